Background: an optimization exercise with open tools, aiming at small area, a short achievable clock period and few clock cycles per item. Do not read the settings as production practice.
At most, simulation tests tie the RTL to the original design; equivalence was not proved.
Order is by start time. A run may have started before the one above it ended, and the first run may already hold edits.
The series may have gaps, and a smaller design here may also do less where the tests do not look.
For runs 2 and 3, only the layout was checked, not whether the RTL still works.
Power is estimated from default activity; no workload was simulated.

--- flow/design.v ---
module ibc_rescale (
    input  wire [7:0] c,         
    input  wire [2:0] ob_m1,     
    input  wire [2:0] nb_m1,     
    output wire [7:0] q          
);
    wire [8:0]  ob = {6'd0, ob_m1} + 9'd1;
    wire [8:0]  nb = {6'd0, nb_m1} + 9'd1;
    wire [7:0]  max_ob = 8'hFF >> (4'd8 - ob[3:0]);
    wire [7:0]  max_nb = 8'hFF >> (4'd8 - nb[3:0]);
    wire [7:0]  cc = (c > max_ob) ? max_ob : c;
    wire [16:0] num = {cc, 1'b0} * max_nb + {9'd0, max_ob};
    wire [8:0]  den = {max_ob, 1'b0};
    wire [16:0] quo = num / {8'd0, den};
    assign q = quo[7:0];
endmodule
module ibc_pal_pack (
    input  wire        clk,
    input  wire        rst,           
    input  wire        in_valid,
    output wire        in_ready,
    input  wire [7:0]  in_r,
    input  wire [7:0]  in_g,
    input  wire [7:0]  in_b,
    input  wire [7:0]  in_a,
    input  wire [2:0]  in_bpc_m1,     
    input  wire [2:0]  in_bits_m1,    
    input  wire        in_alpha,      
    output reg         out_valid,
    input  wire        out_ready,
    output reg  [31:0] out_value
);
    wire [7:0] rr, gg, bb, aa;
    ibc_rescale u_r (.c(in_r), .ob_m1(in_bpc_m1), .nb_m1(in_bits_m1), .q(rr));
    ibc_rescale u_g (.c(in_g), .ob_m1(in_bpc_m1), .nb_m1(in_bits_m1), .q(gg));
    ibc_rescale u_b (.c(in_b), .ob_m1(in_bpc_m1), .nb_m1(in_bits_m1), .q(bb));
    ibc_rescale u_a (.c(in_a), .ob_m1(in_bpc_m1), .nb_m1(in_bits_m1), .q(aa));
    wire [5:0]  nbits = {3'd0, in_bits_m1} + 6'd1;
    wire [31:0] r32 = {24'd0, rr};
    wire [31:0] g32 = {24'd0, gg};
    wire [31:0] b32 = {24'd0, bb};
    wire [31:0] a32 = {24'd0, aa};
    wire [31:0] packed_a = (r32 << (3 * nbits)) | (g32 << (2 * nbits)) | (b32 << nbits) | a32;
    wire [31:0] packed_n = (r32 << (2 * nbits)) | (g32 << nbits) | b32;
    wire [31:0] pack_v   = in_alpha ? packed_a : packed_n;
    assign in_ready = !out_valid || out_ready;
    always @(posedge clk) begin
        if (rst) begin
            out_valid <= 1'b0;
            out_value <= 32'd0;
        end else if (in_ready) begin
            out_valid <= in_valid;
            if (in_valid)
                out_value <= pack_v;
        end
    end
endmodule
--- flow/constraint.sdc ---
create_clock -name core_clock -period 48.0 [get_ports {clk}]
set_input_delay 9.6000 -clock core_clock [delete_from_list [all_inputs] [get_ports {clk}]]
set_output_delay 9.6000 -clock core_clock [all_outputs]
set_load 0.01 [all_outputs]
--- flow/config.mk ---
export PLATFORM = sky130hd
export DESIGN_NAME = ibc_pal_pack
export DESIGN_NICKNAME = ibc_pal_pack
export VERILOG_FILES = /design/flow/design.v
export SDC_FILE = /design/flow/constraint.sdc
export NUM_CORES = 4
export LEC_CHECK = 0
export CAP_MARGIN = 20
export CORE_MARGIN = 2
export CORE_UTILIZATION = 40
export PLACE_DENSITY = 0.6
export SLEW_MARGIN = 20
--- flow/run.sh ---
#!/bin/bash
# synth_recipe.tcl (not shown) runs the flow's synth.tcl, then flattens the netlist and writes it again
# the make line also repeats each setting of config.mk as NAME=value (left out here)
make -C /OpenROAD-flow-scripts/flow DESIGN_CONFIG=/design/flow/config.mk WORK_HOME=/design/flow/orfs CLKGATE_MAP_FILE= SYNTH_SCRIPT=/design/flow/synth_recipe.tcl finish
==> summary.txt, run 1 <==
Final Hold Fails: 0
GRT overflow: 0
Rows: 112
Slew Limit Fails: 0
Post-synth EDFFs: 0
Hold path startpoint: out_value[19]
Critical Path RT: 48.13 ns
Worst R2R Start: out_valid
Total Wirelength: 130 mm
Tot GR Track Use: 0.259
Share of layout cells above drive strength 1: 0.137
DIE WIDTH: 311 µm
Slowest stage delay, CP: 0.54 ns
CTS buffer count: 5
Clock-pin slew on the worst setup and hold paths: 0.05 ns
Netlist cell types: 149
Vias per cell: 6.03
Layout net count: 6104
Post-Syn Area per Cell: 7.26 µm²
Layout fillers: 9499
Die Area: 96400 µm²
Slew @ Worst Pin: 1.15 ns
Tcrit/Tclk final: 0.951
H-tree levels: 2
Clock Skew: 0.00189 ns
FMAX: 21.9 MHz
CP Capture Type: flip-flop
Main synth FF type: dfxtp_1
Post-DP HPWL: 104 mm
Num Clock Sinks: 33
Core ar.: 93200 µm²
Final RePlAce weighted congestion: 0.984
Status: timing/DRC/antenna clean
Vias in the first global route: 38500
R2R depth: 8
Clock buffer depth: 2
Final hold slack: 0.455 ns
Cell area after synthesis: 37600 µm²
Slew headroom: 0.224
Max FO, Critical Path: 34
Initial antenna violation count: 4
Yosys Warn Count: 1
Final min period: 45.63 ns
Seq/Total Area, Yosys: 0.0176
Ant diodes: 0
Synth-to-Final Area Change: 13.4%
Max-cap violations: 0
Hold Path Sink: out_value[19]
Worst path slowest cell: fa_1
Initial DRC count: 3009
Worst R2R Setup Slack: 45.78 ns
Crit path launch type: primary input
FF+latch count, synth: 33
Largest net degree at the start of global routing: 63
CTS tree: built
Worst endpoint data arrival time: 45.76 ns
Starting Density: 0.403
I/O Buffers: 76
DRT Pass-1 Iters: 6
Clock Latency Late Sink: 0.29 ns
CP Class: in -> reg
Synth Net Count: 5894
Most Frequent Cell on Critical Path: ha_1
Final setup fails: 0
Root buf cell: clkbuf_16
Reg-to-reg endpoint: out_value[7]
Via Count: 40100
Worst hold-check path type: reg -> reg
DRT antenna net count: 0
DRC: 0
Mapped Cells: 5177
Async set or reset register ratio after synthesis: 0
RSZ-0062 raised after global routing: yes
Vert. Die Dim: 311 µm
Hold depth: 2
Hold-fix buffers, CTS: 0
Wire per inst: 19.6 µm
Ports: 77
First-pass GRT wire length: 208 mm
## per-layer routing
| layer | global-route usage | part of all wire | vias to the layer above |
|---|---|---|---|
| met5 | 0 | 0 | - |
| li1 | - | - | 19500 |
| met2 | 0.445 | 0.46 | 1205 |
| met4 | 0.0856 | 0.039 | 0 |
| met1 | 0.340 | 0.44 | 19100 |
| met3 | 0.0222 | 0.054 | 253 |
## kinds of logic (layout without fill, tap and decap cells)
kind of cell / Yosys count / in the layout / share of synthesized area
multiplexers: 180 / 180 / 0.0525
buffers and inverters: 527 / 736 / 0.0569
XOR/XNOR: 343 / 343 / 0.0818
flip-flops: 33 / 33 / 0.0176
adder cells (fa/ha/maj): 680 / 680 / 0.255
AO/OA/AOI/OAI: 1583 / 1584 / 0.298
AND/OR/NAND/NOR: 1831 / 1832 / 0.238
## worst max-delay path: cells and delay by family
| kind | cells | cell delay, ns |
|---|---|---|
| AO/OA/AOI/OAI | 69 | 13.73 |
| XOR/XNOR | 5 | 0.92 |
| adder cells (fa/ha/maj) | 22 | 7.43 |
| buffers and inverters | 13 | 2.39 |
| multiplexers | 8 | 2.63 |
| AND/OR/NAND/NOR | 50 | 8.95 |
## Yosys cell counts (all sizes together) (17+ instances only)
master,n,share of area
nand3,121,0.016
a21o,111,0.022
o2111ai,20,0.0048
or2,47,0.0078
a22oi,22,0.0044
o21ai,283,0.038
o21a,121,0.024
nor2,552,0.055
a211oi,84,0.019
and2,94,0.016
a2111oi,22,0.0069
a221oi,17,0.0054
mux2,97,0.030
clkbuf,117,0.012
o21bai,27,0.0055
a211o,29,0.0068
a311oi,20,0.0050
nand4,43,0.0075
xor2,126,0.030
or3,60,0.010
nor2b,74,0.012
o211ai,74,0.015
buf,50,0.0086
a31o,17,0.0040
nor3,175,0.024
inv,352,0.035
and3,45,0.0077
ha,526,0.18
nand2b,71,0.012
dfxtp,33,0.018
o31a,18,0.0042
xnor2,213,0.050
fa,148,0.079
a21boi,20,0.0040
a31oi,50,0.0085
o31ai,85,0.019
nor4,34,0.0066
o22ai,19,0.0033
a21oi,351,0.047
nand2,431,0.043
mux2i,81,0.022
## timing repair
| action | 4_1_cts | 5_1_grt |
|---|---|---|
| gates resized for setup | 7 | 248 |
| endpoints found under the hold margin | 0 | 0 |
| setup endpoints to repair | 21 | 32 |
| setup buffers | 0 | 49 |
| gates cloned | 0 | 3 |
| pin swaps | 0 | 32 |
## per-stage QoR
| step | setup slack (ns) | setup TNS, ns | util | instance area (µm²) | cells |
|---|---|---|---|---|---|
| floorplan | 0.0590 | 0 | - | 37600 | 5177 |
| global placement | 0.0219 | 0 | 0.440 | 41000 | 6582 |
| detailed placement | -0.708 | -11.85 | 0.440 | 41000 | 6582 |
| CTS | 0.00535 | 0 | 0.442 | 41200 | 6590 |
| global route | -0.265 | -1.72 | 0.457 | 42600 | 6642 |
| finish | 2.37 | 0 | 0.457 | 42600 | 6642 |
## area by class of cell
| class | instances | area (µm²) | share of cell area |
|---|---|---|---|
| Tap cell | 1254 | 1570 | 0.0368 |
| Sequential cell | 33 | 661 | 0.0155 |
| Timing Repair Buffer | 371 | 3010 | 0.0707 |
| Inverter | 357 | 1350 | 0.0316 |
| Clock buffer | 6 | 129 | 0.00302 |
| Clock inverter | 2 | 10.0 | 0.000235 |
| Multi-Input combinational cell | 4619 | 35900 | 0.842 |
## sequential cells by signal, summed over array words and instances, names as in the netlist
register   cells
out_valid      1
out_value     32
## worst max-delay path by stage
stage / startpoint / end / slack (ns) / depth (start not counted)
2_1_floorplan: in_bpc_m1[1] / out_value[7] / 0.06 / 187
3_3_place_gp: in_bpc_m1[2] / out_value[3] / 0.02 / 179
3_5_place_dp: in_bpc_m1[2] / out_value[14] / -0.71 / 180
4_1_cts: in_bpc_m1[2] / out_value[3] / 0.005 / 180
5_1_grt: in_bpc_m1[2] / out_value[14] / -0.27 / 182
6_report: in_bpc_m1[2] / out_value[0] / 2.37 / 167
## cells in the final DEF (no fill, tap or decap), types with 41 or more instances in the layout
master	netlist	layout
buf_4	5	288
and3_1	43	42
fa_1	148	148
o31ai_1	77	71
clkdlybuf4s50_1	0	74
o211ai_1	72	72
o21a_1	121	119
nor3_1	171	160
inv_1	349	347
nor2_1	549	536
a211oi_1	70	63
nand2_1	430	426
a31oi_1	49	44
mux2_2	88	88
mux2i_1	80	73
a21o_1	111	111
and2_1	90	90
nor2b_1	74	72
o21ai_0	252	223
a21oi_1	349	303
or3_1	59	57
a21oi_2	2	46
nand3_1	119	113
o21ai_1	25	44
nand4_1	41	41
xor2_1	125	121
nand2b_1	71	70
xnor2_1	212	212
ha_1	526	519
Testbench counts, summed over its fixed seeds: cycles 16,008, items 16,000.
Power of run 1 is left out: the tool's default activity adds up to more than one toggle a clock period on the data nets, which glitch-free logic cannot reach.
==> run 2: changes to the inputs <==
==> flow/design.v (replaced) <==
module ibc_rescale (
    input  wire [7:0] c,         
    input  wire [2:0] ob_m1,     
    input  wire [2:0] nb_m1,     
    output wire [7:0] q          
);
    wire [7:0] hi_mask = 8'hFE << ob_m1;
    wire       over    = |(c & hi_mask);
    reg  [15:0] w;
    always @(*) begin
        case (ob_m1)
            3'd0: w = {16{c[0]}};
            3'd1: w = {8{c[1:0]}};
            3'd2: w = {{5{c[2:0]}}, c[2]};
            3'd3: w = {4{c[3:0]}};
            3'd4: w = {{3{c[4:0]}}, c[4]};
            3'd5: w = {{2{c[5:0]}}, c[5:2]};
            3'd6: w = {{2{c[6:0]}}, c[6:5]};
            default: w = {2{c[7:0]}};
        endcase
    end
    wire [15:0] ws = w | {16{over}};
    wire [15:0] y  = ws >> (~nb_m1);
    wire [7:0]  i_ = y[15:8];
    wire [7:0]  a  = y[7:0];
    wire [7:0]  b  = ws[15:8];
    reg gt;
    integer k;
    always @(*) begin
        gt = 1'b0;
        for (k = 0; k < 7; k = k + 1)
            gt = (a[k] & ~b[k]) | (~(a[k] ^ b[k]) & gt);
    end
    wire up = a[7] & ~b[7] & gt;
    wire dn = ~a[7] & b[7] & ~gt;
    reg [7:0] q_r;
    reg       run;
    always @(*) begin
        run = up | dn;
        for (k = 0; k < 8; k = k + 1) begin
            q_r[k] = i_[k] ^ run;
            run    = run & (i_[k] ^ dn);
        end
    end
    assign q = q_r;
endmodule
module ibc_pal_pack (
    input  wire        clk,
    input  wire        rst,           
    input  wire        in_valid,
    output wire        in_ready,
    input  wire [7:0]  in_r,
    input  wire [7:0]  in_g,
    input  wire [7:0]  in_b,
    input  wire [7:0]  in_a,
    input  wire [2:0]  in_bpc_m1,     
    input  wire [2:0]  in_bits_m1,    
    input  wire        in_alpha,      
    output reg         out_valid,
    input  wire        out_ready,
    output reg  [31:0] out_value
);
    wire [7:0] rr, gg, bb, aa;
    ibc_rescale u_r (.c(in_r), .ob_m1(in_bpc_m1), .nb_m1(in_bits_m1), .q(rr));
    ibc_rescale u_g (.c(in_g), .ob_m1(in_bpc_m1), .nb_m1(in_bits_m1), .q(gg));
    ibc_rescale u_b (.c(in_b), .ob_m1(in_bpc_m1), .nb_m1(in_bits_m1), .q(bb));
    ibc_rescale u_a (.c(in_a), .ob_m1(in_bpc_m1), .nb_m1(in_bits_m1), .q(aa));
    wire [3:0]  nbits = {1'b0, in_bits_m1} + 4'd1;
    wire [15:0] rg = ({8'd0, rr} << nbits) | {8'd0, gg};
    wire [23:0] rgb = ({8'd0, rg} << nbits) | {16'd0, bb};
    wire [31:0] pack_v = in_alpha ? (({8'd0, rgb} << nbits) | {24'd0, aa}) : {8'd0, rgb};
    reg         skid_valid;
    reg  [31:0] skid_value;
    assign in_ready = !skid_valid;
    always @(posedge clk) begin
        if (rst) begin
            out_valid  <= 1'b0;
            skid_valid <= 1'b0;
        end else if (!out_valid || out_ready) begin
            out_valid  <= skid_valid || in_valid;
            skid_valid <= 1'b0;
        end else begin
            skid_valid <= skid_valid || in_valid;
        end
        if (!out_valid || out_ready)
            out_value <= skid_valid ? skid_value : pack_v;
        if (!skid_valid)
            skid_value <= pack_v;
    end
endmodule
--- a/flow/config.mk
+++ b/flow/config.mk
@@ -7,2 +7,3 @@
 export LEC_CHECK = 0
+export ABC_AREA = 1
 export CAP_MARGIN = 20
==> run 2 against run 1 <==
Against the previous run:
- critical endpoint is now out_value[12]
- sequential share of layout area increased by 13 points
- flip-flop and latch count increased by 33
- routed wire length decreased by 73%
- synthesized area decreased by 74%
- die area decreased by 73%
- clock-buffer cell count increased by 4
- clock skew increased by 0.0081 ns
- setup slack improved by 29 ns
- first-iteration DRC count decreased by 55%
- critical path type unchanged
==> summary.txt, run 2 <==
Final Hold Fails: 0
Cell with the most instances after synthesis: nand2_1
Layout Utilization: 0.456
Post-Syn Area per Cell: 5.54 µm²
Tot GR Track Use: 0.268
Post-Layout Cell Count: 2129
Initial DRC count: 1368
Vert. Die Dim: 162 µm
Hold-fix buffers, CTS: 0
Status: timing/DRC/antenna clean
Final RePlAce weighted congestion: 1.02
Final min period: 16.53 ns
Max-cap violations: 0
Slowest stage delay, CP: 1.11 ns
Clock Skew: 0.0100 ns
Slew headroom: 0.351
Post-DP HPWL: 26.5 mm
Async set or reset register ratio after synthesis: 0
Clock buffer depth: 2
Post-synth EDFFs: 32
RSZ-0062 raised after global routing: no
Worst path slowest cell: clkdlybuf4s50_1
Static Leak: 5.42 nW
Synth Net Count: 1859
Clock-pin slew on the worst setup and hold paths: 0.06 ns
Setup TNS: 0 ns
# resized after CTS: 0
DRC: 0
Synth area leaders: nand2_1 (19%), nand3_1 (14%), edfxtp_1 (9.7%)
Critical Path Stages: 48
DRT antenna net count: 0
Via Count: 12300
Seq/Total Area, Yosys: 0.165
Slew Limit Fails: 0
GRT overflow: 0
Main synth FF type: dfxtp_1
Largest net degree at the start of global routing: 91
Root buf cell: clkbuf_16
Die Area: 26100 µm²
PD cells: 25.0 nW/µm²
VDD IR max: 25.5 µV
DIE WIDTH: 162 µm
Netlist cell types: 58
H-tree levels: 3
Worst R2R Setup Slack: 46.10 ns
Initial antenna violation count: 0
Vias in the first global route: 11200
Layout net count: 1868
CTS buffer count: 9
Tot Pwr: 277 µW
Post-placement cell count: 2113
Ant diodes: 0
Area leader, netlist: nand2_1
Synth top area share: 0.192
Starting Density: 0.408
Mapped Cells: 1791
DRT Pass-1 Iters: 6
Hold Path Sink: skid_value[5]
FF+latch count, synth: 66
FMAX: 60.5 MHz
Hold depth: 2
I/O Buffers: 76
Final setup fails: 0
Most Frequent Cell on Critical Path: nand2_1
Yosys Warn Count: 2
R2R depth: 5
Tcrit/Tclk final: 0.344
Num Clock Sinks: 66
Worst endpoint data arrival time: 16.70 ns
Post-synth top cells: nand2_1 (508), nand3_1 (284), nor2_1 (181), inv_1 (150), o21ai_0 (105)
First-pass GRT wire length: 57.5 mm
CP Class: in -> reg
Share of layout cells above drive strength 1: 0.0532
Clock Latency Late Sink: 0.34 ns
CP Capture Type: flip-flop
Most common cell after layout, fill and taps aside: nand2_1
Max FO, Critical Path: 25
Final hold slack: 0.451 ns
Critical Path RT: 48.17 ns
Wire per inst: 16.5 µm
Most frequent cells in the layout: nand2_1 (508), nand3_1 (284), nor2_1 (180)
Rows: 57
Ports: 77
Worst hold-check path type: reg -> reg
Total setup buffers inserted after CTS: 0
Crit path launch type: primary input
Hold path startpoint: skid_value[5]
Total Wirelength: 35.2 mm
Cell area after synthesis: 9930 µm²
Reg-to-reg endpoint: out_value[23]
CTS tree: built
Core ar.: 24300 µm²
Worst R2R Start: skid_valid
Largest registers in the final layout: out_value (32), skid_value (32)
CP delay by family, top: simple AND/OR/NAND/NOR gates
Synth-to-Final Area Change: 11.8%
CP Buf/Inv Count: 5
Slew @ Worst Pin: 0.970 ns
Vias per cell: 5.76
## run 2: cell type report
class,instances,area [µm²]
Multi-Input combinational cell,1461,7230
Clock inverter,6,65.1
Timing Repair Buffer,90,863
Sequential cell,66,1640
Clock buffer,10,239
Inverter,172,648
Fill cell,2664,13200
Tap cell,324,405
## run 2: cell families after synthesis
group	count (synthesis)	share of synthesized area
xor gates and xnor gates	29	0.0256
and+or+nand+nor	1116	0.500
DFF	66	0.165
muxes	6	0.00605
buffers and inverters	264	0.107
AOI/OAI and AO/OA	285	0.165
adders and majority gates	25	0.0315
## run 2: worst min-delay path, cell delays in order (launching register included)
cell and delay, ns:
dfxtp_1 0.30, nand2_1 0.05, nand2_1 0.07
## run 2: per-stage QoR
stage / instance area (µm²) / setup WS (ns)
after global routing: 11100 / 30.71
final: 11100 / 31.47
after detailed placement: 10800 / 31.27
after CTS: 11100 / 31.60
after global placement: 10800 / 31.33
after floorplan: 9930 / 32.62
## run 2: how the worst max path moves through the flow
stage	start	endpoint	slack, ns
6_report	in_bpc_m1[2]	out_value[12]	31.47
5_1_grt	in_bpc_m1[2]	out_value[25]	30.71
4_1_cts	in_bpc_m1[2]	out_value[12]	31.60
3_5_place_dp	in_bpc_m1[2]	out_value[12]	31.27
3_3_place_gp	in_bpc_m1[2]	out_value[14]	31.33
2_1_floorplan	in_bits_m1[0]	out_value[25]	32.62
## run 2: metal layers
metal / global-route usage / share of wire
met1: 0.387 / 0.46
met2: 0.415 / 0.43
met3: 0.0403 / 0.082
met4: 0.0686 / 0.024
met5: 0 / 0
## run 2: where the power goes
part	total, mW	internal (mW)	switching (mW)
clock network	0.0668	0.0417	0.0252
registers	0.0725	0.0700	0.00250
logic	0.138	0.0472	0.0907
==> run 3: changes to the inputs <==
==> flow/design.v (replaced) <==
module ibc_rescale (
    input  wire [7:0] c,         
    input  wire [2:0] ob_m1,     
    input  wire [7:0] nb_mask,   
    input  wire [2:0] r,         
    output wire [7:0] q          
);
    wire [7:0] hi_mask = 8'hFE << ob_m1;
    wire       over    = |(c & hi_mask);
    function [14:0] stream(input [7:0] v, input [2:0] o);
        case (o)
            3'd0: stream = {15{v[0]}};
            3'd1: stream = {{7{v[1:0]}}, v[1]};
            3'd2: stream = {5{v[2:0]}};
            3'd3: stream = {{3{v[3:0]}}, v[3:1]};
            3'd4: stream = {{3{v[4:0]}}};
            3'd5: stream = {{2{v[5:0]}}, v[5:3]};
            3'd6: stream = {{2{v[6:0]}}, v[6]};
            default: stream = {v[7:0], v[7:1]};
        endcase
    endfunction
    wire [14:0] ws = stream(c, ob_m1) | {15{over}};
    wire [7:0] b = ws[14:7];                     
    wire [14:0] sh = ws << r;
    wire [7:0] a = sh[14:7];                     
    function ge7(input [6:0] x, input [6:0] y);
        integer k;
        begin
            ge7 = 1'b1;
            for (k = 0; k < 7; k = k + 1)
                ge7 = (x[k] & ~y[k]) | (~(x[k] ^ y[k]) & ge7);
        end
    endfunction
    wire ge = ge7(a[6:0], b[6:0]);
    wire up = a[7] & ~b[7] & ge;
    wire dn = ~a[7] & b[7] & ~ge;
    function [7:0] step(input [7:0] v, input [7:0] m, input u, input d);
        integer k;
        reg run;
        begin
            run = u | d;
            for (k = 0; k < 8; k = k + 1) begin
                step[k] = (v[k] ^ run) & m[k];
                run     = run & ((v[k] ^ d) | ~m[k]);
            end
        end
    endfunction
    assign q = step(b, nb_mask, up, dn);
endmodule
module ibc_pal_pack (
    input  wire        clk,
    input  wire        rst,           
    input  wire        in_valid,
    output wire        in_ready,
    input  wire [7:0]  in_r,
    input  wire [7:0]  in_g,
    input  wire [7:0]  in_b,
    input  wire [7:0]  in_a,
    input  wire [2:0]  in_bpc_m1,     
    input  wire [2:0]  in_bits_m1,    
    input  wire        in_alpha,      
    output reg         out_valid,
    input  wire        out_ready,
    output reg  [31:0] out_value
);
    reg        e_valid;
    reg  [7:0] e_r, e_g, e_b, e_a;
    reg  [2:0] e_ob_m1, e_nb_m1;
    reg        e_alpha;
    wire [7:0] nb_mask = ~(8'h7F >> e_nb_m1);
    function [2:0] nb_mod_ob(input [2:0] ob_m1, input [2:0] nb_m1);
        integer o, m;
        begin
            nb_mod_ob = 3'd0;
            for (o = 0; o < 8; o = o + 1)
                for (m = 0; m < 8; m = m + 1)
                    if (ob_m1 == o && nb_m1 == m)
                        nb_mod_ob = (m + 1) % (o + 1);
        end
    endfunction
    wire [2:0] r = nb_mod_ob(e_ob_m1, e_nb_m1);
    wire [7:0] rr, gg, bb, aa;       
    ibc_rescale u_r (.c(e_r), .ob_m1(e_ob_m1), .nb_mask(nb_mask), .r(r), .q(rr));
    ibc_rescale u_g (.c(e_g), .ob_m1(e_ob_m1), .nb_mask(nb_mask), .r(r), .q(gg));
    ibc_rescale u_b (.c(e_b), .ob_m1(e_ob_m1), .nb_mask(nb_mask), .r(r), .q(bb));
    ibc_rescale u_a (.c(e_a), .ob_m1(e_ob_m1), .nb_mask(nb_mask), .r(r), .q(aa));
    wire [31:0] fa = {rr, gg, bb, aa};
    wire [31:0] fn = {8'd0, rr, gg, bb};
    wire [31:0] pk_a [1:8];          
    wire [31:0] pk_n [1:8];          
    genvar gn, gi;
    generate
        for (gn = 1; gn <= 8; gn = gn + 1) begin : g_nb
            for (gi = 0; gi < 32; gi = gi + 1) begin : g_bit
                if (gi < 4 * gn)
                    assign pk_a[gn][gi] = fa[8 * (gi / gn) + 8 - gn + (gi % gn)];
                else
                    assign pk_a[gn][gi] = 1'b0;
                if (gi < 3 * gn)
                    assign pk_n[gn][gi] = fn[8 * (gi / gn) + 8 - gn + (gi % gn)];
                else
                    assign pk_n[gn][gi] = 1'b0;
            end
        end
    endgenerate
    wire [31:0] pack_v =
        {32{e_nb_m1 == 3'd0}} & (e_alpha ? pk_a[1] : pk_n[1]) |
        {32{e_nb_m1 == 3'd1}} & (e_alpha ? pk_a[2] : pk_n[2]) |
        {32{e_nb_m1 == 3'd2}} & (e_alpha ? pk_a[3] : pk_n[3]) |
        {32{e_nb_m1 == 3'd3}} & (e_alpha ? pk_a[4] : pk_n[4]) |
        {32{e_nb_m1 == 3'd4}} & (e_alpha ? pk_a[5] : pk_n[5]) |
        {32{e_nb_m1 == 3'd5}} & (e_alpha ? pk_a[6] : pk_n[6]) |
        {32{e_nb_m1 == 3'd6}} & (e_alpha ? pk_a[7] : pk_n[7]) |
        {32{e_nb_m1 == 3'd7}} & (e_alpha ? pk_a[8] : pk_n[8]);
    reg         skid_valid;
    reg  [31:0] skid_value;
    assign in_ready = !skid_valid || !e_valid;
    wire out_free = !out_valid || out_ready;
    always @(posedge clk) begin
        if (rst) begin
            e_valid    <= 1'b0;
            out_valid  <= 1'b0;
            skid_valid <= 1'b0;
        end else begin
            if (in_ready)
                e_valid <= in_valid;
            else if (out_free)
                e_valid <= 1'b0;     
            if (out_free) begin
                out_valid  <= skid_valid || e_valid;
                skid_valid <= skid_valid && e_valid;
            end else begin
                skid_valid <= skid_valid || e_valid;
            end
        end
        if (in_ready) begin
            e_r     <= in_r;
            e_g     <= in_g;
            e_b     <= in_b;
            e_a     <= in_a;
            e_ob_m1 <= in_bpc_m1;
            e_nb_m1 <= in_bits_m1;
            e_alpha <= in_alpha;
        end
        if (out_free)
            out_value <= skid_valid ? skid_value : pack_v;
        if (!skid_valid || out_free)
            skid_value <= pack_v;
    end
endmodule
==> run 3 against run 2 <==
Against the previous run:
- cell area grew 11%
- critical path type is now reg -> out
- clock-buffer cell count shrank 1
- setup slack gained 5.1 ns
- hold slack gained 0.066 ns
- routed wire length grew 6.5%
- still clean
- fmax grew 45%
- first-iteration DRC count shrank 3.2%
- utilization is essentially flat
==> summary.txt, run 3 <==
Status: timing/DRC/antenna clean
Mapped Cells: 1778
CP Class: reg -> out
RSZ-0062 raised after global routing: no
Netlist cell types: 57
DRC: 0
Starting Density: 0.409
Synth top area share: 0.280
Largest net degree at the start of global routing: 88
Post-DP HPWL: 28.8 mm
GRT overflow: 0
Worst endpoint data arrival time: 1.81 ns
Worst hold-check path type: reg -> reg
Synth-to-Final Area Change: 11.7%
Post-Layout Cell Count: 2160
Max-cap violations: 0
Main synth FF type: edfxtp_1
Vert. Die Dim: 170 µm
Critical Path RT: 38.40 ns
Static Leak: 5.85 nW
DRT antenna net count: 0
Clock Latency Late Sink: 0.37 ns
DIE WIDTH: 170 µm
# resized after CTS: 0
Tcrit/Tclk final: 0.238
Seq/Total Area, Yosys: 0.286
Ports: 77
Slew Limit Fails: 0
Share of layout cells above drive strength 1: 0.0742
CTS buffer count: 9
Max FO, Critical Path: 41
Wire per inst: 17.4 µm
Vias per cell: 5.59
Clock Skew: 0.0101 ns
VDD IR max: 17.2 µV
Final RePlAce weighted congestion: 0.968
Slew headroom: 0.230
Cell with the most instances after synthesis: nand2_1
Cell area after synthesis: 11000 µm²
Final min period: 11.41 ns
Num Clock Sinks: 106
Clock buffer depth: 2
First-pass GRT wire length: 60.4 mm
Final Hold Fails: 0
PD cells: 28.0 nW/µm²
Largest registers in the final layout: out_value (32), skid_value (32)
Most frequent cells in the layout: nand2_1 (555), nand3_1 (205), inv_1 (202)
Total setup buffers inserted after CTS: 0
FF+latch count, synth: 106
Hold-fix buffers, CTS: 0
DRT Pass-1 Iters: 6
Initial antenna violation count: 0
Synth area leaders: edfxtp_1 (28%), nand2_1 (19%), nand3_1 (9.3%)
Async set or reset register ratio after synthesis: 0
Via Count: 12100
Final setup fails: 0
CTS tree: built
Die Area: 28900 µm²
Rows: 60
Setup TNS: 0 ns
CP Capture Type: output port
Post-synth EDFFs: 103
Slew @ Worst Pin: 1.15 ns
Tot GR Track Use: 0.263
Root buf cell: clkbuf_16
Initial DRC count: 1324
Most common cell after layout, fill and taps aside: nand2_1
Yosys Warn Count: 2
Layout fillers: 2884
Synth Net Count: 1845
Post-synth top cells: nand2_1 (556), nand3_1 (205), inv_1 (202), nor2_1 (183)
Clock-pin slew on the worst setup and hold paths: 0.08 ns
I/O Buffers: 76
Post-Syn Area per Cell: 6.21 µm²
Ant diodes: 0
FMAX: 87.6 MHz
Vias in the first global route: 11000
Core ar.: 27000 µm²
Post-placement cell count: 2144
Layout net count: 1881
Area leader, netlist: edfxtp_1
Total Wirelength: 37.5 mm
H-tree levels: 3
Crit path launch type: flip-flop
run 3: changes by cell type in the layout (fill, tap and decap cells not counted), moves of 10 or more:
cell      before  now
nand2_1      508  555
dfxtp_1       34    3
nand3_1      284  205
xor2_1        23    2
o21ai_1       45   18
nand4_1       45   59
nor4_1        13   28
inv_1        150  202
nor2_2         7   17
nand2_2       10   22
edfxtp_1      32  103
a31oi_1       11    1
run 3: path summary, 6_finish.rpt:
check,depth (start not counted),start,endpoint,slack [ns]
setup / recovery,3,e_valid,in_ready,36.59
setup reg to reg,41,e_ob_m1[2],out_value[6],40.32
hold / removal,2,skid_value[23],out_value[23],0.52
hold reg to reg,2,skid_value[23],out_value[23],0.52
run 3: critical path, stage by stage, from the launching register on:
cell and delay (ns):
dfxtp_1 0.32, nand2_2 0.06, buf_4 0.40, clkdlybuf4s50_1 0.63
run 3: report_power, final:
part / internal, mW / switching (mW) / total (mW)
Sequential: 0.114 / 0.00429 / 0.118
Clock: 0.0363 / 0.0387 / 0.0750
Combinational: 0.0505 / 0.102 / 0.153
run 3: per-stage QoR:
step | hold slack, ns | area, µm² | power (mW) | setup slack, ns | util
final | 0.516 | 12300 | 0.346 | 36.59 | 0.456
after global routing | 0.541 | 12300 | 0.373 | 36.48 | 0.456
after CTS | 0.519 | 12300 | 0.346 | 36.55 | 0.456
after detailed placement | 0.500 | 12000 | 0.271 | 36.97 | 0.446
after global placement | 0.496 | 12000 | 0.269 | 36.98 | 0.446
after floorplan | 0.491 | 11000 | 0.227 | 37.02 | -
run 3: kinds of logic (layout without fill, tap and decap cells):
| kind of cell | after synthesis | count (layout) | share of synthesized area |
|---|---|---|---|
| AOI/OAI and AO/OA | 200 | 200 | 0.100 |
| xor gates and xnor gates | 2 | 2 | 0.00159 |
| adders and majority gates | 24 | 24 | 0.0272 |
| buffers and inverters | 298 | 339 | 0.108 |
| DFF | 106 | 106 | 0.286 |
| muxes | 4 | 4 | 0.00363 |
| and+or+nand+nor | 1144 | 1144 | 0.474 |
run 3: final cells by class:
| class | count | area (µm²) | area share |
|---|---|---|---|
| repair buffers | 95 | 903 | 0.0733 |
| inverters | 228 | 860 | 0.0697 |
| clock buffers | 9 | 225 | 0.0183 |
| multi-input cells | 1374 | 6700 | 0.543 |
| flip-flops and latches | 106 | 3150 | 0.256 |
| clock inverters | 7 | 63.8 | 0.00517 |
| well taps | 341 | 427 | 0.0346 |
run 3: layer usage:
metal	global-route usage	vias up	wire, µm
met5	0	-	0
met4	0.0910	0	1070
met3	0.0372	79	3070
met2	0.422	597	16900
met1	0.364	5418	16500
li1	-	5979	-
==> run 4: changes to the inputs <==
==> flow/design.v (replaced) <==
module ibc_rescale (
    input  wire [7:0]  c,         
    input  wire [7:0]  hi_mask,   
    input  wire [63:0] sel_b,     
    input  wire [63:0] sel_a,     
    input  wire [7:0]  nb_mask,   
    output wire [7:0]  q          
);
    wire over = |(c & hi_mask);
    wire [7:0] a, b;
    genvar j;
    generate
        for (j = 0; j < 8; j = j + 1) begin : g_win
            assign b[7 - j] = |(c & sel_b[8 * j +: 8]);
            assign a[7 - j] = |(c & sel_a[8 * j +: 8]);
        end
    endgenerate
    function ge7(input [6:0] x, input [6:0] y);
        integer k;
        begin
            ge7 = 1'b1;
            for (k = 0; k < 7; k = k + 1)
                ge7 = (x[k] & ~y[k]) | (~(x[k] ^ y[k]) & ge7);
        end
    endfunction
    wire ge = ge7(a[6:0], b[6:0]);
    wire up = a[7] & ~b[7] & ge;
    wire dn = ~a[7] & b[7] & ~ge;
    function [7:0] step(input [7:0] v, input [7:0] m, input u, input d);
        integer k;
        reg run;
        begin
            run = u | d;
            for (k = 0; k < 8; k = k + 1) begin
                step[k] = v[k] ^ run;
                run     = run & ((v[k] ^ d) | ~m[k]);
            end
        end
    endfunction
    assign q = step(b, nb_mask, up, dn) | {8{over}};
endmodule
module ibc_rescale_sel (
    input  wire [2:0]  ob_m1,
    input  wire [2:0]  nb_m1,
    output wire [7:0]  hi_mask,
    output wire [63:0] sel_b,
    output wire [63:0] sel_a,
    output wire [7:0]  nb_mask
);
    function [63:0] win(input [2:0] o_m1, input [2:0] n_m1, input shifted);
        integer o, m, j, k;
        begin
            win = 64'd0;
            for (o = 0; o < 8; o = o + 1)
                for (m = 0; m < 8; m = m + 1)
                    for (j = 0; j < 8; j = j + 1)
                        if (o_m1 == o && n_m1 == m) begin
                            k = shifted ? (m + 1 + j) : j;
                            win[8 * j + o - (k % (o + 1))] = 1'b1;
                        end
        end
    endfunction
    assign hi_mask = 8'hFE << ob_m1;
    assign nb_mask = ~(8'h7F >> nb_m1);
    assign sel_b   = win(ob_m1, 3'd0, 1'b0);
    assign sel_a   = win(ob_m1, nb_m1, 1'b1);
endmodule
module ibc_pal_pack (
    input  wire        clk,
    input  wire        rst,           
    input  wire        in_valid,
    output wire        in_ready,
    input  wire [7:0]  in_r,
    input  wire [7:0]  in_g,
    input  wire [7:0]  in_b,
    input  wire [7:0]  in_a,
    input  wire [2:0]  in_bpc_m1,     
    input  wire [2:0]  in_bits_m1,    
    input  wire        in_alpha,      
    output reg         out_valid,
    input  wire        out_ready,
    output reg  [31:0] out_value
);
    reg        e_valid;
    reg  [7:0] e_f0, e_f1, e_f2, e_f3;
    reg  [2:0] e_ob_m1, e_nb_m1;
    wire [7:0]  hi_mask, nb_mask;
    wire [63:0] sel_b, sel_a;
    ibc_rescale_sel u_sel (.ob_m1(e_ob_m1), .nb_m1(e_nb_m1), .hi_mask(hi_mask),
                           .sel_b(sel_b), .sel_a(sel_a), .nb_mask(nb_mask));
    wire [31:0] f;                   
    ibc_rescale u_f0 (.c(e_f0), .hi_mask(hi_mask), .sel_b(sel_b), .sel_a(sel_a), .nb_mask(nb_mask), .q(f[31:24]));
    ibc_rescale u_f1 (.c(e_f1), .hi_mask(hi_mask), .sel_b(sel_b), .sel_a(sel_a), .nb_mask(nb_mask), .q(f[23:16]));
    ibc_rescale u_f2 (.c(e_f2), .hi_mask(hi_mask), .sel_b(sel_b), .sel_a(sel_a), .nb_mask(nb_mask), .q(f[15:8]));
    ibc_rescale u_f3 (.c(e_f3), .hi_mask(hi_mask), .sel_b(sel_b), .sel_a(sel_a), .nb_mask(nb_mask), .q(f[7:0]));
    wire [31:0] pk [1:8];
    genvar gn, gi;
    generate
        for (gn = 1; gn <= 8; gn = gn + 1) begin : g_nb
            for (gi = 0; gi < 32; gi = gi + 1) begin : g_bit
                if (gi < 4 * gn)
                    assign pk[gn][gi] = f[8 * (gi / gn) + 8 - gn + (gi % gn)];
                else
                    assign pk[gn][gi] = 1'b0;
            end
        end
    endgenerate
    wire [31:0] pack_v =
        {32{e_nb_m1 == 3'd0}} & pk[1] |
        {32{e_nb_m1 == 3'd1}} & pk[2] |
        {32{e_nb_m1 == 3'd2}} & pk[3] |
        {32{e_nb_m1 == 3'd3}} & pk[4] |
        {32{e_nb_m1 == 3'd4}} & pk[5] |
        {32{e_nb_m1 == 3'd5}} & pk[6] |
        {32{e_nb_m1 == 3'd6}} & pk[7] |
        {32{e_nb_m1 == 3'd7}} & pk[8];
    reg         skid_valid;
    reg  [31:0] skid_value;
    reg  ready;
    assign in_ready = ready;
    wire out_free = !out_valid || out_ready;
    always @(posedge clk) begin
        if (rst) begin
            ready      <= 1'b1;
            e_valid    <= 1'b0;
            out_valid  <= 1'b0;
            skid_valid <= 1'b0;
        end else begin
            if (in_ready)
                ready <= !(in_valid && !out_free && (skid_valid || e_valid));
            else
                ready <= out_free;
            if (in_ready)
                e_valid <= in_valid;
            else if (out_free)
                e_valid <= 1'b0;     
            if (out_free) begin
                out_valid  <= skid_valid || e_valid;
                skid_valid <= skid_valid && e_valid;
            end else begin
                skid_valid <= skid_valid || e_valid;
            end
        end
        if (in_ready) begin
            e_f0    <= in_alpha ? in_r : 8'd0;
            e_f1    <= in_alpha ? in_g : in_r;
            e_f2    <= in_alpha ? in_b : in_g;
            e_f3    <= in_alpha ? in_a : in_b;
            e_ob_m1 <= in_bpc_m1;
            e_nb_m1 <= in_bits_m1;
        end
        if (out_free)
            out_value <= skid_valid ? skid_value : pack_v;
        if (!skid_valid || out_free)
            skid_value <= pack_v;
    end
endmodule
==> run 4 against run 3 <==
Against the previous run:
- via count fell by 1.8%
- cell area fell by 3.5%
- critical path depth fell by 1
==> summary.txt, run 4 <==
Status: timing/DRC/antenna clean
Max FO, Critical Path: 41
Synth top area share: 0.291
DRT Pass-1 Iters: 6
GRT overflow: 0
Final min period: 11.41 ns
Hold path startpoint: e_valid
Largest registers in the final layout: out_value (32), skid_value (32)
Max-cap violations: 0
DRT antenna net count: 0
Area leader, netlist: edfxtp_1
Final RePlAce weighted congestion: 1.13
Vias per cell: 5.98
Layout net count: 1710
Hold depth: 2
Worst endpoint data arrival time: 1.81 ns
Rows: 59
Post-synth EDFFs: 102
Root buf cell: clkbuf_16
Netlist cell types: 54
PD cells: 28.7 nW/µm²
CP Capture Type: output port
Synth-to-Final Area Change: 13.0%
Tot GR Track Use: 0.345
Slew @ Worst Pin: 1.10 ns
Share of layout cells above drive strength 1: 0.0904
Wire per inst: 24.1 µm
H-tree levels: 3
Tcrit/Tclk final: 0.238
Clock-pin slew on the worst setup and hold paths: 0.09 ns
Clock Skew: 0.0134 ns
RSZ-0062 raised after global routing: no
Critical Path RT: 38.40 ns
Post-DP HPWL: 37.6 mm
Post-Syn Area per Cell: 6.61 µm²
Setup TNS: 0 ns
I/O Buffers: 76
R2R depth: 37
FMAX: 87.7 MHz
CP Class: reg -> out
Hold Path Sink: e_valid
Most common cell after layout, fill and taps aside: nand2_1
Vias in the first global route: 11500
Post-placement cell count: 1967
Worst R2R Start: e_nb_m1[2]
Cell with the most instances after synthesis: nand2_1
Tot Pwr: 342 µW
Initial DRC count: 1320
Final hold slack: 0.484 ns
CTS buffer count: 9
Synth Net Count: 1659
Cell area after synthesis: 10500 µm²
Slew Limit Fails: 0
Hold-fix buffers, CTS: 0
Crit path launch type: flip-flop
Largest net degree at the start of global routing: 49
Main synth FF type: edfxtp_1
DIE WIDTH: 166 µm
Vert. Die Dim: 166 µm
Die Area: 27600 µm²
Via Count: 11900
Core ar.: 26000 µm²
Seq/Total Area, Yosys: 0.298
Post-synth top cells: nand2_1 (537), inv_1 (195), nor2_1 (142), nand3_1 (107), edfxtp_1 (102)
Final Hold Fails: 0
FF+latch count, synth: 106
Post-Layout Cell Count: 1983
Total setup buffers inserted after CTS: 0
Mapped Cells: 1592
Total Wirelength: 47.9 mm
Clock Latency Late Sink: 0.38 ns
Yosys Warn Count: 3
Initial antenna violation count: 0
Num Clock Sinks: 106
Final setup fails: 0
Synth area leaders: edfxtp_1 (29%), nand2_1 (19%), inv_1 (7.0%)
Reg-to-reg endpoint: out_value[12]
Slew headroom: 0.258
# resized after CTS: 0
Ports: 77
Static Leak: 5.60 nW
Worst R2R Setup Slack: 40.62 ns
First-pass GRT wire length: 71.7 mm
Ant diodes: 0
Most frequent cells in the layout: nand2_1 (537), inv_1 (195), nor2_1 (141)
CTS tree: built
Starting Density: 0.405
Clock buffer depth: 2
VDD IR max: 15.3 µV
Worst hold-check path type: reg -> reg
DRC: 0
Async set or reset register ratio after synthesis: 0
Layout fillers: 2701
run 4: changes by cell type after synthesis, sizes merged, moves of 14 or more:
cell / change
nor2: -32
o22ai: +48
nand2: -20
inv: -21
nor4: -18
a221oi: +17
nand3: -87
a22oi: +21
o2111ai: +14
o21ai: -63
buf: -18
nand4: -23
nor3: -16
run 4: worst max path at each step:
stage | start | to | depth (start not counted)
2_1_floorplan | out_ready | ready | 5
3_3_place_gp | in_alpha | e_f1[4] | 3
3_5_place_dp | in_alpha | e_f1[6] | 3
4_1_cts | ready | in_ready | 2
5_1_grt | ready | in_ready | 2
6_report | ready | in_ready | 2
run 4: per-stage QoR:
step	instance area, µm²	setup WS [ns]	utilization
2_1_floorplan	10500	37.17	-
3_3_place_gp	11600	36.93	0.446
3_5_place_dp	11600	36.91	0.446
4_1_cts	11900	36.58	0.458
5_1_grt	11900	36.54	0.458
6_report	11900	36.59	0.458
run 4: critical path, stage by stage (launching register included):
cell	delay [ns]
dfxtp_2	0.33
buf_4	0.43
clkdlybuf4s50_1	0.65
run 4: metal layers:
| layer | GRT usage | vias up | wire length [µm] |
|---|---|---|---|
| met5 | 0 | - | 0 |
| met2 | 0.578 | 651 | 22400 |
| met3 | 0.0439 | 181 | 3560 |
| met4 | 0.225 | 0 | 3530 |
| li1 | - | 5464 | - |
| met1 | 0.419 | 5565 | 18300 |
run 4: layout make-up:
type	instances	area, µm²	area share
clock buffers	9	225	0.0189
multi-input cells	1220	6340	0.533
repair buffers	95	903	0.0759
well taps	335	419	0.0352
flip-flops and latches	106	3140	0.264
clock inverters	7	72.6	0.00610
inverters	211	797	0.0670
run 4: logic make-up after synthesis:
family	count (synthesis)	share of synthesized area
flops	106	0.298
mux	8	0.00856
compound gates	245	0.154
simple gates	943	0.410
buf+inv	266	0.101
fa+ha+maj	24	0.0285
run 4: power by group:
| part | internal [mW] | switching [mW] |
|---|---|---|
| clock network | 0.0369 | 0.0426 |
| logic | 0.0453 | 0.0927 |
| registers | 0.113 | 0.0112 |
Testbench counts for the RTL of run 4, summed over its fixed seeds: cycles 16,016, items 16,000.
==> run 5: changes to the inputs <==
==> flow/flow/run.sh (new file) <==
#!/bin/bash
# Own layout flow: the standard flow (standard.sh), with two changes in how the layout
# is made:
#  - synthesis maps the logic with an area-oriented ABC script (flow/abc_area.script,
#    used through ABC_AREA=1 from a copy of ORFS's scripts folder); everything else in
#    the synthesis, and so every register and its name, is the standard synthesis's;
#  - the resizer's timing repair aims for extra setup slack (SETUP_SLACK_MARGIN), so it
#    speeds up the paths from the input ports and to the output ports.
# Each tool's output goes to a log file of its own in the work folder.
set -euo pipefail
W=$(pwd)
rm -rf "$W/scripts_local"
cp -r "$FLOW_HOME/scripts" "$W/scripts_local"
cp "$W/flow/abc_area.script" "$W/scripts_local/abc_area.script"

bash standard.sh SCRIPTS_DIR="$W/scripts_local" synth > "$W/synth.log" 2>&1
bash standard.sh SETUP_SLACK_MARGIN="${MARGIN:-37}" finish > "$W/layout.log" 2>&1
test -s "$W/out/final.def"
==> flow/flow/abc_area.script (new file) <==
strash
&get -n
&fraig -x
&put
scorr
dc2
strash
dch -f
amap
==> flow/standard.sh (new file) <==
#!/bin/bash
# synth_recipe.tcl (not shown) runs the flow's synth.tcl, then flattens the netlist and writes it again
# the make line also repeats each setting of config.mk as NAME=value (left out here)
make -C /OpenROAD-flow-scripts/flow DESIGN_CONFIG=/design/flow/config.mk WORK_HOME=/design/flow/orfs CLKGATE_MAP_FILE= SYNTH_SCRIPT=/design/flow/synth_recipe.tcl "${@:-finish}"
removed: flow/run.sh
==> run 5 against run 4 <==
Against the previous run:
- die area fell by 17%
- utilization rose by 3.3 points
- via count fell by 11%
- still clean
- clock power fell by 8.2%
- cell count fell by 25%
- total power fell by 7.5%
- register-to-register slack got worse by 3.3 ns
- global-route usage rose by 3.4 points
- fmax rose by 4.8%
- synthesized cell count fell by 32%
- critical path depth fell by 1
- hold slack improved by 0.018 ns
==> summary.txt, run 5 <==
Post-placement cell count: 1461
Num Clock Sinks: 106
Via Count: 10600
First-pass GRT wire length: 62.8 mm
Final min period: 10.89 ns
Clock buffer depth: 2
Area leader, netlist: edfxtp_1
CP delay by family, top: buffers and inverters
Worst endpoint data arrival time: 1.29 ns
RSZ-0062 raised after global routing: no
FMAX: 91.8 MHz
Static Leak: 3.61 nW
Setup TNS: 0 ns
Seq/Total Area, Yosys: 0.362
Slew headroom: 0.181
GRT overflow: 0
Area post-placement: 10000 µm²
DRT antenna net count: 0
Total Wirelength: 43.2 mm
Slew @ Worst Pin: 1.22 ns
Mapped Cells: 1079
CTS buffer count: 9
Worst hold-check path type: reg -> reg
Crit path launch type: flip-flop
Root buf cell: clkbuf_16
Tcrit/Tclk final: 0.227
DIE WIDTH: 151 µm
Slowest stage delay, CP: 0.57 ns
Tot GR Track Use: 0.379
Starting Density: 0.410
Synth area leaders: edfxtp_1 (35%), nor2_1 (9.2%), o221ai_1 (7.0%)
Yosys Warn Count: 3
Initial DRC count: 2142
Slew Limit Fails: 0
Ant diodes: 0
Clock Skew: 0.00937 ns
Wire per inst: 29.2 µm
Synth Net Count: 1146
CP Buf/Inv Count: 1
Final setup fails: 0
Netlist cell types: 37
Async set or reset register ratio after synthesis: 0
Layout net count: 1268
Ports: 77
Final RePlAce weighted congestion: 1.09
Final Instance Area: 10400 µm²
Cells along the critical path: clkdlybuf4s50_1
Hold path startpoint: e_valid
CP Class: reg -> out
Largest registers in the final layout: out_value (32), skid_value (32)
Max-cap violations: 0
Critical Path RT: 38.40 ns
Initial antenna violation count: 0
CP Capture Type: output port
Most frequent cells in the layout: nor2_1 (212), clkinv_1 (142), edfxtp_1 (102)
Max FO, Critical Path: 2
Synth top area share: 0.353
Crit path from: out_valid
Clock Latency Late Sink: 0.37 ns
VDD IR max: 18.5 µV
Post-DP HPWL: 31.8 mm
PD cells: 30.5 nW/µm²
CTS tree: built
DRT Pass-1 Iters: 7
Rows: 53
Post-synth top cells: nor2_1 (213), clkinv_1 (143), edfxtp_1 (102), o22ai_1 (95), o21ai_0 (79)
Cell area after synthesis: 8680 µm²
Worst R2R Setup Slack: 37.37 ns
Vert. Die Dim: 151 µm
I/O Buffers: 76
Post-Syn Area per Cell: 8.04 µm²
Worst R2R Start: e_nb_m1[1]
Layout Utilization: 0.491
Vias in the first global route: 9534
Status: timing/DRC/antenna clean
Vias per cell: 7.14
Most common cell after layout, fill and taps aside: nor2_1
Worst path slowest cell: clkdlybuf4s50_1
FF+latch count, synth: 106
Die Area: 22900 µm²
Synth-to-Final Area Change: 19.7%
DRC: 0
Share of layout cells above drive strength 1: 0.0489
H-tree levels: 3
Hold-fix buffers, CTS: 0
Largest net degree at the start of global routing: 39
Cell with the most instances after synthesis: nor2_1
Main synth FF type: edfxtp_1
Clock-pin slew on the worst setup and hold paths: 0.08 ns
Post-Layout Cell Count: 1481
Final Hold Fails: 0
Core ar.: 21200 µm²
Post-synth EDFFs: 102
run 5: cells by family (layout without fill, tap and decap cells):
kind of cell | after synthesis | count (layout) | synth area share
adder cells (fa/ha/maj) | 24 | 24 | 0.0346
AND/OR/NAND/NOR | 337 | 337 | 0.161
flip-flops | 106 | 106 | 0.362
AO/OA/AOI/OAI | 469 | 469 | 0.381
buffers and inverters | 143 | 270 | 0.0619
run 5: power breakdown:
group          internal (mW)  leakage, nW  total [mW]  switching, mW
registers              0.113         1.15       0.122        0.00879
clock network         0.0362        0.138      0.0730         0.0367
logic                 0.0433         2.32       0.121         0.0779
total                  0.193         3.61       0.316          0.123
run 5: repair_timing:
| action | 4_1_cts | 5_1_grt |
|---|---|---|
| endpoints found under the setup margin | 27 | 6 |
| setup buffers | 3 | 0 |
| resized for setup | 7 | 3 |
| hold endpoints to repair | 0 | 0 |
| gates cloned | 1 | 0 |
run 5: worst min-delay path, delay by kind of cell, from the launching register on:
family | cells | cell delay (ns)
compound gates | 1 | 0.07
buf+inv | 1 | 0.06
flops | 1 | 0.33
run 5: worst paths after layout:
check / end / depth (start not counted)
setup / recovery: out_valid / 1
hold / removal: out_valid / 2
setup reg to reg: out_value[2] / 38
hold reg to reg: out_valid / 2
run 5: layer usage:
| metal | vias up | routed length [µm] | track usage |
|---|---|---|---|
| li1 | 4535 | - | - |
| met1 | 4921 | 16800 | 0.503 |
| met2 | 917 | 17600 | 0.545 |
| met3 | 199 | 5870 | 0.124 |
| met5 | - | 0 | 0 |
| met4 | 0 | 2880 | 0.200 |
run 5: stage by stage:
step | hold slack (ns) | setup WS, ns | total power, mW
4_1_cts | 0.505 | 37.06 | 0.311
5_1_grt | 0.526 | 37.01 | 0.330
2_1_floorplan | 0.459 | 37.07 | 0.189
3_3_place_gp | 0.485 | 35.91 | 0.239
3_5_place_dp | 0.493 | 35.82 | 0.239
6_report | 0.502 | 37.11 | 0.316
run 5: final cells by class:
| cell class | count | area, µm² |
|---|---|---|
| Clock buffer | 9 | 225 |
| Clock inverter | 7 | 60.1 |
| Fill cell | 2098 | 10800 |
| Inverter | 143 | 543 |
| Multi-Input combinational cell | 830 | 5030 |
| Sequential cell | 106 | 3150 |
| Tap cell | 275 | 344 |
| Timing Repair Buffer | 110 | 1030 |
| Timing Repair inverter | 1 | 5.00 |
==> run 6: changes to the inputs <==
--- a/flow/design.v
+++ b/flow/design.v
@@ -120,2 +120,3 @@
     assign in_ready = ready;
+    wire take = !(e_valid && skid_valid);
     wire out_free = !out_valid || out_ready;
@@ -128,3 +129,3 @@
         end else begin
-            if (in_ready)
+            if (take)
                 ready <= !(in_valid && !out_free && (skid_valid || e_valid));
@@ -132,3 +133,3 @@
                 ready <= out_free;
-            if (in_ready)
+            if (take)
                 e_valid <= in_valid;
@@ -143,3 +144,3 @@
         end
-        if (in_ready) begin
+        if (take) begin
             e_f0    <= in_alpha ? in_r : 8'd0;
--- a/flow/flow/run.sh
+++ b/flow/flow/run.sh
@@ -16,3 +16,3 @@
 bash standard.sh SCRIPTS_DIR="$W/scripts_local" synth > "$W/synth.log" 2>&1
-bash standard.sh SETUP_SLACK_MARGIN="${MARGIN:-37}" finish > "$W/layout.log" 2>&1
+bash standard.sh SETUP_SLACK_MARGIN="${MARGIN:-38}" finish > "$W/layout.log" 2>&1
 test -s "$W/out/final.def"
==> run 6 against run 5 <==
Against the previous run:
- cell area rose by 3.9%
- routed wire length fell by 1.7%
- fmax rose by 3.4%
- flip-flop and latch count did not move
- clock-buffer cell count rose by 1
- total power fell by 0.11%
- global-route usage fell by 1.0 points
- clock skew rose by 0.0062 ns
- first-iteration DRC count fell by 30%
- highest routed layer unchanged
==> summary.txt, run 6 <==
Status: timing/DRC/antenna clean
Cell area after synthesis: 8680 µm²
Worst hold-check path type: reg -> reg
Yosys Warn Count: 3
Final min period: 10.53 ns
Vias in the first global route: 9627
CP Buf/Inv Count: 1
Via Count: 10500
Share of layout cells above drive strength 1: 0.142
PD cells: 29.3 nW/µm²
Final Instance Area: 10800 µm²
Num Clock Sinks: 106
Synth Net Count: 1150
Slowest stage delay, CP: 0.40 ns
Mapped Cells: 1083
Sw Share: 0.394
Critical Path RT: 38.40 ns
First-pass GRT wire length: 61.8 mm
Reg power frac: 0.386
DIE WIDTH: 151 µm
VDD IR max: 15.1 µV
Internal Power: 191 µW
CTS tree: built
Post-synth EDFFs: 102
Netlist cell types: 33
GRT overflow: 0
Clock Latency Late Sink: 0.37 ns
Largest net degree at the start of global routing: 44
Largest registers in the final layout: out_value (32), skid_value (32)
Max FO, Critical Path: 1
Comb power frac: 0.378
Clock-pin slew on the worst setup and hold paths: 0.08 ns
FF+latch count, synth: 106
Post-DP HPWL: 30.6 mm
Total Wirelength: 42.5 mm
Area leader, netlist: edfxtp_1
Synth-to-Final Area Change: 24.3%
Initial DRC count: 1495
Clock buffer depth: 2
Cells along the critical path: buf_2
Crit path launch type: flip-flop
H-tree levels: 3
Final RePlAce weighted congestion: 1.05
Share of power burned in the clock network: 0.236
Layout net count: 1295
Core ar.: 21200 µm²
Vert. Die Dim: 151 µm
Initial antenna violation count: 0
Ports: 77
DRT Pass-1 Iters: 17
Worst path slowest cell: edfxtp_1
Clock Skew: 0.0155 ns
CP Capture Type: output port
I/O Buffers: 76
Starting Density: 0.410
DRC: 0
Post-synth top cells: nor2_1 (195), clkinv_1 (143), edfxtp_1 (102), o22ai_1 (88), o21ai_0 (82)
Slew @ Worst Pin: 1.32 ns
RSZ-0062 raised after global routing: yes
Final setup fails: 0
Ant diodes: 0
DRT antenna net count: 0
Final Hold Fails: 0
Worst endpoint data arrival time: 0.93 ns
Worst R2R Setup Slack: 38.39 ns
Tcrit/Tclk final: 0.219
Slew headroom: 0.117
Main synth FF type: edfxtp_1
FMAX: 95.0 MHz
Die Area: 22900 µm²
Wire per inst: 28.2 µm
Rows: 53
CP delay by family, top: flip-flops
Synth top area share: 0.353
Max-cap violations: 0
Tot GR Track Use: 0.369
Root buf cell: clkbuf_16
Most frequent cells in the layout: nor2_1 (182), clkinv_1 (115), edfxtp_1 (102)
Slew Limit Fails: 0
CTS buffer count: 9
Setup TNS: 0 ns
Most common cell after layout, fill and taps aside: nor2_1
Async set or reset register ratio after synthesis: 0
Switching power total: 125 µW
Synth area leaders: edfxtp_1 (35%), nor2_1 (8.4%), o221ai_1 (7.4%)
CP Class: reg -> out
Post-Syn Area per Cell: 8.01 µm²
Final hold slack: 0.525 ns
Cell with the most instances after synthesis: nor2_1
Vias per cell: 6.97
Seq/Total Area, Yosys: 0.362
Static Leak: 3.92 nW
Area post-placement: 10100 µm²
Hold-fix buffers, CTS: 0
==> run 6: per-layer routing <==
metal	wire (µm)	vias to the layer above	share of wire	GRT usage
li1	-	4589	-	-
met1	15800	4866	0.37	0.446
met2	18600	806	0.44	0.593
met3	4220	256	0.099	0.0877
met4	3770	0	0.089	0.226
met5	0	-	0	0
==> run 6: repair_timing <==
item,4_1_cts,5_1_grt
setup buffers,5,4
cloned,7,3
gates resized for setup,227,43
pin swaps,6,1
endpoints found under the setup margin,155,180
==> run 6: worst register-to-register path: cells and delay by family (launching register included) <==
family / cells / cell delay (ns)
buffers and inverters: 8 / 1.65
adder cells (fa/ha/maj): 1 / 0.32
AND/OR/NAND/NOR: 12 / 2.58
AO/OA/AOI/OAI: 18 / 4.21
flip-flops: 1 / 0.64
==> run 6: path summary, 6_finish.rpt <==
| path | from | endpoint | cells past startpoint |
|---|---|---|---|
| setup / recovery | out_value[1] | out_value[1] | 1 |
| hold / removal | e_valid | out_valid | 2 |
| hold reg to reg | e_valid | out_valid | 2 |
| setup reg to reg | e_ob_m1[2] | out_value[7] | 39 |
==> run 6: cell families (layout without fill, tap and decap cells) <==
group | count (synthesis) | count (layout) | synth area share
flops | 106 | 106 | 0.362
compound gates | 478 | 478 | 0.383
buf+inv | 143 | 290 | 0.0619
simple gates | 332 | 335 | 0.159
fa+ha+maj | 24 | 24 | 0.0346
==> run 6: layout make-up <==
type	instances	area [µm²]
fill	1998	10400
multi-input combinational	837	5290
sequential	106	3140
timing repair buffer	124	1020
inverter	143	617
tap	275	344
clock buffer	10	229
timing repair inverter	7	100
clock inverter	6	51.3
==> run 6: power groups by stage <==
stage                     registers [mW]  clock network [mW]  logic, mW
after floorplan                    0.123                   0     0.0682
after global placement             0.123                   0      0.113
after detailed placement           0.124                   0      0.114
after CTS                          0.121              0.0748      0.113
after global routing               0.123              0.0786      0.129
final                              0.122              0.0747      0.119
==> run 6: per-stage QoR <==
stage          power (mW)  std cells  worst slack (ns)   util
2_1_floorplan       0.191       1083             37.66      -
3_3_place_gp        0.237       1472             36.42  0.478
3_5_place_dp        0.238       1472             37.09  0.477
4_1_cts             0.309       1500             37.49  0.499
5_1_grt             0.330       1508             37.45  0.510
6_report            0.316       1508             37.47  0.510
Testbench counts for the RTL of run 6, summed over its fixed seeds: cycles 16,016, items 16,000.
==> run 7: changes to the inputs <==
==> flow/flow/run.sh (replaced) <==
#!/bin/bash
# Own layout flow: the standard flow (standard.sh), with these changes in how the
# layout is made:
#  - synthesis maps the logic with an area-oriented ABC script (flow/abc_area.script,
#    used through ABC_AREA=1 from a copy of ORFS's scripts folder) and leaves adders to
#    ABC (no ADDER_MAP_FILE); everything else in the synthesis, and so every register
#    and its name and cell type, is the standard synthesis's;
#  - the resizer's timing repair aims for extra setup slack (SETUP_SLACK_MARGIN), so it
#    speeds up the paths from the input ports and to the output ports;
#  - every input and output port still gets a buffer, but a plain buf_1 in place of the
#    delay cell buffer_ports picks by default; the resizer sizes it up where timing needs.
# Each tool's output goes to a log file of its own in the work folder.
set -euo pipefail
W=$(pwd)
rm -rf "$W/scripts_local"
cp -r "$FLOW_HOME/scripts" "$W/scripts_local"
cp "$W/flow/abc_area.script" "$W/scripts_local/abc_area.script"

bash standard.sh SCRIPTS_DIR="$W/scripts_local" ADDER_MAP_FILE= synth > "$W/synth.log" 2>&1
bash standard.sh SETUP_SLACK_MARGIN="${MARGIN:-37.5}" \
    BUFFER_PORTS_ARGS="-buffer_cell sky130_fd_sc_hd__buf_1" finish > "$W/layout.log" 2>&1
test -s "$W/out/final.def"
==> flow/flow/abc_area.script (replaced) <==
strash
&get -n
&fraig -x
&put
scorr
dc2
strash
&get -n
&deepsyn -T 120
&put
dch -f
amap
==> run 7 against run 6 <==
Against the previous run:
- critical endpoint is now out_value[20]
- total power decreased by 10%
- global-route usage down 7.6 points
- utilization is 4.1 points lower
- cell area decreased by 22%
- synthesized cell count is 16% lower
- clock power is 3% higher
- highest routed layer unchanged
- routed wire length decreased by 32%
- setup slack better by 0.041 ns
- via count decreased by 23%
- sequential share of layout area increased by 8.1 points
==> summary.txt, run 7 <==
Status: timing/DRC/antenna clean
Crit path capture: out_value[20]
Total setup buffers inserted after CTS: 0
Most common cell after layout, fill and taps aside: nor2_1
DIE WIDTH: 140 µm
Ant diodes: 0
Worst endpoint data arrival time: 0.89 ns
Max-cap violations: 0
Slew @ Worst Pin: 1.21 ns
Post-Syn Area per Cell: 8.10 µm²
Synth area leaders: edfxtp_1 (42%), nor2_1 (9.5%), o21ai_0 (6.5%)
Core ar.: 18000 µm²
CTS tree: built
Async set or reset register ratio after synthesis: 0
Yosys Warn Count: 3
Share of layout cells above drive strength 1: 0.0478
Vias per cell: 6.45
Largest registers in the final layout: out_value (32), skid_value (32)
Layout fillers: 1905
Clock Skew: 0.0192 ns
FF+latch count, synth: 106
RSZ-0062 raised after global routing: yes
Via Count: 8087
GRT overflow: 0
CP Buf/Inv Count: 1
First-pass GRT wire length: 44.3 mm
Mapped Cells: 911
Critical Path RT: 38.40 ns
Cell area after synthesis: 7380 µm²
Clock-pin slew on the worst setup and hold paths: 0.08 ns
Rows: 49
DRT Pass-1 Iters: 7
Clock Latency Late Sink: 0.38 ns
Final setup fails: 0
Footprint of the multi-input gates: 3770 µm²
Largest net degree at the start of global routing: 40
Static Leak: 2.86 nW
Reg-to-reg endpoint: out_value[6]
Most frequent cells in the layout: nor2_1 (186), clkinv_1 (127), edfxtp_1 (102)
I/O Buffers: 76
Final Instance Area: 8450 µm²
Cell with the most instances after synthesis: nor2_1
Slew Limit Fails: 0
Seq/Total Area, Yosys: 0.426
PD cells: 33.6 nW/µm²
DRC: 0
Post-synth top cells: nor2_1 (186), clkinv_1 (128), edfxtp_1 (102), o21ai_0 (96), nand2_1 (61)
Crit path launch type: flip-flop
Root buf cell: clkbuf_16
Wire per inst: 23.1 µm
Worst R2R Setup Slack: 39.66 ns
Max FO, Critical Path: 1
Clock buffer depth: 2
CP Class: reg -> out
Critical Path Stages: 1
Area post-placement: 8140 µm²
Post-synth EDFFs: 102
Total Wirelength: 29.0 mm
CTS buffer count: 9
Post-DP HPWL: 21.6 mm
Die Area: 19500 µm²
Worst hold-check path type: reg -> reg
Synth top area share: 0.415
Layout net count: 1063
Storage element area: 3140 µm²
Initial DRC count: 1152
CP delay by family, top: flip-flops
Synth Net Count: 954
Main synth FF type: edfxtp_1
Worst path slowest cell: edfxtp_1
FMAX: 95.4 MHz
Vert. Die Dim: 140 µm
Crit path from: out_value[20]
Final min period: 10.49 ns
Tcrit/Tclk final: 0.218
Area leader, netlist: edfxtp_1
VDD IR max: 20.6 µV
Slew headroom: 0.173
DRT antenna net count: 0
H-tree levels: 3
Initial antenna violation count: 0
CP Capture Type: output port
Cells along the critical path: clkbuf_2
Final RePlAce weighted congestion: 1.04
Worst R2R Start: e_nb_m1[2]
Starting Density: 0.409
Setup TNS: 0 ns
Synth-to-Final Area Change: 14.5%
Final Hold Fails: 0
Ports: 77
Tot Pwr: 284 µW
Tot GR Track Use: 0.293
Slowest stage delay, CP: 0.38 ns
R2R depth: 31
Num Clock Sinks: 106
Vias in the first global route: 7509
Netlist cell types: 41
-- run 7: changes by cell type in the layout (fill, tap and decap cells not counted), sizes merged, moves of 15 or more --
cell         change
o22ai           -33
clkinv          -18
a221oi          -15
o221ai          -46
ha              -24
dlygate4sd2     -27
-- run 7: how the worst min path moves through the flow --
| stage | slack, ns | from | to | depth (start not counted) |
|---|---|---|---|---|
| 6_report | 0.53 | skid_value[12] | out_value[12] | 1 |
| 5_1_grt | 0.54 | skid_value[12] | out_value[12] | 1 |
| 4_1_cts | 0.53 | skid_value[12] | out_value[12] | 1 |
| 3_5_place_dp | 0.51 | skid_value[3] | out_value[3] | 1 |
| 3_3_place_gp | 0.51 | skid_value[6] | out_value[6] | 1 |
| 2_1_floorplan | 0.50 | skid_value[18] | out_value[18] | 2 |
-- run 7: cell type report --
cell class                 count  area share
sequential                   106       0.372
tap                          229      0.0339
clock inverter                 7     0.00815
clock buffer                   9      0.0267
inverter                     128      0.0578
timing repair buffer          98      0.0544
multi-input combinational    677       0.447
-- run 7: stage by stage --
stage | hold WS (ns) | cells | util | setup slack, ns
after floorplan | 0.500 | 911 | - | 37.58
after global placement | 0.512 | 1238 | 0.452 | 36.96
after detailed placement | 0.514 | 1238 | 0.452 | 36.89
after CTS | 0.534 | 1254 | 0.468 | 37.50
after global routing | 0.542 | 1254 | 0.469 | 37.48
final | 0.533 | 1254 | 0.469 | 37.51
-- run 7: kinds of logic after synthesis --
family	after synthesis	synth area share
buf+inv	128	0.0651
flops	106	0.426
simple gates	291	0.159
compound gates	386	0.350
-- run 7: report_power, final --
part           switching [mW]  internal [mW]  leakage [nW]
Clock                  0.0398         0.0369         0.145
Sequential            0.00529          0.113          1.15
Combinational          0.0604         0.0287          1.57
-- run 7: routing by layer --
layer,routed length (µm),GRT usage,vias to the layer above
met5,0,0,-
met4,1840,0.178,0
met3,2650,0.0478,140
met2,12700,0.449,577
met1,11800,0.388,3657
li1,-,-,3713
-- run 7: repair_timing --
action | CTS | global route
resized for setup | 1 | 8
endpoints found under the setup margin | 24 | 12
pin swaps | 0 | 0
hold buffers | 0 | 0
==> run 8: changes to the inputs <==
--- a/flow/design.v
+++ b/flow/design.v
@@ -1,18 +1,26 @@
 module ibc_rescale (
-    input  wire [7:0]  c,         
-    input  wire [7:0]  hi_mask,   
-    input  wire [63:0] sel_b,     
-    input  wire [63:0] sel_a,     
-    input  wire [7:0]  nb_mask,   
-    output wire [7:0]  q          
+    input  wire [7:0] c,         
+    input  wire [2:0] ob_m1,     
+    input  wire [7:0] nb_mask,   
+    input  wire [2:0] r,         
+    output wire [7:0] q          
 );
-    wire over = |(c & hi_mask);
-    wire [7:0] a, b;
-    genvar j;
-    generate
-        for (j = 0; j < 8; j = j + 1) begin : g_win
-            assign b[7 - j] = |(c & sel_b[8 * j +: 8]);
-            assign a[7 - j] = |(c & sel_a[8 * j +: 8]);
-        end
-    endgenerate
+    wire [7:0] hi_mask = 8'hFE << ob_m1;
+    wire       over    = |(c & hi_mask);
+    function [14:0] stream(input [7:0] v, input [2:0] o);
+        case (o)
+            3'd0: stream = {15{v[0]}};
+            3'd1: stream = {{7{v[1:0]}}, v[1]};
+            3'd2: stream = {5{v[2:0]}};
+            3'd3: stream = {{3{v[3:0]}}, v[3:1]};
+            3'd4: stream = {{3{v[4:0]}}};
+            3'd5: stream = {{2{v[5:0]}}, v[5:3]};
+            3'd6: stream = {{2{v[6:0]}}, v[6]};
+            default: stream = {v[7:0], v[7:1]};
+        endcase
+    endfunction
+    wire [14:0] ws = stream(c, ob_m1);
+    wire [7:0] b = ws[14:7];                     
+    wire [14:0] sh = ws << r;
+    wire [7:0] a = sh[14:7];                     
     function ge7(input [6:0] x, input [6:0] y);
@@ -41,28 +49,2 @@
 endmodule
-module ibc_rescale_sel (
-    input  wire [2:0]  ob_m1,
-    input  wire [2:0]  nb_m1,
-    output wire [7:0]  hi_mask,
-    output wire [63:0] sel_b,
-    output wire [63:0] sel_a,
-    output wire [7:0]  nb_mask
-);
-    function [63:0] win(input [2:0] o_m1, input [2:0] n_m1, input shifted);
-        integer o, m, j, k;
-        begin
-            win = 64'd0;
-            for (o = 0; o < 8; o = o + 1)
-                for (m = 0; m < 8; m = m + 1)
-                    for (j = 0; j < 8; j = j + 1)
-                        if (o_m1 == o && n_m1 == m) begin
-                            k = shifted ? (m + 1 + j) : j;
-                            win[8 * j + o - (k % (o + 1))] = 1'b1;
-                        end
-        end
-    endfunction
-    assign hi_mask = 8'hFE << ob_m1;
-    assign nb_mask = ~(8'h7F >> nb_m1);
-    assign sel_b   = win(ob_m1, 3'd0, 1'b0);
-    assign sel_a   = win(ob_m1, nb_m1, 1'b1);
-endmodule
 module ibc_pal_pack (
@@ -86,11 +68,19 @@
     reg  [2:0] e_ob_m1, e_nb_m1;
-    wire [7:0]  hi_mask, nb_mask;
-    wire [63:0] sel_b, sel_a;
-    ibc_rescale_sel u_sel (.ob_m1(e_ob_m1), .nb_m1(e_nb_m1), .hi_mask(hi_mask),
-                           .sel_b(sel_b), .sel_a(sel_a), .nb_mask(nb_mask));
+    wire [7:0] nb_mask = ~(8'h7F >> e_nb_m1);
+    function [2:0] nb_mod_ob(input [2:0] ob_m1, input [2:0] nb_m1);
+        integer o, m;
+        begin
+            nb_mod_ob = 3'd0;
+            for (o = 0; o < 8; o = o + 1)
+                for (m = 0; m < 8; m = m + 1)
+                    if (ob_m1 == o && nb_m1 == m)
+                        nb_mod_ob = (m + 1) % (o + 1);
+        end
+    endfunction
+    wire [2:0] r = nb_mod_ob(e_ob_m1, e_nb_m1);
     wire [31:0] f;                   
-    ibc_rescale u_f0 (.c(e_f0), .hi_mask(hi_mask), .sel_b(sel_b), .sel_a(sel_a), .nb_mask(nb_mask), .q(f[31:24]));
-    ibc_rescale u_f1 (.c(e_f1), .hi_mask(hi_mask), .sel_b(sel_b), .sel_a(sel_a), .nb_mask(nb_mask), .q(f[23:16]));
-    ibc_rescale u_f2 (.c(e_f2), .hi_mask(hi_mask), .sel_b(sel_b), .sel_a(sel_a), .nb_mask(nb_mask), .q(f[15:8]));
-    ibc_rescale u_f3 (.c(e_f3), .hi_mask(hi_mask), .sel_b(sel_b), .sel_a(sel_a), .nb_mask(nb_mask), .q(f[7:0]));
+    ibc_rescale u_f0 (.c(e_f0), .ob_m1(e_ob_m1), .nb_mask(nb_mask), .r(r), .q(f[31:24]));
+    ibc_rescale u_f1 (.c(e_f1), .ob_m1(e_ob_m1), .nb_mask(nb_mask), .r(r), .q(f[23:16]));
+    ibc_rescale u_f2 (.c(e_f2), .ob_m1(e_ob_m1), .nb_mask(nb_mask), .r(r), .q(f[15:8]));
+    ibc_rescale u_f3 (.c(e_f3), .ob_m1(e_ob_m1), .nb_mask(nb_mask), .r(r), .q(f[7:0]));
     wire [31:0] pk [1:8];
--- a/flow/config.mk
+++ b/flow/config.mk
@@ -10,4 +10,5 @@
 export CORE_MARGIN = 2
-export CORE_UTILIZATION = 40
-export PLACE_DENSITY = 0.6
+export CORE_UTILIZATION = 50
+export CTS_BUF_LIST = sky130_fd_sc_hd__clkbuf_8
+export PLACE_DENSITY = 0.65
 export SLEW_MARGIN = 20
==> run 8 against run 7 <==
Against the previous run:
- die area is 21% lower
- register-to-register slack worse by 0.82 ns
- sequential share of layout area is 1.6 points higher
- sequential power hardly changed
- utilization is 11 points higher
- clock skew is 0.0012 ns lower
- cell count is 6.5% lower
- largest cell class unchanged
- largest power group unchanged
- highest routed layer unchanged
==> summary.txt, run 8 <==
Via Count: 7774
Wire per inst: 20.7 µm
Area leader, netlist: edfxtp_1
Tot Pwr: 263 µW
Compound-Gate Fraction of Synth Area: 0.330
Layout fillers: 1277
Dpl ws: 36.98 ns
Seq/Total Area, Yosys: 0.437
Tot GR Track Use: 0.318
Worst path slowest cell: edfxtp_1
CTS buffer count: 9
Post-synthesis adder-cell area fraction: 0
Main synth FF type: edfxtp_1
Simple-gate area share of the yosys netlist: 0.165
Met3 usage: 0.0435
Synth-to-Final Area Change: 12.6%
Total setup buffers inserted after CTS: 0
FF+latch count, synth: 106
Cells along the critical path: clkbuf_2
Post-synth EDFFs: 102
Cell with the most instances after synthesis: nor2_1
Synth area leaders: edfxtp_1 (43%), nor2_1 (10%), clkinv_1 (6.8%)
Hold-fix buffers, CTS: 0
I/O Buffers: 76
Layout net count: 1030
DIE WIDTH: 124 µm
Post-synth top cells: nor2_1 (192), clkinv_1 (130), edfxtp_1 (102), o22ai_1 (76), o21ai_0 (73)
Final RePlAce weighted congestion: 1.05
Netlist cell types: 38
CP Capture Type: output port
First-pass GRT wire length: 37.5 mm
Status: timing/DRC/antenna clean
DRC: 0
Cell area after synthesis: 7200 µm²
Critical Path RT: 38.40 ns
Final setup fails: 0
CP Class: reg -> out
Mapped Cells: 883
Static Leak: 2.85 nW
Yosys Warn Count: 2
Synth Net Count: 926
Main combinational cell family by area after synthesis: compound AO/OA/AOI/OAI gates
Slowest stage delay, CP: 0.41 ns
Starting Density: 0.515
H-tree levels: 3
Met1 GRT Util: 0.404
Max-cap violations: 0
Worst hold-check path type: reg -> reg
Ports: 77
Ant diodes: 0
Slew headroom: 0.307
Core ar.: 14000 µm²
Initial antenna violation count: 0
Multiplexer share of the synthesized area: 0
Total Wirelength: 24.2 mm
Post-synthesis xor/xnor area fraction: 0
Most used routing layer in global routing: met2
Share of layout cells above drive strength 1: 0.0696
Most frequent cells in the layout: nor2_1 (192), clkinv_1 (128), edfxtp_1 (102)
Slew Limit Fails: 0
Initial DRC count: 945
RSZ-0062 raised after global routing: yes
Num Clock Sinks: 106
DRT Pass-1 Iters: 6
Synth top area share: 0.425
Slew @ Worst Pin: 1.03 ns
Final Hold Fails: 0
PD cells: 32.5 nW/µm²
Setup WS post-layout: 37.45 ns
Vias per cell: 6.63
VDD IR max: 20.9 µV
GRT met2 Usage: 0.533
FMAX: 94.8 MHz
Post-DP HPWL: 18.3 mm
CP Buf/Inv Count: 1
Async set or reset register ratio after synthesis: 0
Clock Skew: 0.0180 ns
Setup TNS: 0 ns
Final min period: 10.55 ns
DRT antenna net count: 0
Crit path launch type: flip-flop
CP delay by family, top: flip-flops
Rows: 43
Layout Utilization: 0.579
Max FO, Critical Path: 1
Clock Latency Late Sink: 0.40 ns
Clock-pin slew on the worst setup and hold paths: 0.11 ns
Clock buffer depth: 2
Largest net degree at the start of global routing: 40
Root buf cell: clkbuf_8
Vert. Die Dim: 124 µm
GRT overflow: 0
Post-Syn Area per Cell: 8.15 µm²
Largest registers in the final layout: out_value (32), skid_value (32)
Vias in the first global route: 7137
Tcrit/Tclk final: 0.220
Die Area: 15400 µm²
CTS tree: built
Worst endpoint data arrival time: 0.95 ns
Most common cell after layout, fill and taps aside: nor2_1
[run 8: changes by cell type in the layout (fill, tap and decap cells not counted), moves of 11 or more]
cell,previous run,this run
buf_1,69,45
clkbuf_2,7,30
o21ai_0,96,73
a21oi_1,58,47
o22ai_1,55,76
[run 8: layer usage]
layer | wire length [µm] | vias up
met5 | 0 | -
met4 | 1020 | 0
met3 | 1800 | 88
met2 | 11600 | 501
met1 | 9820 | 3595
li1 | - | 3590
[run 8: final timing paths]
kind	slack [ns]	endpoint	from	cells after the start
max	37.45	out_value[2]	out_value[2]	1
min reg2reg	0.54	out_value[17]	skid_value[17]	1
max reg2reg	38.84	out_value[4]	e_ob_m1[0]	27
min	0.54	out_value[17]	skid_value[17]	1
[run 8: what timing repair did]
item / CTS / global route
gates resized for setup: 2 / 31
setup endpoints to repair: 43 / 33
cloned: 0 / 0
[run 8: layout make-up]
cell class | instances | area (µm²) | share of cell area
Sequential cell | 106 | 3140 | 0.388
Multi-Input combinational cell | 647 | 3590 | 0.443
Clock buffer | 9 | 124 | 0.0153
Inverter | 130 | 494 | 0.0610
Clock inverter | 7 | 77.6 | 0.00957
Timing Repair Buffer | 93 | 452 | 0.0557
Tap cell | 180 | 225 | 0.0278
[run 8: where the power goes]
part	switching, mW	internal [mW]	leakage [nW]
clock network	0.0337	0.0246	0.0992
logic	0.0572	0.0293	1.60
registers	0.00524	0.113	1.15
total	0.0961	0.167	2.85
[run 8: per-stage QoR]
stage / std cells / area, µm² / hold slack (ns)
after CTS: 1172 / 8070 / 0.543
after global routing: 1172 / 8110 / 0.557
after floorplan: 883 / 7220 / 0.500
after detailed placement: 1156 / 7860 / 0.516
after global placement: 1156 / 7860 / 0.512
final: 1172 / 8110 / 0.542
[run 8: kinds of logic after synthesis]
group / count (synthesis)
AND/OR/NAND/NOR: 295
buffers and inverters: 130
flip-flops: 106
AO/OA/AOI/OAI: 352
Testbench counts for the RTL of run 8, summed over its fixed seeds: cycles 16,016, items 16,000.
==> run 9: changes to the inputs <==
--- a/flow/config.mk
+++ b/flow/config.mk
@@ -11,3 +11,5 @@
 export CORE_UTILIZATION = 50
-export CTS_BUF_LIST = sky130_fd_sc_hd__clkbuf_8
+export CTS_BUF_LIST = sky130_fd_sc_hd__clkbuf_16
+export CTS_CLUSTER_DIAMETER = 200
+export CTS_CLUSTER_SIZE = 36
 export PLACE_DENSITY = 0.65
==> run 9 against run 8 <==
Against the previous run:
- still clean on timing, DRC and antenna
- non-clock buffer count unchanged
- sequential share of layout area down 0.40 points
- routed wire length down 0.23%
- clock-buffer cell count unchanged
- die area unchanged
- first-iteration DRC count up 2.8%
- sequential power about the same
- critical path type unchanged
- largest power group unchanged
==> summary.txt, run 9 <==
Clock buffer depth: 2
Post-synth EDFFs: 102
Netlist cell types: 38
DRT antenna net count: 0
Max FO, Critical Path: 1
Post-synth top cells: nor2_1 (192), clkinv_1 (130), edfxtp_1 (102), o22ai_1 (76), o21ai_0 (73)
First-pass GRT wire length: 37.7 mm
Post-Syn Area per Cell: 8.15 µm²
FMAX: 95.2 MHz
Slew headroom: 0.321
Status: timing/DRC/antenna clean
Synth-to-Final Area Change: 13.7%
Slew Limit Fails: 0
Async set or reset register ratio after synthesis: 0
Worst R2R Start: e_ob_m1[0]
Area post-placement: 7860 µm²
Final min period: 10.51 ns
Main synth FF type: edfxtp_1
Reg-to-reg endpoint: out_value[4]
DRC: 0
Max-cap violations: 0
CP delay by family, top: flip-flops
Crit path launch type: flip-flop
Compound-Gate Fraction of Synth Area: 0.330
Synth Net Count: 926
Multiplexer share of the synthesized area: 0
Post-DP HPWL: 18.3 mm
Tot GR Track Use: 0.320
Yosys Warn Count: 2
Post-placement cell count: 1156
Setup TNS: 0 ns
Most common cell after layout, fill and taps aside: nor2_1
Post-synthesis xor/xnor area fraction: 0
Post-Layout Cell Count: 1172
GRT overflow: 0
VDD IR max: 16.1 µV
CTS buffer count: 9
Die Area: 15400 µm²
Initial DRC count: 971
H-tree levels: 3
I/O Buffers: 76
Hold-fix buffers, CTS: 0
CTS tree: built
Share of layout cells above drive strength 1: 0.0524
Total Wirelength: 24.2 mm
Layout fillers: 1245
Rows: 43
Layout net count: 1030
Final setup fails: 0
Mapped Cells: 883
PD cells: 34.3 nW/µm²
Synth top area share: 0.425
Worst hold-check path type: reg -> reg
DRT Pass-1 Iters: 8
Final Instance Area: 8190 µm²
Largest registers in the final layout: out_value (32), skid_value (32)
CP Capture Type: output port
RSZ-0062 raised after global routing: yes
Root buf cell: clkbuf_16
Via Count: 7797
Ports: 77
R2R depth: 27
Hold depth: 2
Hold Path Sink: out_value[9]
Ant diodes: 0
Most frequent cells in the layout: nor2_1 (192), clkinv_1 (128), edfxtp_1 (102)
Largest net degree at the start of global routing: 40
Tcrit/Tclk final: 0.219
Clock Latency Late Sink: 0.36 ns
Main combinational cell family by area after synthesis: compound AO/OA/AOI/OAI gates
Vias per cell: 6.65
Post-synthesis adder-cell area fraction: 0
Vert. Die Dim: 124 µm
CP Class: reg -> out
Wire per inst: 20.6 µm
Worst path slowest cell: edfxtp_1
Cell with the most instances after synthesis: nor2_1
Static Leak: 2.84 nW
Area leader, netlist: edfxtp_1
Cell area after synthesis: 7200 µm²
Slowest stage delay, CP: 0.40 ns
Simple-gate area share of the yosys netlist: 0.165
Synth area leaders: edfxtp_1 (43%), nor2_1 (10%), clkinv_1 (6.8%)
Worst endpoint data arrival time: 0.91 ns
Final RePlAce weighted congestion: 1.05
Final Hold Fails: 0
Clock Skew: 0.0138 ns
FF+latch count, synth: 106
Worst R2R Setup Slack: 38.66 ns
DIE WIDTH: 124 µm
Seq/Total Area, Yosys: 0.437
CP Buf/Inv Count: 1
Critical Path RT: 38.40 ns
Core ar.: 14000 µm²
Clock-pin slew on the worst setup and hold paths: 0.08 ns
Slew @ Worst Pin: 1.01 ns
Vias in the first global route: 7153
Cells along the critical path: clkbuf_2
Starting Density: 0.515
Hold path startpoint: skid_value[9]
Num Clock Sinks: 106
Initial antenna violation count: 0
[run 9: cell counts after synthesis]
Identical to the previous run, type by type.
[run 9: timing repair]
action                                  4_1_cts  5_1_grt
setup buffers                                 0        0
gates resized for setup                       1       16
endpoints found under the setup margin       23       17
[run 9: power by group]
part,internal (mW),switching [mW],total [mW]
clock,0.0409,0.0352,0.0761
sequential,0.113,0.00523,0.118
combinational,0.0289,0.0572,0.0861
total,0.183,0.0976,0.280
[run 9: metrics by stage]
stage / hold WS (ns) / worst slack [ns] / util / total power [mW]
after floorplan: 0.500 / 37.58 / - / 0.176
after global placement: 0.512 / 37.08 / 0.562 / 0.200
after detailed placement: 0.516 / 36.98 / 0.562 / 0.203
after CTS: 0.538 / 37.49 / 0.584 / 0.277
after global routing: 0.549 / 37.47 / 0.585 / 0.294
final: 0.532 / 37.49 / 0.585 / 0.280
[run 9: metal layers]
metal,share of wire,GRT usage
met1,0.40,0.408
met2,0.47,0.534
met3,0.078,0.0435
met5,0,0
met4,0.046,0.161
[run 9: logic make-up after synthesis]
| family | after synthesis |
|---|---|
| simple gates | 295 |
| compound gates | 352 |
| flops | 106 |
| buf+inv | 130 |
[run 9: how the worst max path moves through the flow]
stage / cells past startpoint / to / start
finish: 1 / out_value[2] / out_value[2]
global route: 1 / out_value[5] / out_value[5]
CTS: 1 / out_value[2] / out_value[2]
detailed placement: 4 / e_f1[5] / in_alpha
global placement: 4 / e_f2[6] / in_alpha
floorplan: 4 / ready / out_ready
[run 9: layout make-up]
type | count | area [µm²] | area share
well taps | 180 | 225 | 0.0275
flip-flops and latches | 106 | 3140 | 0.384
clock inverters | 7 | 77.6 | 0.00948
inverters | 130 | 495 | 0.0605
repair buffers | 93 | 432 | 0.0527
multi-input cells | 647 | 3590 | 0.438
clock buffers | 9 | 225 | 0.0275
[run 9: tightest hold or removal path: cells and delay by family, from the launching register on]
kind	cells	cell delay [ns]
compound gates	1	0.06
simple gates	1	0.05
flops	1	0.32
==> run 10: changes to the inputs <==
==> flow/flow/abc_area.script (replaced) <==
strash
&get -n
&fraig -x
&put
scorr
dc2
strash
&get -n
&deepsyn -T 300
&put
dch -f
amap
--- a/flow/config.mk
+++ b/flow/config.mk
@@ -11,5 +11,3 @@
 export CORE_UTILIZATION = 50
-export CTS_BUF_LIST = sky130_fd_sc_hd__clkbuf_16
-export CTS_CLUSTER_DIAMETER = 200
-export CTS_CLUSTER_SIZE = 36
+export CTS_BUF_LIST = sky130_fd_sc_hd__clkbuf_8
 export PLACE_DENSITY = 0.65
==> run 10 against run 9 <==
Against the previous run:
- synthesized area is 0.68% lower
- largest power group unchanged
- cell area is 1.4% lower
- highest routed layer unchanged
- clock skew is 0.0085 ns higher
- largest cell class unchanged
- sequential share of layout area is 0.58 points higher
- routed wire length is 4.1% lower
- combinational power is 3.6% lower
==> summary.txt, run 10 <==
Status: timing/DRC/antenna clean
Largest net degree at the start of global routing: 41
Ports: 77
VDD IR max: 16.7 µV
Cells along the critical path: clkbuf_2
FF+latch count, synth: 106
CTS buffer count: 9
Initial DRC count: 934
Layout Utilization: 0.579
Post-Syn Area per Cell: 8.22 µm²
CP Buf/Inv Count: 1
Worst R2R Setup Slack: 39.10 ns
Clock buffer depth: 2
DIE WIDTH: 124 µm
Tcrit/Tclk final: 0.219
Synth area leaders: edfxtp_1 (43%), nor2_1 (9.2%), clkinv_1 (6.7%)
Static Leak: 2.80 nW
Share of layout cells above drive strength 1: 0.0746
Cell with the most instances after synthesis: nor2_1
Critical Path Stages: 1
Clock-pin slew on the worst setup and hold paths: 0.12 ns
CP Class: reg -> out
Wire per inst: 20.0 µm
Storage element area: 3140 µm²
Clock Latency Late Sink: 0.40 ns
Synth Net Count: 913
Final min period: 10.53 ns
CTS tree: built
FMAX: 94.9 MHz
Rows: 43
Slew @ Worst Pin: 1.18 ns
Final RePlAce weighted congestion: 1.15
Setup WS post-layout: 37.47 ns
Slew headroom: 0.215
GRT overflow: 0
Synth-to-Final Area Change: 12.8%
Layout net count: 1017
Tot Pwr: 259 µW
Die Area: 15300 µm²
Synth top area share: 0.428
Most common cell after layout, fill and taps aside: nor2_1
Final setup fails: 0
Starting Density: 0.513
Mapped Cells: 870
Layout fillers: 1288
Critical Path RT: 38.40 ns
Post-DP HPWL: 17.2 mm
CP Capture Type: output port
Worst endpoint data arrival time: 0.93 ns
Via Count: 7667
CP delay by family, top: flip-flops
Final Hold Fails: 0
Setup TNS: 0 ns
DRC: 0
Vert. Die Dim: 124 µm
DRT antenna net count: 0
First-pass GRT wire length: 36.1 mm
Main synth FF type: edfxtp_1
Area leader, netlist: edfxtp_1
Clock Skew: 0.0223 ns
Dpl ws: 37.00 ns
Largest registers in the final layout: out_value (32), skid_value (32)
Crit path launch type: flip-flop
PD cells: 32.1 nW/µm²
Worst R2R Start: e_ob_m1[1]
Total Wirelength: 23.2 mm
Most frequent cells in the layout: nor2_1 (176), clkinv_1 (125), edfxtp_1 (102)
Slowest stage delay, CP: 0.39 ns
Num Clock Sinks: 106
Initial antenna violation count: 0
Netlist cell types: 34
Reg-to-reg endpoint: out_value[10]
Cell area after synthesis: 7150 µm²
Yosys Warn Count: 2
Hold path startpoint: skid_value[5]
RSZ-0062 raised after global routing: yes
I/O Buffers: 76
Slew Limit Fails: 0
Hold Path Sink: out_value[5]
Footprint of the multi-input gates: 3560 µm²
Tot GR Track Use: 0.306
Async set or reset register ratio after synthesis: 0
Max-cap violations: 0
Ant diodes: 0
Seq/Total Area, Yosys: 0.440
Max FO, Critical Path: 1
R2R depth: 26
H-tree levels: 3
Post-synth EDFFs: 102
Crit path from: out_value[13]
Hold depth: 1
Root buf cell: clkbuf_8
Worst hold-check path type: reg -> reg
Vias in the first global route: 6885
DRT Pass-1 Iters: 6
Post-synth top cells: nor2_1 (176), clkinv_1 (127), edfxtp_1 (102), o21ai_0 (68), o22ai_1 (67)
Core ar.: 13900 µm²
Worst path slowest cell: edfxtp_1
Vias per cell: 6.62
==> run 10: final cells by class <==
type,count,area share
Multi-Input combinational cell,637,0.441
Inverter,127,0.0599
Clock inverter,7,0.00977
Sequential cell,106,0.390
Clock buffer,9,0.0154
Tap cell,180,0.0279
Timing Repair Buffer,93,0.0563
==> run 10: repair_timing <==
| action | in CTS | in global routing |
|---|---|---|
| setup endpoints to repair | 49 | 34 |
| hold buffers | 0 | 0 |
| hold endpoints to repair | 0 | 0 |
| resized for setup | 2 | 33 |
| setup buffers | 0 | 0 |
==> run 10: cells by family (layout without fill, tap and decap cells) <==
logic type / after synthesis / after routing / share of synthesized area
AOI/OAI and AO/OA: 353 / 353 / 0.332
and+or+nand+nor: 284 / 284 / 0.162
buffers and inverters: 127 / 236 / 0.0667
DFF: 106 / 106 / 0.440
==> run 10: through the flow <==
| stage | hold WS (ns) | std cells | area (µm²) |
|---|---|---|---|
| 6_report | 0.527 | 1159 | 8070 |
| 5_1_grt | 0.529 | 1159 | 8070 |
| 4_1_cts | 0.530 | 1159 | 8030 |
| 3_5_place_dp | 0.516 | 1143 | 7820 |
| 3_3_place_gp | 0.511 | 1143 | 7820 |
| 2_1_floorplan | 0.500 | 870 | 7180 |
==> run 10: per-layer routing <==
metal,share of wire,wire length (µm),global-route usage,up-vias
met5,0,0,0,-
met4,0.035,812,0.124,0
met3,0.083,1920,0.0504,93
li1,-,-,-,3542
met1,0.40,9340,0.396,3512
met2,0.48,11100,0.512,520
==> run 10: report_power, final <==
| part | internal [mW] | total (mW) | switching (mW) |
|---|---|---|---|
| clock | 0.0248 | 0.0589 | 0.0341 |
| sequential | 0.112 | 0.117 | 0.00457 |
| combinational | 0.0279 | 0.0830 | 0.0551 |
==> run 10: how the worst max path moves through the flow <==
| stage | to |
|---|---|
| floorplan | ready |
| global placement | e_f2[6] |
| detailed placement | e_f1[7] |
| CTS | out_value[28] |
| global route | out_value[3] |
| finish | out_value[13] |
==> run 11: changes to the inputs <==
--- a/flow/design.v
+++ b/flow/design.v
@@ -134,7 +134,7 @@
         end
+        e_f0    <= {8{take &&  in_alpha}} & in_r | {8{!take}} & e_f0;
+        e_f1    <= {8{take &&  in_alpha}} & in_g | {8{take && !in_alpha}} & in_r | {8{!take}} & e_f1;
+        e_f2    <= {8{take &&  in_alpha}} & in_b | {8{take && !in_alpha}} & in_g | {8{!take}} & e_f2;
+        e_f3    <= {8{take &&  in_alpha}} & in_a | {8{take && !in_alpha}} & in_b | {8{!take}} & e_f3;
         if (take) begin
-            e_f0    <= in_alpha ? in_r : 8'd0;
-            e_f1    <= in_alpha ? in_g : in_r;
-            e_f2    <= in_alpha ? in_b : in_g;
-            e_f3    <= in_alpha ? in_a : in_b;
             e_ob_m1 <= in_bpc_m1;
@@ -142,6 +142,8 @@
         end
-        if (out_free)
-            out_value <= skid_valid ? skid_value : pack_v;
-        if (!skid_valid || out_free)
-            skid_value <= pack_v;
+        out_value  <= {32{out_free && skid_valid}}  & skid_value |
+                      {32{out_free && !skid_valid}} & pack_v     |
+                      {32{!out_free}}               & out_value;
+        skid_value <= {32{!skid_valid}}            & pack_v |
+                      {32{out_free}}               & pack_v |
+                      {32{skid_valid && !out_free}} & skid_value;
     end
==> run 11 against run 10 <==
Against the previous run:
- still clean
- flip-flop and latch count stayed put
- cell area down 2.2%
- non-clock buffer count grew 4
- clock-buffer cell count did not move
- clock skew decreased by 0.0099 ns
- hold slack worse by 0.070 ns
- largest power group unchanged
==> summary.txt, run 11 <==
Ports: 77
Worst path slowest cell: dfxtp_2
Worst endpoint data arrival time: 0.87 ns
DRT antenna net count: 0
Largest registers in the final layout: out_value (32), skid_value (32)
CP Buf/Inv Count: 1
Max FO, Critical Path: 2
Clock Skew: 0.0124 ns
Crit path from: out_value[9]
Crit path launch type: flip-flop
Async set or reset register ratio after synthesis: 0
Mapped Cells: 991
Main synth FF type: dfxtp_1
Hold path startpoint: skid_value[23]
Clock buffer depth: 2
Largest net degree at the start of global routing: 36
Post-synth top cells: nor2_1 (225), clkinv_1 (144), dfxtp_1 (100), o21ai_0 (81), nand2_1 (71)
Die Area: 14500 µm²
Storage element area: 2220 µm²
Setup WS post-layout: 37.53 ns
Most common cell after layout, fill and taps aside: nor2_1
Total Wirelength: 25.0 mm
Netlist cell types: 41
Core ar.: 13200 µm²
CTS buffer count: 9
Most frequent cells in the layout: nor2_1 (222), clkinv_1 (140), o21ai_0 (81)
R2R depth: 28
Cell with the most instances after synthesis: nor2_1
Seq/Total Area, Yosys: 0.322
Synth area leaders: dfxtp_1 (30%), nor2_1 (12%), clkinv_1 (8.0%)
Critical Path RT: 38.40 ns
Slew Limit Fails: 0
DIE WIDTH: 120 µm
Area leader, netlist: dfxtp_1
Status: timing/DRC/antenna clean
RSZ-0062 raised after global routing: yes
Num Clock Sinks: 106
Critical Path Stages: 1
Multiplexer share of the synthesized area: 0
Post-DP HPWL: 18.7 mm
Hold depth: 2
Final setup fails: 0
Root buf cell: clkbuf_8
Final RePlAce weighted congestion: 1.02
Dpl ws: 36.71 ns
Via Count: 8414
Wire per inst: 19.5 µm
FF+latch count, synth: 106
Starting Density: 0.512
Layout net count: 1143
Setup TNS: 0 ns
Compound-Gate Fraction of Synth Area: 0.379
Cell area after synthesis: 6780 µm²
Final Hold Fails: 0
Vias in the first global route: 7628
Post-synth EDFFs: 6
Ant diodes: 0
Main combinational cell family by area after synthesis: compound AO/OA/AOI/OAI gates
I/O Buffers: 76
Max-cap violations: 0
CTS tree: built
Worst R2R Start: e_nb_m1[2]
Rows: 42
DRC: 0
Tot GR Track Use: 0.344
Yosys Warn Count: 2
PD cells: 31.4 nW/µm²
CP Class: reg -> out
CP delay by family, top: flip-flops
H-tree levels: 3
First-pass GRT wire length: 39.6 mm
Clock Latency Late Sink: 0.40 ns
Layout fillers: 1364
Initial DRC count: 1290
Footprint of the multi-input gates: 4150 µm²
Clock-pin slew on the worst setup and hold paths: 0.11 ns
GRT overflow: 0
Cells along the critical path: buf_2
Vias per cell: 6.57
Slew headroom: 0.252
DRT Pass-1 Iters: 10
Post-synthesis adder-cell area fraction: 0
Synth-to-Final Area Change: 16.4%
Share of layout cells above drive strength 1: 0.105
Tcrit/Tclk final: 0.218
Post-Syn Area per Cell: 6.84 µm²
Worst hold-check path type: reg -> reg
Synth Net Count: 1034
FMAX: 95.5 MHz
VDD IR max: 23.5 µV
Initial antenna violation count: 0
Hold-fix buffers, CTS: 0
Synth top area share: 0.295
Simple-gate area share of the yosys netlist: 0.219
Slew @ Worst Pin: 1.12 ns
Post-synthesis xor/xnor area fraction: 0.00129
Static Leak: 2.83 nW
CP Capture Type: output port
Slowest stage delay, CP: 0.36 ns
Vert. Die Dim: 120 µm
Final min period: 10.47 ns
Final hold slack: 0.457 ns
==> run 11: cell count changes after synthesis, moves of 13 or more <==
cell	before	now
dfxtp_1	4	100
clkinv_1	127	144
o21ai_0	68	81
a222oi_1	4	22
nor3_1	17	43
o22a_1	27	13
nor2_1	176	225
edfxtp_1	102	6
==> run 11: layout make-up <==
class | instances | share of cell area
sequential | 106 | 0.281
inverter | 144 | 0.0742
clock buffer | 9 | 0.0157
clock inverter | 7 | 0.0109
tap | 176 | 0.0279
multi-input combinational | 742 | 0.525
timing repair buffer | 97 | 0.0647
==> run 11: report_power, final <==
group	switching, mW	total [mW]	internal (mW)
clock	0.0351	0.0603	0.0253
sequential	0.00597	0.105	0.0986
combinational	0.0543	0.0827	0.0284
total	0.0953	0.248	0.152
==> run 11: worst paths after layout <==
path,to,slack (ns)
worst max register to register,out_value[14],39.28
worst min-delay path,skid_value[23],0.46
worst min register to register,skid_value[23],0.46
worst max-delay path,out_value[9],37.53
==> run 11: logic make-up (layout without fill, tap and decap cells) <==
| logic type | after synthesis | count (layout) |
|---|---|---|
| AO/OA/AOI/OAI | 375 | 375 |
| XOR/XNOR | 1 | 1 |
| flip-flops | 106 | 106 |
| AND/OR/NAND/NOR | 365 | 366 |
| buffers and inverters | 144 | 257 |
==> run 11: repair_timing <==
item                                    in CTS  in global routing
resized for setup                           32                 44
gates cloned                                 1                  0
setup buffers                                3                  3
endpoints found under the setup margin      65                 51
==> run 11: metal layers <==
layer,global-route usage,up-vias,share of wire
li1,-,3937,-
met3,0.0731,60,0.10
met4,0.102,0,0.025
met2,0.513,498,0.43
met1,0.497,3919,0.44
met5,0,-,0
==> run 11: per-stage QoR <==
step | total power, mW | instance area (µm²) | std cells | util
after CTS | 0.244 | 7790 | 1278 | 0.588
final | 0.248 | 7890 | 1281 | 0.596
after floorplan | 0.159 | 6840 | 991 | -
after detailed placement | 0.184 | 7460 | 1258 | 0.563
after global placement | 0.184 | 7460 | 1258 | 0.563
after global routing | 0.261 | 7890 | 1281 | 0.596
==> run 11: worst min-delay path: cells and delay by family, from the launching register on <==
family / cells / cell delay, ns
DFF: 1 / 0.32
buffers and inverters: 1 / 0.05
AOI/OAI and AO/OA: 1 / 0.05
Testbench counts for the RTL of run 11, summed over its fixed seeds: cycles 16,016, items 16,000.

[afterwards: timing with drivers on the ports]
Ports are ideal in the flow. The routed layouts listed here were re-timed in OpenROAD. Step 1 sets driving cells, clkbuf_16 on the clock port and buf_2 on the other inputs (assumed; they add their load-dependent delay and slew). Step 2 times the ports against the registers' clock, not the clock port: input delays grow and output delays shrink by t, the midpoint of the rising clock arrivals with the driver on. a / b / c = ideal / step 1 / step 2; a / b = the first two.
run	shift t [ns]	setup slack, ns	worst slew at a driven data input, ns
run 1	0.323	2.371 / 2.362 / 2.039	0.11
run 2	0.369	31.466 / 31.484 / 31.114	0.04
run 3	0.412	36.589 / 36.542 / 36.954	0.03
run 4	0.428	36.592 / 36.540 / 36.919	0.04
run 5	0.415	37.109 / 37.058 / 36.802	0.06
run 6	0.413	37.472 / 37.424 / 37.454	0.06
run 7	0.418	37.514 / 37.466 / 37.332	0.04
run 8	0.429	37.451 / 37.413 / 37.275	0.03
run 9	0.400	37.493 / 37.450 / 37.311	0.03
run 10	0.433	37.468 / 37.424 / 37.274	0.04
run 11	0.428	37.527 / 37.488 / 37.192	0.03
After both steps every run listed still meets setup and hold. For run 2, which loses most, drivers alone change the setup slack by +0.018 ns; drivers and shift together by -0.352 ns.
